What follows belongs to an exercise in optimizing a design on an open flow for small area; a production flow would make more cautious choices.
The RTL was checked by simulation tests, not by an equivalence proof against the original design.
The runs stand in the order in which they began. Some may have run side by side, so a run need not build on the results above it, and the first need not be the original design.
Some runs may be left out. An edit can pass the tests and still lose a function that they never use.
No activity file was given, so power comes from the tool's default toggle rates.

==> flow/config.mk <==
export PLATFORM = sky130hd
export DESIGN_NAME = ftbc
export DESIGN_NICKNAME = ftbc
export VERILOG_FILES = /design/flow/design.v
export SDC_FILE = /design/flow/constraint.sdc
export NUM_CORES = 4
export LEC_CHECK = 0
export CAP_MARGIN = 20
export CORE_MARGIN = 2
export CORE_UTILIZATION = 20
export PLACE_DENSITY = 0.3
export SLEW_MARGIN = 20
==> flow/constraint.sdc <==
create_clock -name core_clock -period 15.0 [get_ports {clk}]
set_input_delay 3.0000 -clock core_clock [delete_from_list [all_inputs] [get_ports {clk}]]
set_output_delay 3.0000 -clock core_clock [all_outputs]
set_load 0.01 [all_outputs]
==> flow/design.v <==
module ftbc (
    input  wire        clk,
    input  wire        rst,           
    input  wire        bus_en,
    input  wire        bus_we,
    input  wire [1:0]  bus_size,      
    input  wire [12:0] bus_addr,      
    input  wire [31:0] bus_wdata,
    output reg  [31:0] bus_rdata,
    output reg         bus_berr,
    output wire        tx_valid,
    output wire [7:0]  tx_data,
    input  wire [2:0]  tx_resp,
    output wire        rx_rd,
    input  wire [2:0]  rx_resp,
    input  wire [7:0]  rx_data,
    input  wire        tick,
    output wire        irq
);
    localparam BUF_BYTES = 32;
    localparam AW        = $clog2(BUF_BYTES);    
    localparam [3:0] IDLE    = 4'd0,
                     S_HDR   = 4'd1,
                     S_PAY   = 4'd2,
                     S_ACK   = 4'd3,
                     R_HDR   = 4'd4,
                     R_PAY   = 4'd5,
                     R_CHK   = 4'd6,
                     R_ACK   = 4'd7,
                     R_FLUSH = 4'd8;
    localparam [3:0] E_NONE       = 4'd0,
                     E_CLOSED     = 4'd1,
                     E_WSHORT     = 4'd2,
                     E_WFAIL      = 4'd3,
                     E_TIMEOUT    = 4'd4,
                     E_RFAIL      = 4'd5,
                     E_CHECKSUM   = 4'd6,
                     E_SIZE       = 4'd7,
                     E_SEQUENCE   = 4'd8,
                     E_ACK        = 4'd9,
                     E_INV_SIZE   = 4'd10,
                     E_ILLEGAL    = 4'd11,
                     E_TOO_LARGE  = 4'd12;
    localparam [2:0] TX_WAIT = 3'd0, TX_ACCEPT = 3'd1, TX_SHORT = 3'd2, TX_CLOSED = 3'd4;
    localparam [2:0] RX_NODATA = 3'd0, RX_DATA = 3'd1, RX_CLOSED = 3'd4;
    reg        irq_en, rx_partial;
    reg        done;
    reg [3:0]  err_code;
    reg [31:0] len_r;
    reg [31:0] timeout_r;
    reg [31:0] result_r;
    reg [31:0] pos_r;
    reg [7:0]  hdr_r;
    reg [31:0] codec_data0, codec_data1;
    reg [3:0]  cfg_size;
    reg        cfg_is_first;
    reg [7:0]  cfg_hdr_in;
    reg [3:0]  res_ck;
    reg [7:0]  res_hdr_out;
    reg [3:0]  res_dec_ck;
    reg        res_dec_first;
    reg [2:0]  res_dec_size;
    reg [3:0]  state;
    reg        first_r;
    reg [3:0]  bsize_r, rsize_r, k_r;
    reg [32:0] elapsed_r;
    reg [7:0]  buf_mem [0:BUF_BYTES-1];
    wire busy = (state != IDLE);
    function [3:0] crc4;
        input [63:0] p;      
        input [3:0]  n;
        reg   [3:0]  c;
        reg          fb;
        integer      i, j;
        begin
            c = 4'h0;
            for (i = 0; i < 8; i = i + 1) begin
                if (i < n) begin
                    for (j = 7; j >= 0; j = j - 1) begin
                        fb = c[3] ^ p[8*i+j];
                        c  = {c[2:0], 1'b0};
                        if (fb) c = c ^ 4'h3;
                    end
                end
            end
            crc4 = c;
        end
    endfunction
    function [7:0] enc;
        input [63:0] p;
        input [3:0]  n;      
        input        f;
        reg   [3:0]  nm1;
        begin
            nm1 = n - 4'd1;
            enc = {crc4(p, n), f, nm1[2:0]};
        end
    endfunction
    function [63:0] buf_window;
        input [31:0] base;
        reg   [AW-1:0] idx;
        integer      i;
        begin
            for (i = 0; i < 8; i = i + 1) begin
                idx = base[AW-1:0] + i[AW-1:0];
                buf_window[8*i +: 8] = buf_mem[idx];
            end
        end
    endfunction
    function [3:0] min8;
        input [31:0] v;
        begin
            min8 = (v > 32'd8) ? 4'd8 : v[3:0];
        end
    endfunction
    wire        in_regs  = (bus_addr < 13'h034);
    wire        in_buf   = (bus_addr >= 13'h1000) && (bus_addr < 13'h1000 + BUF_BYTES);
    wire [AW-1:0] buf_idx  = bus_addr[AW-1:0];
    wire [AW-1:0] buf_idx1 = buf_idx + 1'b1;
    wire [AW-1:0] buf_idx2 = buf_idx + 2'd2;
    wire [AW-1:0] buf_idx3 = buf_idx + 2'd3;
    wire [3:0]  reg_idx  = bus_addr[5:2];
    reg         acc_ok;
    always @(*) begin
        acc_ok = 1'b0;
        if (in_regs)
            acc_ok = (bus_size == 2'd2) && (bus_addr[1:0] == 2'b00);
        else if (in_buf) begin
            case (bus_size)
                2'd0: acc_ok = 1'b1;
                2'd1: acc_ok = (bus_addr[0] == 1'b0);
                2'd2: acc_ok = (bus_addr[1:0] == 2'b00);
                default: acc_ok = 1'b0;
            endcase
        end
    end
    wire host_ok = bus_en && !rst && acc_ok;
    wire host_wr = host_ok && bus_we;
    wire reg_wr  = host_wr && in_regs;
    wire buf_wr  = host_wr && in_buf && !busy;
    reg [31:0] reg_rdata;
    always @(*) begin
        case (reg_idx)
            4'd0:  reg_rdata = {30'd0, rx_partial, irq_en};
            4'd1:  reg_rdata = 32'd0;
            4'd2:  reg_rdata = {24'd0, state, first_r, (err_code != 4'd0), done, busy};
            4'd3:  reg_rdata = {28'd0, err_code};
            4'd4:  reg_rdata = len_r;
            4'd5:  reg_rdata = timeout_r;
            4'd6:  reg_rdata = result_r;
            4'd7:  reg_rdata = pos_r;
            4'd8:  reg_rdata = {24'd0, hdr_r};
            4'd9:  reg_rdata = codec_data0;
            4'd10: reg_rdata = codec_data1;
            4'd11: reg_rdata = {16'd0, cfg_hdr_in, 3'd0, cfg_is_first, cfg_size};
            4'd12: reg_rdata = {5'd0, res_dec_size, 3'd0, res_dec_first, res_dec_ck,
                                res_hdr_out, 4'd0, res_ck};
            default: reg_rdata = 32'd0;
        endcase
    end
    reg [31:0] buf_rdata;
    always @(*) begin
        case (bus_size)
            2'd0: buf_rdata = {24'd0, buf_mem[buf_idx]};
            2'd1: buf_rdata = {16'd0, buf_mem[buf_idx1], buf_mem[buf_idx]};
            default: buf_rdata = {buf_mem[buf_idx3], buf_mem[buf_idx2],
                                  buf_mem[buf_idx1], buf_mem[buf_idx]};
        endcase
    end
    always @(*) begin
        bus_rdata = 32'd0;
        bus_berr  = 1'b0;
        if (bus_en && !rst) begin
            if (!acc_ok)
                bus_berr = 1'b1;
            else if (!bus_we)
                bus_rdata = in_regs ? reg_rdata : buf_rdata;
        end
    end
    wire [AW-1:0] pay_idx = pos_r[AW-1:0] + k_r[2:0];
    assign tx_valid = !rst && (state == S_HDR || state == S_PAY || state == R_ACK);
    assign tx_data  = !tx_valid ? 8'h00 :
                      (state == S_PAY) ? buf_mem[pay_idx] : hdr_r;
    assign rx_rd    = !rst && (state == S_ACK || state == R_HDR ||
                                state == R_PAY || state == R_FLUSH);
    assign irq      = !rst && irq_en && done;
    wire        timeout_expired = (timeout_r != 32'd0) && (elapsed_r > {1'b0, timeout_r});
    wire [32:0] elapsed_inc     = (elapsed_r == {33{1'b1}}) ? elapsed_r
                                                           : elapsed_r + {32'd0, tick};
    wire [31:0] rxfail          = rx_partial ? pos_r : 32'd0;
    wire [3:0]  start_bsize = min8(len_r);
    wire [7:0]  start_hdr   = enc(buf_window(32'd0), start_bsize, 1'b1);
    wire [31:0] s_next_pos   = pos_r + {28'd0, bsize_r};
    wire [3:0]  s_next_bsize = min8(len_r - s_next_pos);
    wire [7:0]  s_next_hdr   = enc(buf_window(s_next_pos), s_next_bsize, 1'b0);
    wire [3:0]  rx_rsize     = {1'b0, rx_data[2:0]} + 4'd1;
    wire [7:0]  chk_hdr      = enc(buf_window(pos_r), rsize_r, first_r);
    wire [31:0] r_next_pos   = pos_r + {28'd0, rsize_r};
    wire [3:0]  r_next_bsize = min8(len_r - r_next_pos);
    wire [63:0] codec_p      = {codec_data1, codec_data0};
    wire        codec_size_ok = (cfg_size != 4'd0) && (cfg_size <= 4'd8);
    wire [3:0]  codec_ck     = crc4(codec_p, cfg_size);
    wire        cmd_start = reg_wr && (reg_idx == 4'd1) && !busy;
    wire [3:0]  cmd_op    = bus_wdata[3:0];
    always @(posedge clk) begin
        if (rst) begin
            irq_en        <= 1'b0;
            rx_partial    <= 1'b0;
            done          <= 1'b0;
            err_code      <= E_NONE;
            len_r         <= 32'd0;
            timeout_r     <= 32'd0;
            result_r      <= 32'd0;
            pos_r         <= 32'd0;
            hdr_r         <= 8'd0;
            codec_data0   <= 32'd0;
            codec_data1   <= 32'd0;
            cfg_size      <= 4'd0;
            cfg_is_first  <= 1'b0;
            cfg_hdr_in    <= 8'd0;
            res_ck        <= 4'd0;
            res_hdr_out   <= 8'd0;
            res_dec_ck    <= 4'd0;
            res_dec_first <= 1'b0;
            res_dec_size  <= 3'd0;
            state         <= IDLE;
            first_r       <= 1'b0;
            bsize_r       <= 4'd0;
            rsize_r       <= 4'd0;
            k_r           <= 4'd0;
            elapsed_r     <= 33'd0;
        end else begin
            if (reg_wr) begin
                case (reg_idx)
                    4'd0: begin
                        irq_en <= bus_wdata[0];
                        if (!busy) rx_partial <= bus_wdata[1];
                    end
                    4'd2: if (bus_wdata[1]) done <= 1'b0;
                    4'd4: if (!busy) len_r <= bus_wdata;
                    4'd5: if (!busy) timeout_r <= bus_wdata;
                    4'd9:  codec_data0 <= bus_wdata;
                    4'd10: codec_data1 <= bus_wdata;
                    4'd11: begin
                        cfg_size     <= bus_wdata[3:0];
                        cfg_is_first <= bus_wdata[4];
                        cfg_hdr_in   <= bus_wdata[15:8];
                    end
                    default: ;
                endcase
            end
            if (cmd_start) begin
                done <= 1'b0;
                case (cmd_op)
                    4'h1: begin  
                        if (codec_size_ok) begin
                            res_ck   <= codec_ck;
                            err_code <= E_NONE;
                        end else
                            err_code <= E_INV_SIZE;
                        done <= 1'b1;
                    end
                    4'h2: begin  
                        if (codec_size_ok) begin
                            res_hdr_out <= enc(codec_p, cfg_size, cfg_is_first);
                            err_code    <= E_NONE;
                        end else
                            err_code <= E_INV_SIZE;
                        done <= 1'b1;
                    end
                    4'h3: begin  
                        res_dec_ck    <= cfg_hdr_in[7:4];
                        res_dec_first <= cfg_hdr_in[3];
                        res_dec_size  <= cfg_hdr_in[2:0];
                        err_code      <= E_NONE;
                        done          <= 1'b1;
                    end
                    4'h4, 4'h5: begin  
                        err_code <= E_NONE;
                        result_r <= 32'd0;
                        pos_r    <= 32'd0;
                        if (len_r > BUF_BYTES) begin
                            err_code <= E_TOO_LARGE;
                            first_r  <= 1'b0;
                            done     <= 1'b1;
                        end else if (len_r == 32'd0) begin
                            first_r  <= 1'b0;
                            done     <= 1'b1;
                        end else begin
                            first_r <= 1'b1;
                            bsize_r <= start_bsize;
                            if (cmd_op == 4'h4) begin
                                hdr_r <= start_hdr;
                                k_r   <= 4'd0;
                                state <= S_HDR;
                            end else begin
                                elapsed_r <= 33'd0;
                                state     <= R_HDR;
                            end
                        end
                    end
                    default: begin  
                        err_code <= E_ILLEGAL;
                        done     <= 1'b1;
                    end
                endcase
            end
            case (state)
                S_HDR: begin
                    case (tx_resp)
                        TX_WAIT: ;
                        TX_ACCEPT: begin
                            k_r   <= 4'd0;
                            state <= S_PAY;
                        end
                        default: begin
                            err_code <= (tx_resp == TX_SHORT)  ? E_WSHORT :
                                        (tx_resp == TX_CLOSED) ? E_CLOSED : E_WFAIL;
                            result_r <= pos_r;
                            state    <= IDLE;
                            done     <= 1'b1;
                        end
                    endcase
                end
                S_PAY: begin
                    case (tx_resp)
                        TX_WAIT: ;
                        TX_ACCEPT: begin
                            if (k_r + 4'd1 == bsize_r) begin
                                k_r       <= 4'd0;
                                elapsed_r <= 33'd0;
                                state     <= S_ACK;
                            end else
                                k_r <= k_r + 4'd1;
                        end
                        default: begin
                            err_code <= (tx_resp == TX_SHORT)  ? E_WSHORT :
                                        (tx_resp == TX_CLOSED) ? E_CLOSED : E_WFAIL;
                            result_r <= pos_r + {28'd0, k_r};
                            state    <= IDLE;
                            done     <= 1'b1;
                        end
                    endcase
                end
                S_ACK: begin
                    elapsed_r <= elapsed_inc;
                    case (rx_resp)
                        RX_DATA: begin
                            if (rx_data == hdr_r) begin
                                pos_r   <= s_next_pos;
                                first_r <= 1'b0;
                                if (s_next_pos == len_r) begin
                                    err_code <= E_NONE;
                                    result_r <= len_r;
                                    state    <= IDLE;
                                    done     <= 1'b1;
                                end else begin
                                    bsize_r <= s_next_bsize;
                                    hdr_r   <= s_next_hdr;
                                    k_r     <= 4'd0;
                                    state   <= S_HDR;
                                end
                            end else begin
                                err_code <= E_ACK;
                                result_r <= pos_r;
                                state    <= IDLE;
                                done     <= 1'b1;
                            end
                        end
                        RX_NODATA: begin
                            if (timeout_expired) begin
                                err_code <= E_TIMEOUT;
                                result_r <= pos_r;
                                state    <= IDLE;
                                done     <= 1'b1;
                            end
                        end
                        default: begin
                            err_code <= (rx_resp == RX_CLOSED) ? E_CLOSED : E_RFAIL;
                            result_r <= pos_r;
                            state    <= IDLE;
                            done     <= 1'b1;
                        end
                    endcase
                end
                R_HDR: begin
                    elapsed_r <= elapsed_inc;
                    case (rx_resp)
                        RX_DATA: begin
                            hdr_r   <= rx_data;
                            rsize_r <= rx_rsize;
                            if (rx_rsize > bsize_r) begin
                                err_code <= E_SIZE;
                                result_r <= rxfail;
                                state    <= IDLE;
                                done     <= 1'b1;
                            end else if (rx_data[3] != first_r) begin
                                state <= R_FLUSH;
                            end else begin
                                k_r       <= 4'd0;
                                elapsed_r <= 33'd0;
                                state     <= R_PAY;
                            end
                        end
                        RX_NODATA: begin
                            if (timeout_expired) begin
                                err_code <= E_TIMEOUT;
                                result_r <= rxfail;
                                state    <= IDLE;
                                done     <= 1'b1;
                            end
                        end
                        default: begin
                            err_code <= (rx_resp == RX_CLOSED) ? E_CLOSED : E_RFAIL;
                            result_r <= rxfail;
                            state    <= IDLE;
                            done     <= 1'b1;
                        end
                    endcase
                end
                R_FLUSH: begin
                    if (rx_resp != RX_DATA) begin
                        err_code <= E_SEQUENCE;
                        result_r <= rxfail;
                        state    <= IDLE;
                        done     <= 1'b1;
                    end
                end
                R_PAY: begin
                    elapsed_r <= elapsed_inc;
                    case (rx_resp)
                        RX_DATA: begin
                            if (k_r + 4'd1 == rsize_r) begin
                                k_r   <= 4'd0;
                                state <= R_CHK;
                            end else
                                k_r <= k_r + 4'd1;
                        end
                        RX_NODATA: begin
                            if (timeout_expired) begin
                                err_code <= E_TIMEOUT;
                                result_r <= rxfail;
                                state    <= IDLE;
                                done     <= 1'b1;
                            end
                        end
                        default: begin
                            err_code <= (rx_resp == RX_CLOSED) ? E_CLOSED : E_RFAIL;
                            result_r <= rxfail;
                            state    <= IDLE;
                            done     <= 1'b1;
                        end
                    endcase
                end
                R_CHK: begin
                    if (chk_hdr == hdr_r)
                        state <= R_ACK;
                    else begin
                        err_code <= E_CHECKSUM;
                        result_r <= rxfail;
                        state    <= IDLE;
                        done     <= 1'b1;
                    end
                end
                R_ACK: begin
                    case (tx_resp)
                        TX_WAIT: ;
                        TX_ACCEPT: begin
                            pos_r   <= r_next_pos;
                            first_r <= 1'b0;
                            if (r_next_pos == len_r) begin
                                err_code <= E_NONE;
                                result_r <= len_r;
                                state    <= IDLE;
                                done     <= 1'b1;
                            end else begin
                                bsize_r   <= r_next_bsize;
                                elapsed_r <= 33'd0;
                                state     <= R_HDR;
                            end
                        end
                        default: begin
                            err_code <= (tx_resp == TX_SHORT)  ? E_WSHORT :
                                        (tx_resp == TX_CLOSED) ? E_CLOSED : E_WFAIL;
                            result_r <= pos_r;
                            state    <= IDLE;
                            done     <= 1'b1;
                        end
                    endcase
                end
                default: ;
            endcase
        end
    end
    always @(posedge clk) begin
        if (!rst) begin
            if (buf_wr) begin
                case (bus_size)
                    2'd0: buf_mem[buf_idx] <= bus_wdata[7:0];
                    2'd1: begin
                        buf_mem[buf_idx]        <= bus_wdata[7:0];
                        buf_mem[buf_idx1] <= bus_wdata[15:8];
                    end
                    default: begin
                        buf_mem[buf_idx]        <= bus_wdata[7:0];
                        buf_mem[buf_idx1] <= bus_wdata[15:8];
                        buf_mem[buf_idx2] <= bus_wdata[23:16];
                        buf_mem[buf_idx3] <= bus_wdata[31:24];
                    end
                endcase
            end else if (state == R_PAY && rx_resp == RX_DATA)
                buf_mem[pay_idx] <= rx_data;
        end
    end
endmodule
==> flow/run.sh <==
#!/bin/bash
# synth_recipe.tcl (not shown) runs the flow's synth.tcl, then flattens the netlist and writes it again
# the make line also repeats each setting of config.mk as NAME=value (left out here)
make -C /OpenROAD-flow-scripts/flow DESIGN_CONFIG=/design/flow/config.mk WORK_HOME=/design/flow/orfs CLKGATE_MAP_FILE= SYNTH_SCRIPT=/design/flow/synth_recipe.tcl finish
==> reports/summary.txt, run 1 <==
status: finished clean
initial core utilization: 20.07%
Syn Nets: 9937
CTS resizes: 0
# DRC: 0
Worst setup EP type: flop
final hold vios: 0
Cell Rows: 236
Synth-to-Final Area Change: 13.68%
Synth cell types: 99
Seq/Total Area, Yosys: 16.30%
critical path arrival: 14.30 ns
Cell Pwr Density: 59.72 nW/um^2
post-DR vias/cell: 5.890
most frequent CP cell: xnor2_1
Layout fillers: 44814
Worst Setup SP: pos_r[0]
Design Area, Final: 94110 um^2
share of layout cells above drive strength 1: 20.84%
commonest non-fill, non-tap cell in the layout: nand2_1
Clock Sinks: 546
clock buffer count from CTS: 78
final cycle utilization of the critical path: 91.34%
CTS tree: done
RR Startpoint: pos_r[0]
# IOs: 110
Cells after Synth: 9714
die width: 647.4 um
Post-synth EDFFs: 256
largest net degree at the start of global routing: 137
Max clock buf depth: 3
Synth async-reset ratio: 0%
DP HPWL: 433500 um
number of synthesized register bits: 546
worst-margin pin slew: 1.226 ns
Core ar.: 412500 um^2
# Post-CTS Setup Buffers: 0
first-pass GRT wire length: 779200 um
port bufs: 109
antenna violations before repair: 69
number of nets in the layout: 9606
Final TNS setup: 0 ns
fin crit period: 13.70 ns
critical path required time: 15.60 ns
routed len/inst: 39.47 um
Total Power: 5620 uW
Hold Buf Count CTS: 0
total buffers and inverters traversed by the critical path: 1
Worst path max stage delay: 0.84 ns
Ys Warns: 1
Setup CP Type: reg2reg
Final Skew: 0.1061 ns
startpoint types: flop
Antenna Nets Post-Route: 0
syn avg cell area: 8.522 um^2
GPL Wtd Cong: 0.9636
HP Class: reg2reg
Worst Hold Launch: cfg_is_first
via count: 87982
Detailed Route WL: 589500 um
clk slew on worst S/H paths: 0.06 ns
most frequent cells in the layout: nand2_1, mux4_2, nor2_1
final setup fails: 0
final worst slack: 1.299 ns
vias in the first global route: 82640
DIE AREA: 419100 um^2
CP max-delay cell: nor3_1
worst vdd ir: 0.09107 mV
mapped cell area: 82790 um^2
Die Height: 647.4 um
H-tree levels: 3
Slew Limit Fails: 0
Lkg Pwr: 0.03146 uW
DR iter-0 viols: 11988
Placed Area: 91490 um^2
Max-Cap Viols: 0
clk root buf: clkbuf_16
delay-heaviest family, CP: simple AND/OR/NAND/NOR gates
ys flop type: dfxtp_1
pre-CTS setup slack: 1.262 ns
Pre-antenna DRT Iters: 12
GRT overflow: 0
Max Freq: 0.07299 GHz
crit path max fanout: 28
Total GRT Usage: 27.12%
Rel. slew slack: 15.94%
Clock Latency Late Sink: 0.80 ns
RSZ-0062 raised after global routing: no
==> per-layer routing <==
layer	share of wire (%)	up-vias	GRT usage, %
li1	-	35821	-
met1	40	44912	33.63
met2	44	5728	42.28
met3	9.6	1495	7.736
met4	6.5	26	14.84
met5	0.037	-	0
==> final cells by class <==
cell class                      count  area [um^2]  area share (%)
Inverter                          140        528.0          0.5610
Sequential cell                   546        13510           14.36
Antenna cell                       23        57.56         0.06115
Clock inverter                     34        426.7          0.4533
Tap cell                         5474         6849           7.277
Clock buffer                      103         2106           2.237
Timing Repair Buffer              692         5405           5.743
Multi-Input combinational cell   7925        65230           69.31
==> through the flow <==
stage	instances	utilization [%]	hold WS [ns]
finish	14937	22.81	0.4673
global route	14917	22.80	0.4940
CTS	14913	22.79	0.4752
detailed placement	14776	22.18	0.4665
global placement	14774	22.17	0.4616
floorplan	9714	-	0.4360
==> worst paths after layout <==
path,cells after the start,end,slack (ns)
setup / recovery,42,hdr_r[5],1.30
setup reg to reg,42,hdr_r[5],1.30
hold reg to reg,2,res_hdr_out[3],0.47
hold / removal,2,res_hdr_out[3],0.47
==> state kept, by name, indices dropped and copies added (netlist names), 3 cells and up <==
signal	count
codec_data1	32
cfg_size	4
res_hdr_out	8
buf_mem	256
res_ck	4
res_dec_ck	4
pos_r	32
codec_data0	32
result_r	32
elapsed_r	33
err_code	4
state	4
res_dec_size	3
hdr_r	8
bsize_r	4
k_r	4
cfg_hdr_in	8
rsize_r	4
len_r	32
timeout_r	32
==> where the power goes <==
group / internal (uW) / total [uW] / switching [uW] / leakage [uW]
clock network: 1070 / 1980 / 907 / 0.00122
registers: 1600 / 1680 / 73.7 / 0.00465
logic: 602 / 1970 / 1360 / 0.0256
total: 3280 / 5620 / 2340 / 0.0315
==> synth_stat cells, drive strengths merged (67+ instances only) <==
library cell,number,area share [%]
mux4,951,26
nand4,71,0.54
nor3,107,0.65
a211oi,70,0.63
a22oi,106,0.96
dfxtp,290,7.0
o21ai,825,5.0
ha,152,2.3
xnor2,449,4.8
mux2,105,1.4
nand2,1390,6.3
o211ai,80,0.73
a31oi,67,0.51
nand3,195,1.2
inv,137,0.62
edfxtp,256,9.3
nor2,923,4.2
clkbuf,942,4.3
xor2,207,2.2
mux2i,375,4.6
buf,161,1.0
a21oi,885,5.4
==> worst register-to-register path, delay by kind of cell, from the launching register on <==
| kind | cells | cell delay (ns) |
|---|---|---|
| compound gates | 14 | 3.65 |
| xor+xnor | 10 | 3.78 |
| fa+ha+maj | 3 | 0.96 |
| buf+inv | 1 | 0.28 |
| flops | 1 | 0.72 |
| simple gates | 14 | 4.20 |
==> kinds of logic after synthesis <==
group | synth area share [%]
multiplexers | 31.87
AND/OR/NAND/NOR | 15.78
flip-flops | 16.30
buffers and inverters | 5.940
XOR/XNOR | 9.026
AO/OA/AOI/OAI | 18.67
adder cells (fa/ha/maj) | 2.418
==> run 2: changes to the inputs <==
==> flow/design.v (replaced) <==
module ftbc (
    input  wire        clk,
    input  wire        rst,           
    input  wire        bus_en,
    input  wire        bus_we,
    input  wire [1:0]  bus_size,      
    input  wire [12:0] bus_addr,      
    input  wire [31:0] bus_wdata,
    output reg  [31:0] bus_rdata,
    output reg         bus_berr,
    output wire        tx_valid,
    output wire [7:0]  tx_data,
    input  wire [2:0]  tx_resp,
    output wire        rx_rd,
    input  wire [2:0]  rx_resp,
    input  wire [7:0]  rx_data,
    input  wire        tick,
    output wire        irq
);
    localparam [3:0] IDLE    = 4'd0,
                     S_HDR   = 4'd1,
                     S_PAY   = 4'd2,
                     S_ACK   = 4'd3,
                     R_HDR   = 4'd4,
                     R_PAY   = 4'd5,
                     R_CHK   = 4'd6,
                     R_ACK   = 4'd7,
                     R_FLUSH = 4'd8;
    localparam [3:0] E_NONE       = 4'd0,
                     E_CLOSED     = 4'd1,
                     E_WSHORT     = 4'd2,
                     E_WFAIL      = 4'd3,
                     E_TIMEOUT    = 4'd4,
                     E_RFAIL      = 4'd5,
                     E_CHECKSUM   = 4'd6,
                     E_SIZE       = 4'd7,
                     E_SEQUENCE   = 4'd8,
                     E_ACK        = 4'd9,
                     E_INV_SIZE   = 4'd10,
                     E_ILLEGAL    = 4'd11,
                     E_TOO_LARGE  = 4'd12;
    reg        irq_en, rx_partial;
    reg        done;
    reg [3:0]  err_code;
    reg [31:0] len_r;
    reg [31:0] timeout_r;
    reg [5:0]  result_r;
    reg [5:0]  pos_r;
    reg [7:0]  hdr_r;
    reg [31:0] codec_data0, codec_data1;
    reg [3:0]  cfg_size;
    reg        cfg_is_first;
    reg [7:0]  cfg_hdr_in;
    reg [3:0]  res_ck;
    reg [7:0]  res_hdr_out;
    reg [3:0]  res_dec_ck;
    reg        res_dec_first;
    reg [2:0]  res_dec_size;
    reg [3:0]  state;
    reg        first_r;
    reg [2:0]  k_r;           
    reg [31:0] tmo_cnt;       
    reg        tmo_past;      
    reg [3:0]  rx_ck;         
    reg [255:0] bufm;         
    wire busy = (state != IDLE);
    function [3:0] ck_sum;
        input [63:0] w;
        begin
            ck_sum[0] = w[0] ^ w[3] ^ w[4] ^ w[6] ^ w[9] ^ w[10] ^ w[11] ^ w[12] ^ w[17] ^ w[20] ^ w[21] ^ w[23] ^ w[24] ^ w[26] ^ w[27] ^ w[28] ^ w[29] ^ w[34] ^ w[37] ^ w[38] ^ w[41] ^ w[43] ^ w[44] ^ w[45] ^ w[46] ^ w[51] ^ w[54] ^ w[55] ^ w[56] ^ w[58] ^ w[60] ^ w[61] ^ w[62] ^ w[63];
            ck_sum[1] = w[0] ^ w[1] ^ w[3] ^ w[5] ^ w[6] ^ w[7] ^ w[8] ^ w[9] ^ w[13] ^ w[17] ^ w[18] ^ w[20] ^ w[22] ^ w[23] ^ w[24] ^ w[25] ^ w[26] ^ w[30] ^ w[34] ^ w[35] ^ w[37] ^ w[39] ^ w[40] ^ w[41] ^ w[42] ^ w[43] ^ w[47] ^ w[48] ^ w[51] ^ w[52] ^ w[54] ^ w[57] ^ w[58] ^ w[59] ^ w[60];
            ck_sum[2] = w[1] ^ w[2] ^ w[4] ^ w[6] ^ w[7] ^ w[8] ^ w[9] ^ w[10] ^ w[14] ^ w[18] ^ w[19] ^ w[21] ^ w[23] ^ w[24] ^ w[25] ^ w[26] ^ w[27] ^ w[31] ^ w[32] ^ w[35] ^ w[36] ^ w[38] ^ w[41] ^ w[42] ^ w[43] ^ w[44] ^ w[49] ^ w[52] ^ w[53] ^ w[55] ^ w[56] ^ w[58] ^ w[59] ^ w[60] ^ w[61];
            ck_sum[3] = w[2] ^ w[3] ^ w[5] ^ w[7] ^ w[8] ^ w[9] ^ w[10] ^ w[11] ^ w[15] ^ w[16] ^ w[19] ^ w[20] ^ w[22] ^ w[25] ^ w[26] ^ w[27] ^ w[28] ^ w[33] ^ w[36] ^ w[37] ^ w[39] ^ w[40] ^ w[42] ^ w[43] ^ w[44] ^ w[45] ^ w[50] ^ w[53] ^ w[54] ^ w[57] ^ w[59] ^ w[60] ^ w[61] ^ w[62];
        end
    endfunction
    function [3:0] ck_mul8;
        input [3:0] v;
        begin
            ck_mul8[0] = v[0] ^ v[2];
            ck_mul8[1] = v[1] ^ v[2] ^ v[3];
            ck_mul8[2] = v[0] ^ v[2] ^ v[3];
            ck_mul8[3] = v[1] ^ v[3];
        end
    endfunction
    function [3:0] ck_mul16;
        input [3:0] v;
        begin
            ck_mul16[0] = v[3];
            ck_mul16[1] = v[0] ^ v[3];
            ck_mul16[2] = v[1];
            ck_mul16[3] = v[2];
        end
    endfunction
    function [3:0] ck_mul32;
        input [3:0] v;
        begin
            ck_mul32[0] = v[2];
            ck_mul32[1] = v[2] ^ v[3];
            ck_mul32[2] = v[0] ^ v[3];
            ck_mul32[3] = v[1];
        end
    endfunction
    function [3:0] ck_step;
        input [3:0] c;
        input [7:0] d;
        begin
            ck_step[0] = c[0] ^ c[2] ^ d[0] ^ d[3] ^ d[4] ^ d[6];
            ck_step[1] = c[1] ^ c[2] ^ c[3] ^ d[0] ^ d[1] ^ d[3] ^ d[5] ^ d[6] ^ d[7];
            ck_step[2] = c[0] ^ c[2] ^ c[3] ^ d[1] ^ d[2] ^ d[4] ^ d[6] ^ d[7];
            ck_step[3] = c[1] ^ c[3] ^ d[2] ^ d[3] ^ d[5] ^ d[7];
        end
    endfunction
    wire        in_regs = (bus_addr[12:6] == 7'd0) && (bus_addr[5:0] < 6'h34);
    wire        in_buf  = (bus_addr[12:5] == 8'h80);
    wire        al_word = (bus_size == 2'd2) && (bus_addr[1:0] == 2'b00);
    wire        acc_ok  = in_regs ? al_word :
                          in_buf  ? (al_word || (bus_size == 2'd0) ||
                                     ((bus_size == 2'd1) && !bus_addr[0])) : 1'b0;
    wire        host_ok = bus_en && !rst && acc_ok;
    wire        host_rd = host_ok && !bus_we;
    wire        reg_wr  = host_ok && bus_we && in_regs;
    wire        buf_wr  = host_ok && bus_we && in_buf && !busy;
    wire [3:0]  reg_idx = bus_addr[5:2];
    reg [12:0]  rsel;                
    reg [12:0]  wsel;                
    integer     ri;
    always @(*) begin
        for (ri = 0; ri < 13; ri = ri + 1) begin
            rsel[ri] = host_rd && in_regs && (reg_idx == ri);
            wsel[ri] = reg_wr && (reg_idx == ri);
        end
    end
    wire [31:0] reg_rdata =
          ({32{rsel[0]}}  & {30'd0, rx_partial, irq_en})
        | ({32{rsel[2]}}  & {24'd0, state, first_r, (err_code != 4'd0), done, busy})
        | ({32{rsel[3]}}  & {28'd0, err_code})
        | ({32{rsel[4]}}  & len_r)
        | ({32{rsel[5]}}  & timeout_r)
        | ({32{rsel[6]}}  & {26'd0, result_r})
        | ({32{rsel[7]}}  & {26'd0, pos_r})
        | ({32{rsel[8]}}  & {24'd0, hdr_r})
        | ({32{rsel[9]}}  & codec_data0)
        | ({32{rsel[10]}} & codec_data1)
        | ({32{rsel[11]}} & {16'd0, cfg_hdr_in, 3'd0, cfg_is_first, cfg_size})
        | ({32{rsel[12]}} & {5'd0, res_dec_size, 3'd0, res_dec_first, res_dec_ck,
                             res_hdr_out, 4'd0, res_ck});
    wire        brd = host_rd && in_buf;
    reg  [31:0] bword;
    integer     wi;
    always @(*) begin
        bword = 32'd0;
        for (wi = 0; wi < 8; wi = wi + 1)
            bword = bword | ({32{brd && (bus_addr[4:2] == wi)}} & bufm[32*wi +: 32]);
    end
    wire [1:0]  ba = bus_addr[1:0];
    wire [7:0]  brd_b0 = ({8{ba == 2'd0}} & bword[7:0])   | ({8{ba == 2'd1}} & bword[15:8]) |
                         ({8{ba == 2'd2}} & bword[23:16]) | ({8{ba == 2'd3}} & bword[31:24]);
    wire [7:0]  brd_b1 = ({8{bus_size != 2'd0 && !ba[1]}} & bword[15:8]) |
                         ({8{bus_size != 2'd0 &&  ba[1]}} & bword[31:24]);
    wire [15:0] brd_hi = {16{bus_size[1]}} & bword[31:16];
    always @(*) begin
        bus_rdata = reg_rdata | {brd_hi, brd_b1, brd_b0};
        bus_berr  = bus_en && !rst && !acc_ok;
    end
    wire        st_idle  = (state == IDLE);
    wire        st_shdr  = (state == S_HDR);
    wire        st_spay  = (state == S_PAY);
    wire        st_sack  = (state == S_ACK);
    wire        st_rhdr  = (state == R_HDR);
    wire        st_rpay  = (state == R_PAY);
    wire        st_rchk  = (state == R_CHK);
    wire        st_rack  = (state == R_ACK);
    wire        st_flush = (state == R_FLUSH);
    wire        tx_acc   = (tx_resp == 3'd1);
    wire        tx_wait  = (tx_resp == 3'd0);
    wire [3:0]  tx_err   = (tx_resp == 3'd2) ? E_WSHORT :
                           (tx_resp == 3'd4) ? E_CLOSED : E_WFAIL;
    wire        rx_dat   = (rx_resp == 3'd1);
    wire        rx_nod   = (rx_resp == 3'd0);
    wire [3:0]  rx_err   = (rx_resp == 3'd4) ? E_CLOSED : E_RFAIL;
    wire [4:0]  pay_idx  = pos_r[4:0] + {2'b00, k_r};
    wire        k_last   = (k_r == hdr_r[2:0]);
    wire [5:0]  npos     = pos_r + {3'd0, hdr_r[2:0]} + 6'd1;
    wire        npos_end = (npos == len_r[5:0]);
    wire [5:0]  rxfail   = rx_partial ? pos_r : 6'd0;
    wire [5:0]  bbase    = st_sack ? npos : (st_idle ? 6'd0 : pos_r);
    wire [5:0]  bleft    = len_r[5:0] - bbase;
    wire [2:0]  bsz_m1   = (bleft[5:3] != 3'd0) ? 3'd7 : (bleft[2:0] - 3'd1);
    wire        timed    = st_sack || st_rhdr || st_rpay;
    wire        tmo_load = !timed || (st_rhdr && rx_dat);
    wire        tmo_dec  = timed && tick;
    wire [32:0] tmo_sub  = {1'b0, tmo_cnt} - {32'd0, tmo_dec};
    wire        expired  = tmo_past && (timeout_r != 32'd0);
    wire        cmd_start = wsel[1] && !busy;
    wire [3:0]  cmd_op    = bus_wdata[3:0];
    wire        len_big   = (len_r[31:6] != 26'd0) || (len_r[5] && (len_r[4:0] != 5'd0));
    wire        len_zero  = (len_r == 32'd0);
    wire        size_ok   = (cfg_size != 4'd0) && (cfg_size <= 4'd8);
    wire        ck_codec  = st_idle && !bus_wdata[2];
    wire [2:0]  ck_m1     = ck_codec ? (cfg_size[2:0] - 3'd1) : bsz_m1;
    wire [63:0] codec_p = {codec_data1, codec_data0};
    reg  [63:0] win;
    integer     gi, bi;
    always @(*) begin
        win = 64'd0;
        for (bi = 0; bi < 8; bi = bi + 1) begin
            win[8*bi +: 8] = {8{ck_codec && (bi <= ck_m1)}} & codec_p[8*bi +: 8];
            for (gi = 0; gi < 4; gi = gi + 1)
                win[8*bi +: 8] = win[8*bi +: 8] |
                    ({8{!ck_codec && (bbase[4:3] == gi) && (st_spay || bi <= ck_m1)}} &
                     bufm[64*gi + 8*bi +: 8]);
        end
    end
    wire [3:0]  ck_s0 = ck_sum(win);
    wire [3:0]  ck_s1 = ck_m1[0] ? ck_mul8(ck_s0)  : ck_s0;
    wire [3:0]  ck_s2 = ck_m1[1] ? ck_mul16(ck_s1) : ck_s1;
    wire [3:0]  ck    = ck_m1[2] ? ck_mul32(ck_s2) : ck_s2;
    reg  [7:0]  pay_byte;
    integer     pi;
    always @(*) begin
        pay_byte = 8'd0;
        for (pi = 0; pi < 8; pi = pi + 1)
            pay_byte = pay_byte | ({8{k_r == pi}} & win[8*pi +: 8]);
    end
    assign tx_valid = !rst && (st_shdr || st_spay || st_rack);
    assign tx_data  = !tx_valid ? 8'h00 : st_spay ? pay_byte : hdr_r;
    assign rx_rd    = !rst && (st_sack || st_rhdr || st_rpay || st_flush);
    assign irq      = !rst && irq_en && done;
    wire [31:0] wd = rst ? 32'd0 : bus_wdata;
    always @(posedge clk) begin
        if (rst || wsel[0]) irq_en <= wd[0];
        if (rst || (wsel[0] && !busy)) rx_partial <= wd[1];
        if (rst || (wsel[4] && !busy)) len_r <= wd;
        if (rst || (wsel[5] && !busy)) timeout_r <= wd;
        if (rst || wsel[9])  codec_data0 <= wd;
        if (rst || wsel[10]) codec_data1 <= wd;
        if (rst || wsel[11]) begin
            cfg_size     <= wd[3:0];
            cfg_is_first <= wd[4];
            cfg_hdr_in   <= wd[15:8];
        end
    end
    always @(posedge clk) begin
        if (tmo_load) begin
            tmo_cnt  <= timeout_r;
            tmo_past <= 1'b0;
        end else begin
            tmo_cnt  <= tmo_sub[31:0];
            tmo_past <= tmo_past || tmo_sub[32];
        end
    end
    always @(posedge clk) begin
        if ((st_spay && tx_acc) || (st_rpay && rx_dat))
            k_r <= k_last ? 3'd0 : k_r + 3'd1;
        else if (!(st_spay || st_rpay))
            k_r <= 3'd0;
        if (st_rpay) begin
            if (rx_dat) rx_ck <= ck_step(rx_ck, rx_data);
        end else
            rx_ck <= 4'd0;
    end
    always @(posedge clk) begin
        if (rst) begin
            done          <= 1'b0;
            err_code      <= E_NONE;
            result_r      <= 6'd0;
            pos_r         <= 6'd0;
            hdr_r         <= 8'd0;
            res_ck        <= 4'd0;
            res_hdr_out   <= 8'd0;
            res_dec_ck    <= 4'd0;
            res_dec_first <= 1'b0;
            res_dec_size  <= 3'd0;
            state         <= IDLE;
            first_r       <= 1'b0;
        end else begin
            if (wsel[2] && bus_wdata[1]) done <= 1'b0;
            if (cmd_start) begin
                done <= 1'b1;
                case (cmd_op)
                    4'h1: begin  
                        if (size_ok) begin
                            res_ck   <= ck;
                            err_code <= E_NONE;
                        end else
                            err_code <= E_INV_SIZE;
                    end
                    4'h2: begin  
                        if (size_ok) begin
                            res_hdr_out <= {ck, cfg_is_first, ck_m1};
                            err_code    <= E_NONE;
                        end else
                            err_code <= E_INV_SIZE;
                    end
                    4'h3: begin  
                        res_dec_ck    <= cfg_hdr_in[7:4];
                        res_dec_first <= cfg_hdr_in[3];
                        res_dec_size  <= cfg_hdr_in[2:0];
                        err_code      <= E_NONE;
                    end
                    4'h4, 4'h5: begin  
                        err_code <= len_big ? E_TOO_LARGE : E_NONE;
                        result_r <= 6'd0;
                        pos_r    <= 6'd0;
                        first_r  <= !len_big && !len_zero;
                        if (!len_big && !len_zero) begin
                            done <= 1'b0;
                            if (!cmd_op[0]) begin
                                hdr_r <= {ck, 1'b1, ck_m1};
                                state <= S_HDR;
                            end else
                                state <= R_HDR;
                        end
                    end
                    default: err_code <= E_ILLEGAL;
                endcase
            end
            case (state)
                S_HDR, S_PAY, R_ACK: begin
                    if (!tx_wait && !tx_acc) begin
                        err_code <= tx_err;
                        result_r <= st_spay ? {1'b0, pay_idx} : pos_r;
                        state    <= IDLE;
                        done     <= 1'b1;
                    end else if (tx_acc) begin
                        if (st_shdr)
                            state <= S_PAY;
                        else if (st_spay) begin
                            if (k_last) state <= S_ACK;
                        end else begin
                            pos_r   <= npos;
                            first_r <= 1'b0;
                            if (npos_end) begin
                                result_r <= npos;
                                state    <= IDLE;
                                done     <= 1'b1;
                            end else
                                state <= R_HDR;
                        end
                    end
                end
                S_ACK: begin
                    if (rx_dat) begin
                        if (rx_data == hdr_r) begin
                            pos_r   <= npos;
                            first_r <= 1'b0;
                            if (npos_end) begin
                                result_r <= npos;
                                state    <= IDLE;
                                done     <= 1'b1;
                            end else begin
                                hdr_r <= {ck, 1'b0, ck_m1};
                                state <= S_HDR;
                            end
                        end else begin
                            err_code <= E_ACK;
                            result_r <= pos_r;
                            state    <= IDLE;
                            done     <= 1'b1;
                        end
                    end else if (!rx_nod || expired) begin
                        err_code <= rx_nod ? E_TIMEOUT : rx_err;
                        result_r <= pos_r;
                        state    <= IDLE;
                        done     <= 1'b1;
                    end
                end
                R_HDR: begin
                    if (rx_dat) begin
                        hdr_r <= rx_data;
                        if (rx_data[2:0] > bsz_m1) begin
                            err_code <= E_SIZE;
                            result_r <= rxfail;
                            state    <= IDLE;
                            done     <= 1'b1;
                        end else if (rx_data[3] != first_r)
                            state <= R_FLUSH;
                        else
                            state <= R_PAY;
                    end else if (!rx_nod || expired) begin
                        err_code <= rx_nod ? E_TIMEOUT : rx_err;
                        result_r <= rxfail;
                        state    <= IDLE;
                        done     <= 1'b1;
                    end
                end
                R_FLUSH: begin
                    if (!rx_dat) begin
                        err_code <= E_SEQUENCE;
                        result_r <= rxfail;
                        state    <= IDLE;
                        done     <= 1'b1;
                    end
                end
                R_PAY: begin
                    if (rx_dat) begin
                        if (k_last) state <= R_CHK;
                    end else if (!rx_nod || expired) begin
                        err_code <= rx_nod ? E_TIMEOUT : rx_err;
                        result_r <= rxfail;
                        state    <= IDLE;
                        done     <= 1'b1;
                    end
                end
                R_CHK: begin
                    if (rx_ck == hdr_r[7:4])
                        state <= R_ACK;
                    else begin
                        err_code <= E_CHECKSUM;
                        result_r <= rxfail;
                        state    <= IDLE;
                        done     <= 1'b1;
                    end
                end
                default: ;
            endcase
        end
    end
    wire [7:0] lane0 = busy ? rx_data : bus_wdata[7:0];
    wire [7:0] lane1 = busy ? rx_data : (bus_size == 2'd0) ? bus_wdata[7:0]  : bus_wdata[15:8];
    wire [7:0] lane2 = busy ? rx_data : (bus_size == 2'd2) ? bus_wdata[23:16] : bus_wdata[7:0];
    wire [7:0] lane3 = busy ? rx_data : (bus_size == 2'd0) ? bus_wdata[7:0]  :
                                        (bus_size == 2'd1) ? bus_wdata[15:8] : bus_wdata[31:24];
    wire       rx_wr = !rst && st_rpay && rx_dat;
    reg [31:0] bwe;
    integer    bj;
    always @(*) begin
        for (bj = 0; bj < 32; bj = bj + 1)
            bwe[bj] = (buf_wr && ((bus_size == 2'd0) ? (bus_addr[4:0] == bj) :
                                  (bus_size == 2'd1) ? (bus_addr[4:1] == (bj >> 1)) :
                                                       (bus_addr[4:2] == (bj >> 2)))) ||
                      (rx_wr && (pay_idx == bj));
    end
    integer bk;
    always @(posedge clk) begin
        for (bk = 0; bk < 32; bk = bk + 1)
            if (bwe[bk])
                bufm[8*bk +: 8] <= (bk % 4 == 0) ? lane0 : (bk % 4 == 1) ? lane1 :
                                   (bk % 4 == 2) ? lane2 : lane3;
    end
endmodule
==> run 2 against run 1 <==
Against the previous run:
- highest routed layer unchanged
- still clean on timing, DRC and antenna
- first-iteration DRC count down 75%
- utilization up 1.6 points
- global-route usage down 5.5 points
- sequential cell count down 57
- clock skew down 0.081 ns
- critical path depth down 21
- routed wire length down 74%
- sequential power down 7%
- area after synthesis down 68%
==> reports/summary.txt, run 2 <==
status: finished clean (unchanged)
final cycle utilization of the critical path: 81.10% (was 91.34%)
Syn Nets: 2645 (was 9937)
antenna violations before repair: 10 (was 69)
commonest non-fill, non-tap cell in the layout: edfxtp_1 (was nand2_1)
Synth-to-Final Area Change: 21.65% (was 13.68%)
Antenna Nets Post-Route: 0 (unchanged)
clk slew on worst S/H paths: 0.06 ns (about the same)
met3 WL: 9613 um (was 56500 um)
P_sw: 1392 uW (was 2344 uW)
clock share of power: 36.7% (was 35.2%)
# DRC: 0 (unchanged)
Max-Cap Viols: 0 (unchanged)
Hold Path Stages: 2 (unchanged)
Setup CP Type: reg2out (was reg2reg)
die width: 369.8 um (was 647.4 um)
Hold Buf Count CTS: 0 (unchanged)
most frequent cells in the layout: edfxtp_1, nand2_1, a22oi_1 (was nand2_1, mux4_2, nor2_1)
Design Area, Final: 32560 um^2 (was 94110 um^2)
clock buffer count from CTS: 61 (was 78)
crit path max fanout: 29 (was 28)
Worst setup endpoint: tx_data[6] (was hdr_r[5])
clk root buf: clkbuf_16 (unchanged)
Reg2Reg Depth: 22 (was 42)
P_int: 2801 uW (was 3276 uW)
fin crit period: 12.17 ns (was 13.70 ns)
Max Freq: 0.08220 GHz (was 0.07299 GHz)
Detailed Route WL: 152200 um (was 589500 um)
syn avg cell area: 10.49 um^2 (was 8.522 um^2)
port bufs: 109 (unchanged)
critical path arrival: 9.17 ns (was 14.30 ns)
Synth async-reset ratio: 0% (unchanged)
final hold vios: 0 (unchanged)
mapped cell area: 26760 um^2 (was 82790 um^2)
Die Height: 369.8 um (was 647.4 um)
number of synthesized register bits: 489 (was 546)
worst vdd ir: 0.1488 mV (was 0.09107 mV)
vias in the first global route: 22850 (was 82640)
share of layout cells above drive strength 1: 10.39% (was 20.84%)
Post-synth EDFFs: 402 (was 256)
flop-to-flop setup slack: 4.97 ns (was 1.30 ns)
Synth cell types: 86 (was 99)
Cells after Synth: 2552 (was 9714)
Worst Setup SP: state[2] (was pos_r[0])
commonest cells in the netlist: edfxtp_1, nand2_1, a22oi_1 (was nand2_1, mux4_2, clkbuf_1)
Gate power share: 25.8% (was 35.0%)
CTS resizes: 0 (unchanged)
Clock Sinks: 489 (was 546)
Net Sw Frac: 33.20% (was 41.71%)
Rel. slew slack: 21.70% (was 15.94%)
startpoint types: flop (unchanged)
max reg flops: 256 (unchanged)
initial core utilization: 20.10% (was 20.07%)
worst-margin pin slew: 1.162 ns (was 1.226 ns)
DIE AREA: 136800 um^2 (was 419100 um^2)
Core ar.: 133100 um^2 (was 412500 um^2)
RSZ-0062 raised after global routing: no (unchanged)
Total GRT Usage: 21.64% (was 27.12%)
GPL Wtd Cong: 0.9138 (was 0.9636)
Placed Area: 30460 um^2 (was 91490 um^2)
# Post-CTS Setup Buffers: 0 (unchanged)
post-synth top area cell: edfxtp_1 (was mux4_2)
Lkg Pwr: 0.01036 uW (was 0.03146 uW)
CTS tree: done (unchanged)
DR iter-0 viols: 3000 (was 11988)
Max clock buf depth: 3 (unchanged)
Cell Pwr Density: 128.8 nW/um^2 (was 59.72 nW/um^2)
DP HPWL: 115800 um (was 433500 um)
largest net degree at the start of global routing: 84 (was 137)
met2 WL: 67810 um (was 260200 um)
Clock Latency Late Sink: 0.70 ns (was 0.80 ns)
Pre-antenna DRT Iters: 7 (was 12)
Final TNS setup: 0 ns (unchanged)
H-tree levels: 2 (was 3)
routed len/inst: 33.86 um (was 39.47 um)
wire length on met1: 69840 um (was 234000 um)
GRT overflow: 0 (unchanged)
Worst setup EP type: output pin (was flop)
RR Startpoint: state[2] (was pos_r[0])
via count: 23784 (was 87982)
top cell type's share of synthesized area: 45.11% (was 25.87%)
largest register by flop count: bufm (was buf_mem)
top sig layer: met5 (unchanged)
Seq/Total Area, Yosys: 51.62% (was 16.30%)
Ys Warns: 1 (unchanged)
final setup fails: 0 (unchanged)
number of nets in the layout: 2765 (was 9606)
post-DR vias/cell: 5.291 (was 5.890)
top-count cell post-synth: edfxtp_1 (was nand2_1)
critical path required time: 12.00 ns (was 15.60 ns)
Slew Limit Fails: 0 (unchanged)
ys flop type: edfxtp_1 (was dfxtp_1)
# IOs: 110 (unchanged)
Reg2Reg Capture Point: res_hdr_out[7] (was hdr_r[5])
Cell Rows: 134 (was 236)
HP Class: reg2reg (unchanged)
synth top area cells: edfxtp_1, dfxtp_1, a22oi_1 (was mux4_2, edfxtp_1, dfxtp_1)
Flop pwr share: 37.4% (was 29.9%)
Final Skew: 0.02495 ns (was 0.1061 ns)
first-pass GRT wire length: 204500 um (was 779200 um)
[run 2: logic make-up (layout without fill, tap and decap cells)]
family	Yosys count	after routing	synth area share (%)
simple gates	739	739	12.80
xor+xnor	147	147	5.966
compound gates	851	851	21.86
buf+inv	213	385	3.175
mux	86	86	3.240
flops	489	489	51.62
other cells	0	3	0
fa+ha+maj	27	27	1.347
[run 2: worst min-delay path by stage]
stage / startpoint / end / slack, ns
after detailed placement: res_ck[2] / res_ck[2] / 0.45
after CTS: res_ck[2] / res_ck[2] / 0.46
final: res_ck[2] / res_ck[2] / 0.47
after floorplan: tmo_past / tmo_past / 0.43
after global routing: res_ck[2] / res_ck[2] / 0.48
after global placement: res_ck[2] / res_ck[2] / 0.45
[run 2: metrics by stage]
step,utilization [%],worst slack (ns),power [uW],hold slack [ns],std cells
final,24.45,2.835,4193,0.4675,4495
after detailed placement,22.88,3.116,2668,0.4508,4376
after global placement,22.86,1.306,2656,0.4500,4375
after CTS,24.42,2.788,4226,0.4637,4491
after global routing,24.45,2.489,4329,0.4770,4492
after floorplan,-,6.294,2249,0.4305,2552
[run 2: power by group through the flow]
stage / registers, uW / clock network, uW / logic, uW
after detailed placement: 1600 / 0 / 1070
final: 1570 / 1540 / 1080
after CTS: 1570 / 1580 / 1070
after global placement: 1600 / 0 / 1060
after floorplan: 1560 / 0 / 685
after global routing: 1570 / 1630 / 1130
[run 2: critical path, stage by stage (launching register included)]
cell	delay, ns
dfxtp_1	0.55
nand4bb_1	0.91
a2111oi_1	0.95
a221oi_4	0.04
buf_4	0.33
ha_1	0.40
o21ai_0	0.12
a2111oi_0	0.45
a311oi_1	0.12
a21o_1	0.23
a221oi_4	0.62
a31oi_1	0.53
buf_4	0.35
o21ai_1	0.30
nand2_1	0.19
a22oi_1	0.33
nor2b_1	0.15
a21oi_1	0.14
a21oi_1	0.09
a2111oi_0	0.79
nor2_1	0.29
clkdlybuf4s50_1	0.56
[run 2: layer usage]
layer	global-route usage, %	vias to the layer above
met5	0	-
met4	6.332	2
li1	-	10122
met3	2.994	196
met1	30.91	12279
met2	33.82	1185
[run 2: area by class of cell]
cell class | instances | area, um^2
antenna | 3 | 7.507
clock buffer | 76 | 1604
clock inverter | 39 | 452.9
fill | 14170 | 100600
inverter | 37 | 138.9
multi-input combinational | 1850 | 12300
sequential | 489 | 13810
tap | 1768 | 2212
timing repair buffer | 233 | 2029
==> run 3: changes to the inputs <==
--- a/flow/design.v
+++ b/flow/design.v
@@ -45,5 +45,5 @@
     reg [31:0] len_r;
     reg [31:0] timeout_r;
-    reg [5:0]  result_r;
+    reg        res_pos;       
     reg [5:0]  pos_r;
     reg [7:0]  hdr_r;
@@ -65,40 +65,4 @@
     reg [255:0] bufm;         
     wire busy = (state != IDLE);
-    function [3:0] ck_sum;
-        input [63:0] w;
-        begin
-            ck_sum[0] = w[0] ^ w[3] ^ w[4] ^ w[6] ^ w[9] ^ w[10] ^ w[11] ^ w[12] ^ w[17] ^ w[20] ^ w[21] ^ w[23] ^ w[24] ^ w[26] ^ w[27] ^ w[28] ^ w[29] ^ w[34] ^ w[37] ^ w[38] ^ w[41] ^ w[43] ^ w[44] ^ w[45] ^ w[46] ^ w[51] ^ w[54] ^ w[55] ^ w[56] ^ w[58] ^ w[60] ^ w[61] ^ w[62] ^ w[63];
-            ck_sum[1] = w[0] ^ w[1] ^ w[3] ^ w[5] ^ w[6] ^ w[7] ^ w[8] ^ w[9] ^ w[13] ^ w[17] ^ w[18] ^ w[20] ^ w[22] ^ w[23] ^ w[24] ^ w[25] ^ w[26] ^ w[30] ^ w[34] ^ w[35] ^ w[37] ^ w[39] ^ w[40] ^ w[41] ^ w[42] ^ w[43] ^ w[47] ^ w[48] ^ w[51] ^ w[52] ^ w[54] ^ w[57] ^ w[58] ^ w[59] ^ w[60];
-            ck_sum[2] = w[1] ^ w[2] ^ w[4] ^ w[6] ^ w[7] ^ w[8] ^ w[9] ^ w[10] ^ w[14] ^ w[18] ^ w[19] ^ w[21] ^ w[23] ^ w[24] ^ w[25] ^ w[26] ^ w[27] ^ w[31] ^ w[32] ^ w[35] ^ w[36] ^ w[38] ^ w[41] ^ w[42] ^ w[43] ^ w[44] ^ w[49] ^ w[52] ^ w[53] ^ w[55] ^ w[56] ^ w[58] ^ w[59] ^ w[60] ^ w[61];
-            ck_sum[3] = w[2] ^ w[3] ^ w[5] ^ w[7] ^ w[8] ^ w[9] ^ w[10] ^ w[11] ^ w[15] ^ w[16] ^ w[19] ^ w[20] ^ w[22] ^ w[25] ^ w[26] ^ w[27] ^ w[28] ^ w[33] ^ w[36] ^ w[37] ^ w[39] ^ w[40] ^ w[42] ^ w[43] ^ w[44] ^ w[45] ^ w[50] ^ w[53] ^ w[54] ^ w[57] ^ w[59] ^ w[60] ^ w[61] ^ w[62];
-        end
-    endfunction
-    function [3:0] ck_mul8;
-        input [3:0] v;
-        begin
-            ck_mul8[0] = v[0] ^ v[2];
-            ck_mul8[1] = v[1] ^ v[2] ^ v[3];
-            ck_mul8[2] = v[0] ^ v[2] ^ v[3];
-            ck_mul8[3] = v[1] ^ v[3];
-        end
-    endfunction
-    function [3:0] ck_mul16;
-        input [3:0] v;
-        begin
-            ck_mul16[0] = v[3];
-            ck_mul16[1] = v[0] ^ v[3];
-            ck_mul16[2] = v[1];
-            ck_mul16[3] = v[2];
-        end
-    endfunction
-    function [3:0] ck_mul32;
-        input [3:0] v;
-        begin
-            ck_mul32[0] = v[2];
-            ck_mul32[1] = v[2] ^ v[3];
-            ck_mul32[2] = v[0] ^ v[3];
-            ck_mul32[3] = v[1];
-        end
-    endfunction
     function [3:0] ck_step;
         input [3:0] c;
@@ -137,7 +101,7 @@
         | ({32{rsel[4]}}  & len_r)
         | ({32{rsel[5]}}  & timeout_r)
-        | ({32{rsel[6]}}  & {26'd0, result_r})
+        | ({32{rsel[6]}}  & {26'd0, res_pos & pos_r[5], {5{res_pos}} & pay_idx})
         | ({32{rsel[7]}}  & {26'd0, pos_r})
-        | ({32{rsel[8]}}  & {24'd0, hdr_r})
+        | ({32{rsel[8]}}  & {24'd0, hdr_v})
         | ({32{rsel[9]}}  & codec_data0)
         | ({32{rsel[10]}} & codec_data1)
@@ -146,11 +110,10 @@
                              res_hdr_out, 4'd0, res_ck});
     wire        brd = host_rd && in_buf;
-    reg  [31:0] bword;
+    reg  [7:0]  bwsel;
     integer     wi;
-    always @(*) begin
-        bword = 32'd0;
-        for (wi = 0; wi < 8; wi = wi + 1)
-            bword = bword | ({32{brd && (bus_addr[4:2] == wi)}} & bufm[32*wi +: 32]);
-    end
+    always @(*)
+        for (wi = 0; wi < 8; wi = wi + 1) bwsel[wi] = brd && (bus_addr[4:2] == wi);
+    wire [31:0] bword;
+    ftbc_bword u_bword (.bufm(bufm), .s(bwsel), .y(bword));
     wire [1:0]  ba = bus_addr[1:0];
     wire [7:0]  brd_b0 = ({8{ba == 2'd0}} & bword[7:0])   | ({8{ba == 2'd1}} & bword[15:8]) |
@@ -183,7 +146,5 @@
     wire [5:0]  npos     = pos_r + {3'd0, hdr_r[2:0]} + 6'd1;
     wire        npos_end = (npos == len_r[5:0]);
-    wire [5:0]  rxfail   = rx_partial ? pos_r : 6'd0;
-    wire [5:0]  bbase    = st_sack ? npos : (st_idle ? 6'd0 : pos_r);
-    wire [5:0]  bleft    = len_r[5:0] - bbase;
+    wire [5:0]  bleft    = len_r[5:0] - pos_r;
     wire [2:0]  bsz_m1   = (bleft[5:3] != 3'd0) ? 3'd7 : (bleft[2:0] - 3'd1);
     wire        timed    = st_sack || st_rhdr || st_rpay;
@@ -197,32 +158,30 @@
     wire        len_zero  = (len_r == 32'd0);
     wire        size_ok   = (cfg_size != 4'd0) && (cfg_size <= 4'd8);
-    wire        ck_codec  = st_idle && !bus_wdata[2];
+    wire        ck_codec  = st_idle;
     wire [2:0]  ck_m1     = ck_codec ? (cfg_size[2:0] - 3'd1) : bsz_m1;
     wire [63:0] codec_p = {codec_data1, codec_data0};
-    reg  [63:0] win;
+    reg  [39:0] wnsel;       
     integer     gi, bi;
     always @(*) begin
-        win = 64'd0;
         for (bi = 0; bi < 8; bi = bi + 1) begin
-            win[8*bi +: 8] = {8{ck_codec && (bi <= ck_m1)}} & codec_p[8*bi +: 8];
             for (gi = 0; gi < 4; gi = gi + 1)
-                win[8*bi +: 8] = win[8*bi +: 8] |
-                    ({8{!ck_codec && (bbase[4:3] == gi) && (st_spay || bi <= ck_m1)}} &
-                     bufm[64*gi + 8*bi +: 8]);
+                wnsel[5*bi+gi] = !ck_codec && (pos_r[4:3] == gi) &&
+                                 (st_spay ? (k_r == bi) : (bi <= ck_m1));
+            wnsel[5*bi+4] = ck_codec && (bi <= ck_m1);
         end
     end
-    wire [3:0]  ck_s0 = ck_sum(win);
-    wire [3:0]  ck_s1 = ck_m1[0] ? ck_mul8(ck_s0)  : ck_s0;
-    wire [3:0]  ck_s2 = ck_m1[1] ? ck_mul16(ck_s1) : ck_s1;
-    wire [3:0]  ck    = ck_m1[2] ? ck_mul32(ck_s2) : ck_s2;
+    wire [63:0] win;
+    ftbc_win u_win (.bufm(bufm), .cp(codec_p), .sel(wnsel), .win(win));
+    wire [3:0]  ck;
+    ftbc_ck u_ck (.win(win), .m1(ck_m1), .ck(ck));
     reg  [7:0]  pay_byte;
     integer     pi;
     always @(*) begin
         pay_byte = 8'd0;
-        for (pi = 0; pi < 8; pi = pi + 1)
-            pay_byte = pay_byte | ({8{k_r == pi}} & win[8*pi +: 8]);
+        for (pi = 0; pi < 8; pi = pi + 1) pay_byte = pay_byte | win[8*pi +: 8];
     end
     assign tx_valid = !rst && (st_shdr || st_spay || st_rack);
-    assign tx_data  = !tx_valid ? 8'h00 : st_spay ? pay_byte : hdr_r;
+    wire [7:0]  hdr_v    = st_shdr ? {ck, first_r, bsz_m1} : hdr_r;
+    assign tx_data  = !tx_valid ? 8'h00 : st_spay ? pay_byte : hdr_v;
     assign rx_rd    = !rst && (st_sack || st_rhdr || st_rpay || st_flush);
     assign irq      = !rst && irq_en && done;
@@ -251,7 +210,9 @@
     end
     always @(posedge clk) begin
-        if ((st_spay && tx_acc) || (st_rpay && rx_dat))
+        if (st_shdr || st_rhdr)
+            k_r <= 3'd0;
+        else if ((st_spay && tx_acc) || (st_rpay && rx_dat))
             k_r <= k_last ? 3'd0 : k_r + 3'd1;
-        else if (!(st_spay || st_rpay))
+        else if (st_rpay && (!rx_nod || expired))
             k_r <= 3'd0;
         if (st_rpay) begin
@@ -264,5 +225,5 @@
             done          <= 1'b0;
             err_code      <= E_NONE;
-            result_r      <= 6'd0;
+            res_pos       <= 1'b0;
             pos_r         <= 6'd0;
             hdr_r         <= 8'd0;
@@ -301,13 +262,12 @@
                     4'h4, 4'h5: begin  
                         err_code <= len_big ? E_TOO_LARGE : E_NONE;
-                        result_r <= 6'd0;
+                        res_pos  <= 1'b0;
                         pos_r    <= 6'd0;
                         first_r  <= !len_big && !len_zero;
                         if (!len_big && !len_zero) begin
                             done <= 1'b0;
-                            if (!cmd_op[0]) begin
-                                hdr_r <= {ck, 1'b1, ck_m1};
+                            if (!cmd_op[0])
                                 state <= S_HDR;
-                            end else
+                            else
                                 state <= R_HDR;
                         end
@@ -316,9 +276,10 @@
                 endcase
             end
+            if (st_shdr) hdr_r <= hdr_v;
             case (state)
                 S_HDR, S_PAY, R_ACK: begin
                     if (!tx_wait && !tx_acc) begin
                         err_code <= tx_err;
-                        result_r <= st_spay ? {1'b0, pay_idx} : pos_r;
+                        res_pos  <= 1'b1;
                         state    <= IDLE;
                         done     <= 1'b1;
@@ -332,5 +293,5 @@
                             first_r <= 1'b0;
                             if (npos_end) begin
-                                result_r <= npos;
+                                res_pos  <= 1'b1;
                                 state    <= IDLE;
                                 done     <= 1'b1;
@@ -346,14 +307,12 @@
                             first_r <= 1'b0;
                             if (npos_end) begin
-                                result_r <= npos;
+                                res_pos  <= 1'b1;
                                 state    <= IDLE;
                                 done     <= 1'b1;
-                            end else begin
-                                hdr_r <= {ck, 1'b0, ck_m1};
+                            end else
                                 state <= S_HDR;
-                            end
                         end else begin
                             err_code <= E_ACK;
-                            result_r <= pos_r;
+                            res_pos  <= 1'b1;
                             state    <= IDLE;
                             done     <= 1'b1;
@@ -361,5 +320,5 @@
                     end else if (!rx_nod || expired) begin
                         err_code <= rx_nod ? E_TIMEOUT : rx_err;
-                        result_r <= pos_r;
+                        res_pos  <= 1'b1;
                         state    <= IDLE;
                         done     <= 1'b1;
@@ -371,5 +330,5 @@
                         if (rx_data[2:0] > bsz_m1) begin
                             err_code <= E_SIZE;
-                            result_r <= rxfail;
+                            res_pos  <= rx_partial;
                             state    <= IDLE;
                             done     <= 1'b1;
@@ -380,5 +339,5 @@
                     end else if (!rx_nod || expired) begin
                         err_code <= rx_nod ? E_TIMEOUT : rx_err;
-                        result_r <= rxfail;
+                        res_pos  <= rx_partial;
                         state    <= IDLE;
                         done     <= 1'b1;
@@ -388,5 +347,5 @@
                     if (!rx_dat) begin
                         err_code <= E_SEQUENCE;
-                        result_r <= rxfail;
+                        res_pos  <= rx_partial;
                         state    <= IDLE;
                         done     <= 1'b1;
@@ -398,5 +357,5 @@
                     end else if (!rx_nod || expired) begin
                         err_code <= rx_nod ? E_TIMEOUT : rx_err;
-                        result_r <= rxfail;
+                        res_pos  <= rx_partial;
                         state    <= IDLE;
                         done     <= 1'b1;
@@ -408,5 +367,5 @@
                     else begin
                         err_code <= E_CHECKSUM;
-                        result_r <= rxfail;
+                        res_pos  <= rx_partial;
                         state    <= IDLE;
                         done     <= 1'b1;
@@ -417,18 +376,24 @@
         end
     end
-    wire [7:0] lane0 = busy ? rx_data : bus_wdata[7:0];
-    wire [7:0] lane1 = busy ? rx_data : (bus_size == 2'd0) ? bus_wdata[7:0]  : bus_wdata[15:8];
-    wire [7:0] lane2 = busy ? rx_data : (bus_size == 2'd2) ? bus_wdata[23:16] : bus_wdata[7:0];
-    wire [7:0] lane3 = busy ? rx_data : (bus_size == 2'd0) ? bus_wdata[7:0]  :
-                                        (bus_size == 2'd1) ? bus_wdata[15:8] : bus_wdata[31:24];
+    wire [31:0] lanes;
+    ftbc_lanes u_lanes (.rx(rx_data), .w(bus_wdata),
+                        .sel({busy, !busy && bus_size == 2'd0, !busy && bus_size == 2'd1,
+                              !busy && bus_size == 2'd2, !busy,
+                              !busy && bus_size != 2'd2,
+                              !busy && bus_size != 2'd0}),
+                        .y(lanes));
     wire       rx_wr = !rst && st_rpay && rx_dat;
+    wire [4:0] wa    = busy ? pay_idx : bus_addr[4:0];
+    wire       wr_sz0 = busy || (bus_size == 2'd0);
+    wire       wr_sz1 = !busy && (bus_size == 2'd1);
+    wire       wr_any = busy ? rx_wr : buf_wr;
+    reg [3:0]  lane_en;
     reg [31:0] bwe;
     integer    bj;
     always @(*) begin
+        for (bj = 0; bj < 4; bj = bj + 1)
+            lane_en[bj] = wr_sz0 ? (wa[1:0] == bj) : wr_sz1 ? (wa[1] == (bj >> 1)) : 1'b1;
         for (bj = 0; bj < 32; bj = bj + 1)
-            bwe[bj] = (buf_wr && ((bus_size == 2'd0) ? (bus_addr[4:0] == bj) :
-                                  (bus_size == 2'd1) ? (bus_addr[4:1] == (bj >> 1)) :
-                                                       (bus_addr[4:2] == (bj >> 2)))) ||
-                      (rx_wr && (pay_idx == bj));
+            bwe[bj] = wr_any && (wa[4:2] == (bj >> 2)) && lane_en[bj % 4];
     end
     integer bk;
@@ -436,6 +401,114 @@
         for (bk = 0; bk < 32; bk = bk + 1)
             if (bwe[bk])
-                bufm[8*bk +: 8] <= (bk % 4 == 0) ? lane0 : (bk % 4 == 1) ? lane1 :
-                                   (bk % 4 == 2) ? lane2 : lane3;
+                bufm[8*bk +: 8] <= lanes[8*(bk % 4) +: 8];
+    end
+endmodule
+module ftbc_win (
+    input  wire [255:0] bufm,
+    input  wire [63:0]  cp,
+    input  wire [39:0]  sel,
+    output reg  [63:0]  win
+);
+    integer i, g;
+    always @(*) begin
+        for (i = 0; i < 8; i = i + 1) begin
+            win[8*i +: 8] = {8{sel[5*i+4]}} & cp[8*i +: 8];
+            for (g = 0; g < 4; g = g + 1)
+                win[8*i +: 8] = win[8*i +: 8] | ({8{sel[5*i+g]}} & bufm[64*g + 8*i +: 8]);
+        end
+    end
+endmodule
+module ftbc_bword (
+    input  wire [255:0] bufm,
+    input  wire [7:0]   s,
+    output reg  [31:0]  y
+);
+    integer i;
+    always @(*) begin
+        y = 32'd0;
+        for (i = 0; i < 8; i = i + 1) y = y | ({32{s[i]}} & bufm[32*i +: 32]);
     end
 endmodule
+module ftbc_ck (
+    input  wire [63:0] win,
+    input  wire [2:0]  m1,
+    output wire [3:0]  ck
+);
+    function [3:0] ck_sum;
+        input [63:0] w;
+        reg [14:0] c;
+        reg [3:1] lo, hi;
+        begin
+            c[0] = w[12] ^ w[29] ^ w[46] ^ w[63];
+            c[1] = w[13] ^ w[30] ^ w[47] ^ w[48];
+            c[2] = w[14] ^ w[31] ^ w[32] ^ w[49];
+            c[3] = w[15] ^ w[16] ^ w[33] ^ w[50];
+            c[4] = w[0] ^ w[17] ^ w[34] ^ w[51];
+            c[5] = w[1] ^ w[18] ^ w[35] ^ w[52];
+            c[6] = w[2] ^ w[19] ^ w[36] ^ w[53];
+            c[7] = w[3] ^ w[20] ^ w[37] ^ w[54];
+            c[8] = w[4] ^ w[21] ^ w[38] ^ w[55] ^ w[56];
+            c[9] = w[5] ^ w[22] ^ w[39] ^ w[40] ^ w[57];
+            c[10] = w[6] ^ w[23] ^ w[24] ^ w[41] ^ w[58];
+            c[11] = w[7] ^ w[8] ^ w[25] ^ w[42] ^ w[59];
+            c[12] = w[9] ^ w[26] ^ w[43] ^ w[60];
+            c[13] = w[10] ^ w[27] ^ w[44] ^ w[61];
+            c[14] = w[11] ^ w[28] ^ w[45] ^ w[62];
+            lo[1] = c[0] ^ c[8] ^ c[13] ^ c[14];
+            lo[2] = c[1] ^ c[5] ^ c[9] ^ c[11];
+            lo[3] = c[4] ^ c[7] ^ c[10] ^ c[12];
+            hi[1] = c[2] ^ c[5] ^ c[8] ^ c[10];
+            hi[2] = c[3] ^ c[7] ^ c[9] ^ c[14];
+            hi[3] = c[6] ^ c[11] ^ c[12] ^ c[13];
+            ck_sum[0] = lo[1] ^ lo[3];
+            ck_sum[1] = lo[2] ^ lo[3];
+            ck_sum[2] = hi[1] ^ hi[3];
+            ck_sum[3] = hi[2] ^ hi[3];
+        end
+    endfunction
+    function [3:0] ck_mul8;
+        input [3:0] v;
+        begin
+            ck_mul8[0] = v[0] ^ v[2];
+            ck_mul8[1] = v[1] ^ v[2] ^ v[3];
+            ck_mul8[2] = v[0] ^ v[2] ^ v[3];
+            ck_mul8[3] = v[1] ^ v[3];
+        end
+    endfunction
+    function [3:0] ck_mul16;
+        input [3:0] v;
+        begin
+            ck_mul16[0] = v[3];
+            ck_mul16[1] = v[0] ^ v[3];
+            ck_mul16[2] = v[1];
+            ck_mul16[3] = v[2];
+        end
+    endfunction
+    function [3:0] ck_mul32;
+        input [3:0] v;
+        begin
+            ck_mul32[0] = v[2];
+            ck_mul32[1] = v[2] ^ v[3];
+            ck_mul32[2] = v[0] ^ v[3];
+            ck_mul32[3] = v[1];
+        end
+    endfunction
+    wire [3:0]  s0 = ck_sum(win);
+    wire [3:0]  s1 = m1[0] ? ck_mul8(s0)  : s0;
+    wire [3:0]  s2 = m1[1] ? ck_mul16(s1) : s1;
+    assign      ck = m1[2] ? ck_mul32(s2) : s2;
+endmodule
+module ftbc_lanes (
+    input  wire [7:0]  rx,
+    input  wire [31:0] w,
+    input  wire [6:0]  sel,
+    output wire [31:0] y
+);
+    wire       s_rx = sel[6], s0 = sel[5], s1 = sel[4], s2 = sel[3];
+    wire       hs = sel[2], n2 = sel[1], n0 = sel[0];
+    wire [7:0] w0 = w[7:0], w1 = w[15:8], w2 = w[23:16], w3 = w[31:24];
+    assign y[7:0]   = ({8{s_rx}} & rx) | ({8{hs}} & w0);
+    assign y[15:8]  = ({8{s_rx}} & rx) | ({8{s0}} & w0) | ({8{n0}} & w1);
+    assign y[23:16] = ({8{s_rx}} & rx) | ({8{n2}} & w0) | ({8{s2}} & w2);
+    assign y[31:24] = ({8{s_rx}} & rx) | ({8{s0}} & w0) | ({8{s1}} & w1) | ({8{s2}} & w3);
+endmodule
==> flow/flow/run.sh (new file) <==
#!/bin/bash
# Layout flow: the standard ORFS flow, with
#  - synthesis: the standard flow's script, but ABC maps with an area-oriented script (flow/area.abc);
#    registers, passes and flattening are the standard synthesis's
#  - port buffers: sky130_fd_sc_hd__buf_1 on every input and output port
#  - CTS: clkbuf_8 tree without dummy loads
# Each tool's output is in orfs/logs/; make's output is in standard.log.
set -euo pipefail
HERE=$(pwd)
ABC_SCRIPT="$HERE/flow/area.abc"
{
  head -1 synth_recipe.tcl
  cat <<EOT
proc abc {args} {
  set i [lsearch -exact \$args -script]
  if {\$i >= 0} { lset args [expr {\$i + 1}] {$ABC_SCRIPT} }
  yosys abc {*}\$args
}
EOT
  tail -n +2 synth_recipe.tcl
} > synth_area.tcl

bash standard.sh \
  SYNTH_SCRIPT="$HERE/synth_area.tcl" \
  "BUFFER_PORTS_ARGS=-buffer_cell sky130_fd_sc_hd__buf_1" \
  "CTS_ARGS=-sink_clustering_enable -repair_clock_nets -dont_use_dummy_load -buf_list sky130_fd_sc_hd__clkbuf_8 -sink_clustering_size 16 -sink_clustering_max_diameter 60" \
  finish > standard.log 2>&1
==> flow/flow/area.abc (new file) <==
&get -n
&st
&deepsyn -T 20
&dch -f
&nf -a -R 1000
&put
==> flow/standard.sh (new file) <==
#!/bin/bash
# synth_recipe.tcl (not shown) runs the flow's synth.tcl, then flattens the netlist and writes it again
# the make line also repeats each setting of config.mk as NAME=value (left out here)
make -C /OpenROAD-flow-scripts/flow DESIGN_CONFIG=/design/flow/config.mk WORK_HOME=/design/flow/orfs CLKGATE_MAP_FILE= SYNTH_SCRIPT=/design/flow/synth_recipe.tcl "${@:-finish}"
--- a/flow/config.mk
+++ b/flow/config.mk
@@ -8,5 +8,6 @@
 export CAP_MARGIN = 20
 export CORE_MARGIN = 2
-export CORE_UTILIZATION = 20
-export PLACE_DENSITY = 0.3
+export CORE_UTILIZATION = 60
+export PLACE_DENSITY = 0.7
 export SLEW_MARGIN = 20
+export SYNTH_HIERARCHICAL = 1
removed: flow/run.sh
==> run 3 against run 2 <==
Against the previous run:
- routed wire length down 39%
- sequential cell count down 5
- non-clock buffer count is 94 lower
- count of clock-buffer cells in the layout down 35
- via count shrank 15%
- design area shrank 23%
- critical path type unchanged
- highest routed layer is now met4
==> reports/summary.txt, run 3 <==
Final TNS setup: 0 ns (unchanged)
Layout fillers: 2815 (was 14170)
startpoint types: flop (unchanged)
Rel. slew slack: 19.34% (was 21.70%)
initial core utilization: 61.10% (was 20.10%)
Die Height: 200.3 um (was 369.8 um)
fin crit period: 12.02 ns (was 12.17 ns)
top-count cell post-synth: edfxtp_1 (unchanged)
CTS resizes: 0 (unchanged)
Setup CP Type: reg2out (unchanged)
Cells after Synth: 1973 (was 2552)
Total GRT Usage: 45.35% (was 21.64%)
Max clock buf depth: 3 (unchanged)
commonest non-fill, non-tap cell in the layout: edfxtp_1 (unchanged)
Post-synth EDFFs: 399 (was 402)
via count: 20267 (was 23784)
final hold vios: 0 (unchanged)
Worst Hold Launch: res_hdr_out[2] (was res_ck[2])
Worst Hold Path EP: res_hdr_out[2] (was res_ck[2])
DP HPWL: 70090 um (was 115800 um)
clk root buf: clkbuf_8 (was clkbuf_16)
CP max-delay cell: dfxtp_1 (was a2111oi_1)
register area: 13680 um^2 (was 13810 um^2)
largest register by flop count: bufm (unchanged)
routed len/inst: 34.75 um (was 33.86 um)
DIE AREA: 40120 um^2 (was 136800 um^2)
largest net degree at the start of global routing: 66 (was 84)
Hold Buf Count CTS: 0 (unchanged)
# IOs: 110 (unchanged)
Synth async-reset ratio: 0% (unchanged)
Max Freq: 0.08318 GHz (was 0.08220 GHz)
number of synthesized register bits: 484 (was 489)
Cell Rows: 71 (was 134)
Final Skew: 0.06023 ns (was 0.02495 ns)
final hold slack: 0.4806 ns (was 0.4675 ns)
first-pass GRT wire length: 130400 um (was 204500 um)
commonest cells in the netlist: edfxtp_1, a22oi_1, nand2_1 (was edfxtp_1, nand2_1, a22oi_1)
max reg flops: 256 (unchanged)
RSZ-0062 raised after global routing: no (unchanged)
Ys Warns: 10 (was 1)
syn avg cell area: 11.72 um^2 (was 10.49 um^2)
Synth cell types: 50 (was 86)
Antenna Nets Post-Route: 0 (unchanged)
vias in the first global route: 18709 (was 22850)
Pre-antenna DRT Iters: 14 (was 7)
Hold Path Stages: 2 (unchanged)
# Post-CTS Setup Buffers: 0 (unchanged)
total buffers and inverters traversed by the critical path: 5 (was 3)
Clock Latency Late Sink: 0.65 ns (was 0.70 ns)
Syn Nets: 2066 (was 2645)
Seq/Total Area, Yosys: 59.18% (was 51.62%)
Reg2Reg Capture Point: hdr_r[6] (was res_hdr_out[7])
Compound-Gate Fraction of Synth Area: 19.52% (was 21.86%)
most frequent CP cell: xnor2_1
GPL Wtd Cong: 1.037 (was 0.9138)
synth top area cells: edfxtp_1, a22oi_1, dfxtp_1 (was edfxtp_1, dfxtp_1, a22oi_1)
port bufs: 109 (unchanged)
post-DR vias/cell: 7.602 (was 5.291)
final setup fails: 0 (unchanged)
Max-Cap Viols: 0 (unchanged)
RR Startpoint: state[2] (unchanged)
H-tree levels: 2 (unchanged)
# DRC: 0 (unchanged)
Slew Limit Fails: 0 (unchanged)
number of nets in the layout: 2248 (was 2765)
top cell type's share of synthesized area: 51.82% (was 45.11%)
die width: 200.3 um (was 369.8 um)
Synth-to-Final Area Change: 8.431% (was 21.65%)
Detailed Route WL: 92640 um (was 152200 um)
GRT overflow: 0 (unchanged)
worst-margin pin slew: 1.205 ns (was 1.162 ns)
Core ar.: 37840 um^2 (was 133100 um^2)
crit path max fanout: 45 (was 29)
CTS tree: done (unchanged)
most frequent cells in the layout: edfxtp_1, a22oi_1, nand2_1 (was edfxtp_1, nand2_1, a22oi_1)
status: finished clean (unchanged)
critical path arrival: 9.02 ns (was 9.17 ns)
flop-to-flop setup slack: 7.14 ns (was 4.97 ns)
share of layout cells above drive strength 1: 4.552% (was 10.39%)
Reg2Reg Depth: 30 (was 22)
antenna violations before repair: 3 (was 10)
Simple-Gate Fraction of Synth Area: 13.06% (was 12.80%)
final cycle utilization of the critical path: 80.15% (was 81.10%)
Worst setup EP type: output pin (unchanged)
Adder-Cell Fraction of Synth Area: 1.559% (was 1.346%)
xor and xnor fraction of the mapped netlist area: 4.605% (was 5.966%)
mapped cell area: 23120 um^2 (was 26760 um^2)
DR iter-0 viols: 3734 (was 3000)
largest family of logic cells by synthesized area: compound AO/OA/AOI/OAI gates (unchanged)
HP Class: reg2reg (unchanged)
multi-input logic area: 9366 um^2 (was 12300 um^2)
mux contribution to synthesized area: 1.304% (was 3.240%)
delay-heaviest family, CP: compound AO/OA/AOI/OAI gates (unchanged)
Worst path max stage delay: 0.66 ns (was 0.95 ns)
post-synth top area cell: edfxtp_1 (unchanged)
clock buffer count from CTS: 41 (was 61)
critical path required time: 12.00 ns (about the same)
ys flop type: edfxtp_1 (unchanged)
clk slew on worst S/H paths: 0.10 ns (was 0.06 ns)
Clock Sinks: 484 (was 489)
-- run 3: cell count changes after synthesis, moves of 47 or more --
| cell | previous run | this run |
|---|---|---|
| a22oi_1 | 184 | 252 |
| nand2_1 | 311 | 214 |
| mux2i_1 | 81 | 20 |
| clkbuf_1 | 134 | 0 |
| a221oi_1 | 63 | 16 |
| a222oi_1 | 22 | 87 |
| a21oi_1 | 125 | 52 |
| o21ai_0 | 163 | 94 |
| o22ai_1 | 64 | 5 |
-- run 3: final cells by class --
cell class | instances | share of cell area, %
repair buffers | 139 | 2.535
well taps | 511 | 2.550
clock buffers | 41 | 2.251
flip-flops and latches | 484 | 54.58
inverters | 47 | 0.7037
multi-input cells | 1442 | 37.36
diodes | 2 | 0.01996
-- run 3: stage by stage --
step	instance area (um^2)	worst slack, ns	util (%)	std cells
final	25070	2.978	66.25	2666
after global routing	25070	2.476	66.23	2664
after global placement	24490	4.132	64.70	2623
after floorplan	23120	4.612	-	1973
after CTS	25060	3.310	66.21	2664
after detailed placement	24490	3.983	64.72	2623
-- run 3: cell families (layout without fill, tap and decap cells) --
group / count (synthesis) / in the layout
muxes: 25 / 25
other: 0 / 2
xor gates and xnor gates: 120 / 120
buffers and inverters: 47 / 227
DFF: 484 / 484
AOI/OAI and AO/OA: 616 / 616
and+or+nand+nor: 654 / 654
adders and majority gates: 27 / 27
-- run 3: layer usage --
metal	global-route usage, %	share of wire, %	vias to the layer above
li1	-	-	8277
met4	22.22	6.4	0
met3	19.77	17	368
met2	65.22	42	1931
met1	58.97	35	9691
met5	0	0	-
-- run 3: per-module statistics from Yosys, one instance, submodules excluded --
| module | area (um^2) | times used |
|---|---|---|
| ftbc_bword | 1161 | 1 |
| ftbc_win | 1361 | 1 |
| ftbc_ck | 792.0 | 1 |
| ftbc | 19420 | 1 |
| ftbc_lanes | 390.4 | 1 |
-- run 3: tightest hold or removal path, stage by stage (launching register included) --
cell and delay, ns:
dfxtp_1 0.35, nand2_1 0.05, o21ai_0 0.06
-- run 3: how the worst max path moves through the flow --
stage | start | endpoint | depth (start not counted)
final | state[2] | bus_rdata[7] | 31
after global placement | state[0] | bus_rdata[7] | 31
after CTS | pos_r[1] | bus_rdata[5] | 33
after global routing | pos_r[1] | bus_rdata[7] | 33
after floorplan | state[0] | bus_rdata[5] | 29
after detailed placement | pos_r[1] | bus_rdata[5] | 33
Power of run 3 is not shown: the default activity estimate is doubtful for this run.
==> run 4: changes to the inputs <==
==> flow/run.sh (new file) <==
#!/bin/bash
# synth_recipe.tcl (not shown) runs the flow's synth.tcl, then flattens the netlist and writes it again
# the make line also repeats each setting of config.mk as NAME=value (left out here)
make -C /OpenROAD-flow-scripts/flow DESIGN_CONFIG=/design/flow/config.mk WORK_HOME=/design/flow/orfs CLKGATE_MAP_FILE= SYNTH_SCRIPT=/design/flow/synth_recipe.tcl finish
--- a/flow/config.mk
+++ b/flow/config.mk
@@ -8,6 +8,9 @@
 export CAP_MARGIN = 20
 export CORE_MARGIN = 2
-export CORE_UTILIZATION = 60
-export PLACE_DENSITY = 0.7
+export CORE_UTILIZATION = 45
+export CTS_BUF_LIST = sky130_fd_sc_hd__clkbuf_8
+export CTS_CLUSTER_DIAMETER = 60
+export CTS_CLUSTER_SIZE = 16
+export PLACE_DENSITY = 0.55
 export SLEW_MARGIN = 20
 export SYNTH_HIERARCHICAL = 1
removed: flow/flow/run.sh
removed: flow/flow/area.abc
removed: flow/standard.sh
==> run 4 against run 3 <==
Against the previous run:
- die area grew 45%
- register-to-register slack gained 0.26 ns
- sequential cell count is the same
- global-route usage shrank 9.1 points
- design area grew 11%
- via count grew 5.2%
- setup slack lost 0.37 ns
- routed wire length grew 15%
- count of clock-buffer cells in the layout grew 6
- critical path depth shrank 9
- area after synthesis grew 9.3%
- hold slack lost 0.0089 ns
- largest cell class unchanged
==> reports/summary.txt, run 4 <==
status: finished clean (unchanged)
final cycle utilization of the critical path: 82.62% (was 80.15%)
commonest non-fill, non-tap cell in the layout: edfxtp_1 (unchanged)
largest net degree at the start of global routing: 67 (was 66)
Adder-Cell Fraction of Synth Area: 1.426% (was 1.559%)
Setup CP Type: reg2out (unchanged)
crit path max fanout: 15 (was 45)
critical path arrival: 9.39 ns (was 9.02 ns)
worst-margin pin slew: 1.176 ns (was 1.205 ns)
clk root buf: clkbuf_8 (unchanged)
Cell Rows: 86 (was 71)
largest family of logic cells by synthesized area: compound AO/OA/AOI/OAI gates (unchanged)
Detailed Route WL: 106500 um (was 92640 um)
DIE AREA: 58050 um^2 (was 40120 um^2)
Synth async-reset ratio: 0% (unchanged)
Final TNS setup: 0 ns (unchanged)
DR iter-0 viols: 3981 (was 3734)
post-DR vias/cell: 6.852 (was 7.602)
Post-synth EDFFs: 399 (unchanged)
first-pass GRT wire length: 147300 um (was 130400 um)
H-tree levels: 2 (unchanged)
Max-Cap Viols: 0 (unchanged)
mapped cell area: 25260 um^2 (was 23120 um^2)
Synth cell types: 84 (was 50)
# DRC: 0 (unchanged)
# IOs: 110 (unchanged)
RSZ-0062 raised after global routing: no (unchanged)
startpoint types: flop (unchanged)
GPL Wtd Cong: 1.018 (was 1.037)
# Post-CTS Setup Buffers: 0 (unchanged)
Design Area, Final: 27940 um^2 (was 25070 um^2)
Ys Warns: 10 (unchanged)
clock buffer count from CTS: 45 (was 41)
Rel. slew slack: 21.20% (was 19.34%)
Antenna Nets Post-Route: 0 (unchanged)
Syn Nets: 2368 (was 2066)
synth top area cells: edfxtp_1, a22oi_1, dfxtp_1 (unchanged)
top cell type's share of synthesized area: 47.43% (was 51.82%)
Final Skew: 0.02994 ns (was 0.06023 ns)
Worst setup EP type: output pin (unchanged)
Simple-Gate Fraction of Synth Area: 15.17% (was 13.06%)
share of layout cells above drive strength 1: 8.008% (was 4.552%)
antenna violations before repair: 8 (was 3)
Synth-to-Final Area Change: 10.61% (was 8.431%)
fin crit period: 12.39 ns (was 12.02 ns)
port bufs: 109 (unchanged)
CTS resizes: 0 (unchanged)
Clock Sinks: 484 (unchanged)
Layout fillers: 5034 (was 2815)
via count: 21318 (was 20267)
largest register by flop count: bufm (unchanged)
vias in the first global route: 19552 (was 18709)
ys flop type: edfxtp_1 (unchanged)
Clock Latency Late Sink: 0.68 ns (was 0.65 ns)
Pre-antenna DRT Iters: 10 (was 14)
number of synthesized register bits: 484 (unchanged)
Core ar.: 55310 um^2 (was 37840 um^2)
Compound-Gate Fraction of Synth Area: 18.08% (was 19.52%)
final worst slack: 2.607 ns (was 2.978 ns)
pre-CTS setup slack: 3.615 ns (was 3.983 ns)
syn avg cell area: 11.10 um^2 (was 11.72 um^2)
commonest cells in the netlist: edfxtp_1, nand2_1, a22oi_1 (was edfxtp_1, a22oi_1, nand2_1)
routed len/inst: 34.24 um (was 34.75 um)
clk slew on worst S/H paths: 0.10 ns (about the same)
mux contribution to synthesized area: 2.026% (was 1.304%)
Die Height: 240.9 um (was 200.3 um)
final setup fails: 0 (unchanged)
post-synth top area cell: edfxtp_1 (unchanged)
CTS tree: done (unchanged)
Total GRT Usage: 36.27% (was 45.35%)
top-count cell post-synth: edfxtp_1 (unchanged)
Cells after Synth: 2275 (was 1973)
die width: 240.9 um (was 200.3 um)
Max clock buf depth: 3 (unchanged)
Seq/Total Area, Yosys: 54.17% (was 59.18%)
xor and xnor fraction of the mapped netlist area: 5.671% (was 4.605%)
initial core utilization: 45.67% (was 61.10%)
DP HPWL: 80970 um (was 70090 um)
Max Freq: 0.08069 GHz (was 0.08318 GHz)
GRT overflow: 0 (unchanged)
number of nets in the layout: 2422 (was 2248)
HP Class: reg2reg (unchanged)
most frequent cells in the layout: edfxtp_1, nand2_1, a22oi_1 (was edfxtp_1, a22oi_1, nand2_1)
Hold Buf Count CTS: 0 (unchanged)
max reg flops: 256 (unchanged)
Slew Limit Fails: 0 (unchanged)
final hold vios: 0 (unchanged)
critical path required time: 12.00 ns (about the same)
Placed Area: 26970 um^2 (was 24490 um^2)
final hold slack: 0.4717 ns (was 0.4806 ns)
-- run 4: changes by cell type after synthesis, moves of 30 or more --
| cell | previous run | this run |
|---|---|---|
| clkbuf_1 | 0 | 83 |
| clkinv_1 | 47 | 2 |
| inv_1 | 0 | 40 |
| nand2_1 | 214 | 252 |
| a22o_1 | 34 | 3 |
| buf_2 | 0 | 30 |
-- run 4: per-stage QoR --
| step | instances | utilization [%] |
|---|---|---|
| 2_1_floorplan | 2275 | - |
| 3_3_place_gp | 3030 | 48.77 |
| 3_5_place_dp | 3030 | 48.77 |
| 4_1_cts | 3108 | 50.50 |
| 5_1_grt | 3109 | 50.51 |
| 6_report | 3111 | 50.52 |
-- run 4: area by class of cell --
class / instances / area, um^2 / area share [%]
antenna: 3 / 7.507 / 0.02687
clock buffer: 47 / 646.9 / 2.315
clock inverter: 31 / 311.5 / 1.115
inverter: 42 / 157.7 / 0.5642
multi-input combinational: 1605 / 10800 / 38.65
sequential: 484 / 13680 / 48.97
tap: 748 / 935.9 / 3.349
timing repair buffer: 151 / 1401 / 5.015
-- run 4: final timing paths --
kind | start | end | slack, ns | depth (start not counted)
worst min register to register | res_dec_size[1] | res_dec_size[1] | 0.47 | 2
worst max register to register | pos_r[3] | hdr_r[6] | 7.40 | 21
worst max-delay path | pos_r[3] | bus_rdata[6] | 2.61 | 22
worst min-delay path | res_dec_size[1] | res_dec_size[1] | 0.47 | 2
-- run 4: kinds of logic after synthesis --
| logic type | after synthesis |
|---|---|
| fa+ha+maj | 27 |
| xor+xnor | 143 |
| flops | 484 |
| simple gates | 783 |
| mux | 45 |
| compound gates | 607 |
| buf+inv | 186 |
-- run 4: worst max-delay path, cell delays in order, from the launching register on --
cell and delay, ns:
dfxtp_1 0.62, inv_1 0.25, ha_1 0.36, or4_1 0.60, a221oi_4 0.58, a31oi_4 0.39
a31oi_1 0.54, nor2_1 0.25, a222oi_1 0.47, nand2_1 0.19, xnor2_1 0.18, xnor2_1 0.29
xnor3_1 0.48, xnor2_1 0.29, xnor3_1 0.32, mux2i_4 0.17, xnor2_2 0.15, xor2_1 0.20
mux4_2 0.53, mux2_2 0.31, a222oi_1 0.85, nand2_1 0.18, clkdlybuf4s50_1 0.53
-- run 4: per-module statistics from Yosys, one instance, submodules excluded --
module      flip-flops and latches  cells inside  area, um^2  copies in the design
ftbc_lanes                       0            88       462.9                     1
ftbc_win                         0           224        1541                     1
ftbc                           484          1679       20890                     1
ftbc_bword                       0           184        1343                     1
ftbc_ck                          0           100        1027                     1
-- run 4: layer usage --
layer	wire length, um	global-route usage, %
met1	41710	49.76
met2	45970	54.14
met3	13900	10.74
met4	4877	14.07
met5	55	0
Power of run 4 is not shown: the default activity estimate is doubtful for this run.
==> run 5: changes to the inputs <==
==> flow/flow/run.sh (new file) <==
#!/bin/bash
# Layout flow: the standard ORFS flow, with
#  - synthesis: the standard flow's script, but ABC maps with an area-oriented script (flow/area.abc);
#    registers, passes and flattening are the standard synthesis's
#  - port buffers: sky130_fd_sc_hd__buf_1 on every input and output port
#  - CTS: clkbuf_8 tree without dummy loads
# Each tool's output is in orfs/logs/; make's output is in standard.log.
set -euo pipefail
HERE=$(pwd)
ABC_SCRIPT="$HERE/flow/area.abc"
{
  head -1 synth_recipe.tcl
  cat <<EOT
proc abc {args} {
  set i [lsearch -exact \$args -script]
  if {\$i >= 0} { lset args [expr {\$i + 1}] {$ABC_SCRIPT} }
  yosys abc {*}\$args
}
EOT
  tail -n +2 synth_recipe.tcl
} > synth_area.tcl

bash standard.sh \
  SYNTH_SCRIPT="$HERE/synth_area.tcl" \
  "BUFFER_PORTS_ARGS=-buffer_cell sky130_fd_sc_hd__buf_1" \
  "CTS_ARGS=-sink_clustering_enable -repair_clock_nets -dont_use_dummy_load -buf_list sky130_fd_sc_hd__clkbuf_8 -sink_clustering_size 16 -sink_clustering_max_diameter 60" \
  finish > standard.log 2>&1
==> flow/flow/area.abc (new file) <==
&get -n
&st
&deepsyn -T 20
&dch -f
&nf -a -R 1000
&put
==> flow/standard.sh (new file) <==
#!/bin/bash
# synth_recipe.tcl (not shown) runs the flow's synth.tcl, then flattens the netlist and writes it again
# the make line also repeats each setting of config.mk as NAME=value (left out here)
make -C /OpenROAD-flow-scripts/flow DESIGN_CONFIG=/design/flow/config.mk WORK_HOME=/design/flow/orfs CLKGATE_MAP_FILE= SYNTH_SCRIPT=/design/flow/synth_recipe.tcl "${@:-finish}"
==> flow/config.mk (replaced) <==
export PLATFORM = sky130hd
export DESIGN_NAME = ftbc
export DESIGN_NICKNAME = ftbc
export VERILOG_FILES = /design/flow/design.v
export SDC_FILE = /design/flow/constraint.sdc
export NUM_CORES = 4
export LEC_CHECK = 0
export CAP_MARGIN = 10
export CORE_MARGIN = 2
export CORE_UTILIZATION = 40
export PLACE_DENSITY = 0.5
export SLEW_MARGIN = 10
export SYNTH_HIERARCHICAL = 1
removed: flow/run.sh
==> run 5 against run 4 <==
Against the previous run:
- maximum frequency grew 2.9%
- global-route usage shrank 1.5 points
- design area shrank 8.6%
- setup slack gained 0.35 ns
- count of clock-buffer cells in the layout shrank 1
- synthesized cell count shrank 13%
- register-to-register slack lost 0.44 ns
- highest routed layer unchanged
==> reports/summary.txt, run 5 <==
share of layout cells above drive strength 1: 5.161% (was 8.008%)
initial core utilization: 40.23% (was 45.67%)
DP HPWL: 80000 um (was 80970 um)
Worst path max stage delay: 0.70 ns (was 0.85 ns)
most frequent CP cell: xnor2_1 (unchanged)
Clock Latency Late Sink: 0.69 ns (was 0.68 ns)
RSZ-0062 raised after global routing: no (unchanged)
Seq/Total Area, Yosys: 59.18% (was 54.17%)
Slew Limit Fails: 0 (unchanged)
startpoint types: flop (unchanged)
GPL Wtd Cong: 1.073 (was 1.018)
ys flop type: edfxtp_1 (unchanged)
port bufs: 109 (unchanged)
final setup fails: 0 (unchanged)
CP max-delay cell: dfxtp_1 (was a222oi_1)
Max Freq: 0.08303 GHz (was 0.08069 GHz)
Syn Nets: 2066 (was 2368)
# DRC: 0 (unchanged)
number of synthesized register bits: 484 (unchanged)
via count: 20036 (was 21318)
Core ar.: 57480 um^2 (was 55310 um^2)
Worst setup EP type: output pin (unchanged)
die width: 244.4 um (was 240.9 um)
antenna violations before repair: 3 (was 8)
Synth-to-Final Area Change: 10.49% (was 10.61%)
final hold vios: 0 (unchanged)
CTS resizes: 0 (unchanged)
H-tree levels: 2 (unchanged)
top cell type's share of synthesized area: 51.82% (was 47.43%)
Max clock buf depth: 3 (unchanged)
Final TNS setup: 0 ns (unchanged)
Pre-antenna DRT Iters: 10 (unchanged)
syn avg cell area: 11.72 um^2 (was 11.10 um^2)
# Post-CTS Setup Buffers: 0 (unchanged)
fin crit period: 12.04 ns (was 12.39 ns)
Post-synth EDFFs: 399 (unchanged)
Cells after Synth: 1973 (was 2275)
top-count cell post-synth: edfxtp_1 (unchanged)
clk slew on worst S/H paths: 0.08 ns (was 0.10 ns)
Final Skew: 0.08856 ns (was 0.02994 ns)
largest register by flop count: bufm (unchanged)
clk root buf: clkbuf_8 (unchanged)
worst-margin pin slew: 1.240 ns (was 1.176 ns)
DIE AREA: 59740 um^2 (was 58050 um^2)
post-DR vias/cell: 6.817 (was 6.852)
Hold Buf Count CTS: 0 (unchanged)
vias in the first global route: 18673 (was 19552)
mapped cell area: 23120 um^2 (was 25260 um^2)
Rel. slew slack: 17.05% (was 21.20%)
most frequent cells in the layout: edfxtp_1, a22oi_1, nand2_1 (was edfxtp_1, nand2_1, a22oi_1)
critical path required time: 12.00 ns (about the same)
commonest cells in the netlist: edfxtp_1, a22oi_1, nand2_1 (was edfxtp_1, nand2_1, a22oi_1)
Clock Sinks: 484 (unchanged)
Die Height: 244.4 um (was 240.9 um)
critical path arrival: 9.04 ns (was 9.39 ns)
post-synth top area cell: edfxtp_1 (unchanged)
Synth cell types: 50 (was 84)
Total GRT Usage: 34.80% (was 36.27%)
# IOs: 110 (unchanged)
DR iter-0 viols: 3705 (was 3981)
HP Class: reg2reg (unchanged)
Synth async-reset ratio: 0% (unchanged)
Detailed Route WL: 105400 um (was 106500 um)
number of nets in the layout: 2265 (was 2422)
Cell Rows: 88 (was 86)
max reg flops: 256 (unchanged)
synth top area cells: edfxtp_1, a22oi_1, dfxtp_1 (unchanged)
Layout fillers: 5495 (was 5034)
final cycle utilization of the critical path: 80.29% (was 82.62%)
CTS tree: done (unchanged)
GRT overflow: 0 (unchanged)
largest net degree at the start of global routing: 66 (was 67)
first-pass GRT wire length: 145800 um (was 147300 um)
Max-Cap Viols: 0 (unchanged)
crit path max fanout: 31 (was 15)
Setup CP Type: reg2out (unchanged)
status: finished clean (unchanged)
clock buffer count from CTS: 46 (was 45)
routed len/inst: 35.86 um (was 34.24 um)
commonest non-fill, non-tap cell in the layout: edfxtp_1 (unchanged)
Antenna Nets Post-Route: 0 (unchanged)
Ys Warns: 10 (unchanged)
## run 5: cell types whose count changed in the layout (fill, tap and decap cells not counted), sizes merged, moves of 20 or more
| cell | previous run | this run |
|---|---|---|
| o21ai | 69 | 94 |
| a22o | 3 | 34 |
| clkinv | 12 | 47 |
| clkdlybuf4s50 | 108 | 0 |
| or3 | 10 | 33 |
| inv | 53 | 0 |
| nand3 | 55 | 35 |
| nor3 | 41 | 19 |
| nand2 | 252 | 214 |
| buf | 43 | 150 |
| a31oi | 12 | 33 |
| xnor2 | 102 | 78 |
| a21oi | 79 | 52 |
## run 5: per-stage QoR
step / setup WS (ns) / util, % / instance area, um^2 / instances / hold slack, ns
6_report: 2.956 / 44.45 / 25550 / 2939 / 0.4703
5_1_grt: 2.385 / 44.44 / 25540 / 2936 / 0.5021
4_1_cts: 3.156 / 44.43 / 25540 / 2935 / 0.4766
3_5_place_dp: 3.874 / 43.33 / 24900 / 2889 / 0.4566
3_3_place_gp: 3.917 / 43.33 / 24900 / 2889 / 0.4451
2_1_floorplan: 4.612 / - / 23120 / 1973 / 0.4255
## run 5: cells by family after synthesis
| group | after synthesis | synth area share [%] |
|---|---|---|
| compound gates | 616 | 19.52 |
| fa+ha+maj | 27 | 1.559 |
| flops | 484 | 59.18 |
| simple gates | 654 | 13.06 |
| buf+inv | 47 | 0.7630 |
| xor+xnor | 120 | 4.605 |
| mux | 25 | 1.304 |
## run 5: final cells by class
cell class | count | area, um^2 | area share [%]
well taps | 765 | 957.2 | 3.747
multi-input cells | 1442 | 9361 | 36.64
repair buffers | 151 | 725.7 | 2.841
clock buffers | 46 | 633.1 | 2.478
diodes | 4 | 10.01 | 0.03918
inverters | 47 | 176.4 | 0.6906
flip-flops and latches | 484 | 13680 | 53.56
## run 5: modules after synthesis, one instance, submodules excluded
module	flip-flops and latches	times used	cell area, um^2	cells
ftbc_ck	0	1	792.0	98
ftbc_bword	0	1	1161	160
ftbc_lanes	0	1	390.4	64
ftbc	484	1	19420	1459
ftbc_win	0	1	1361	192
## run 5: critical path, delay by kind of cell, from the launching register on
family	cells	cell delay [ns]
XOR/XNOR	10	2.55
multiplexers	1	0.53
AO/OA/AOI/OAI	8	2.22
flip-flops	1	0.70
AND/OR/NAND/NOR	9	1.29
buffers and inverters	5	1.03
## run 5: final timing paths
kind	endpoint	slack, ns	cells after the start	start
worst max-delay path	bus_rdata[5]	2.96	33	state[2]
worst min-delay path	tmo_past	0.47	1	tmo_past
worst max register to register	hdr_r[5]	6.96	30	state[2]
worst min register to register	tmo_past	0.47	1	tmo_past
## run 5: metal layers
metal,wire (um),GRT usage (%)
met1,43210,48.19
met2,44480,51.00
met3,12550,9.877
met4,5151,14.80
met5,11,0
Power of run 5 is not shown: the default activity estimate is doubtful for this run.
==> run 6: changes to the inputs <==
--- a/flow/flow/run.sh
+++ b/flow/flow/run.sh
@@ -1,6 +1,7 @@
 #!/bin/bash
 # Layout flow: the standard ORFS flow, with
-#  - synthesis: the standard flow's script, but ABC maps with an area-oriented script (flow/area.abc);
-#    registers, passes and flattening are the standard synthesis's
+#  - synthesis: the standard flow's script, but ABC maps with an area-oriented script (flow/area.abc)
+#    and adders are left to ABC (no ADDER_MAP_FILE); registers, passes and
+#    flattening are the standard synthesis's
 #  - port buffers: sky130_fd_sc_hd__buf_1 on every input and output port
 #  - CTS: clkbuf_8 tree without dummy loads
@@ -23,4 +24,5 @@
 bash standard.sh \
   SYNTH_SCRIPT="$HERE/synth_area.tcl" \
+  ADDER_MAP_FILE= \
   "BUFFER_PORTS_ARGS=-buffer_cell sky130_fd_sc_hd__buf_1" \
   "CTS_ARGS=-sink_clustering_enable -repair_clock_nets -dont_use_dummy_load -buf_list sky130_fd_sc_hd__clkbuf_8 -sink_clustering_size 16 -sink_clustering_max_diameter 60" \
--- a/flow/config.mk
+++ b/flow/config.mk
@@ -6,8 +6,8 @@
 export NUM_CORES = 4
 export LEC_CHECK = 0
-export CAP_MARGIN = 10
+export CAP_MARGIN = 20
 export CORE_MARGIN = 2
-export CORE_UTILIZATION = 40
-export PLACE_DENSITY = 0.5
-export SLEW_MARGIN = 10
+export CORE_UTILIZATION = 60
+export PLACE_DENSITY = 0.7
+export SLEW_MARGIN = 20
 export SYNTH_HIERARCHICAL = 1
==> run 6 against run 5 <==
Against the previous run:
- still clean
- critical path type unchanged
- utilization up 22 points
- global-route usage up 13 points
- critical path depth down 3
- synthesized cell count down 1.2%
- final cell count down 9.6%
==> reports/summary.txt, run 6 <==
routed len/inst: 35.90 um (was 35.86 um)
Synth cell types: 56 (was 50)
max reg flops: 256 (unchanged)
Final Skew: 0.06923 ns (was 0.08856 ns)
Die Height: 199.5 um (was 244.4 um)
Max clock buf depth: 3 (unchanged)
Syn Nets: 2015 (was 2066)
worst-margin pin slew: 1.173 ns (was 1.240 ns)
ys flop type: edfxtp_1 (unchanged)
Worst path max stage delay: 0.92 ns (was 0.70 ns)
syn avg cell area: 11.77 um^2 (was 11.72 um^2)
Reg2Reg Capture Point: hdr_r[6] (was hdr_r[5])
Worst setup endpoint: bus_rdata[6] (was bus_rdata[5])
Synth-to-Final Area Change: 9.118% (was 10.49%)
antenna violations before repair: 4 (was 3)
Setup CP Type: reg2out (unchanged)
RR Startpoint: state[3] (was state[2])
CP max-delay cell: o21ai_0 (was dfxtp_1)
Worst Setup SP: state[3] (was state[2])
Design Area, Final: 25040 um^2 (was 25550 um^2)
crit path max fanout: 25 (was 31)
first-pass GRT wire length: 132900 um (was 145800 um)
commonest non-fill, non-tap cell in the layout: edfxtp_1 (unchanged)
GRT overflow: 0 (unchanged)
Slew Limit Fails: 0 (unchanged)
flop-to-flop setup slack: 5.87 ns (was 6.96 ns)
Placed Area: 24400 um^2 (was 24900 um^2)
DP HPWL: 71690 um (was 80000 um)
number of nets in the layout: 2213 (was 2265)
Core ar.: 37670 um^2 (was 57480 um^2)
most frequent CP cell: xnor2_1 (unchanged)
Clock Sinks: 484 (unchanged)
Seq/Total Area, Yosys: 59.64% (was 59.18%)
DIE AREA: 39820 um^2 (was 59740 um^2)
vias in the first global route: 19099 (was 18673)
Post-synth EDFFs: 399 (unchanged)
multi-input logic area: 9251 um^2 (was 9361 um^2)
GPL Wtd Cong: 1.124 (was 1.073)
Final TNS setup: 0 ns (unchanged)
Synth async-reset ratio: 0% (unchanged)
die width: 199.5 um (was 244.4 um)
register area: 13680 um^2 (unchanged)
CTS resizes: 0 (unchanged)
Max Freq: 0.07615 GHz (was 0.08303 GHz)
Worst setup EP type: output pin (unchanged)
Detailed Route WL: 95430 um (was 105400 um)
largest net degree at the start of global routing: 62 (was 66)
HP Class: reg2reg (unchanged)
mapped cell area: 22940 um^2 (was 23120 um^2)
most frequent cells in the layout: edfxtp_1, a22oi_1, nor2_1 (was edfxtp_1, a22oi_1, nand2_1)
largest register by flop count: bufm (unchanged)
Cells after Synth: 1949 (was 1973)
critical path required time: 12.00 ns (about the same)
# IOs: 110 (unchanged)
fin crit period: 13.13 ns (was 12.04 ns)
Layout fillers: 2841 (was 5495)
clk root buf: clkbuf_8 (unchanged)
post-synth top area cell: edfxtp_1 (unchanged)
initial core utilization: 60.91% (was 40.23%)
DR iter-0 viols: 4548 (was 3705)
Max-Cap Viols: 0 (unchanged)
Cell Rows: 71 (was 88)
clk slew on worst S/H paths: 0.11 ns (was 0.08 ns)
# DRC: 0 (unchanged)
final hold vios: 0 (unchanged)
Rel. slew slack: 21.10% (was 17.05%)
CTS tree: done (unchanged)
critical path arrival: 10.13 ns (was 9.04 ns)
Antenna Nets Post-Route: 0 (unchanged)
via count: 20854 (was 20036)
top-count cell post-synth: edfxtp_1 (unchanged)
Total GRT Usage: 47.83% (was 34.80%)
port bufs: 109 (unchanged)
final setup fails: 0 (unchanged)
synth top area cells: edfxtp_1, a22oi_1, dfxtp_1 (unchanged)
startpoint types: flop (unchanged)
share of layout cells above drive strength 1: 5.361% (was 5.161%)
top cell type's share of synthesized area: 52.22% (was 51.82%)
Reg2Reg Depth: 27 (was 30)
status: finished clean (unchanged)
# Post-CTS Setup Buffers: 0 (unchanged)
RSZ-0062 raised after global routing: no (unchanged)
Ys Warns: 10 (unchanged)
Clock Latency Late Sink: 0.67 ns (was 0.69 ns)
Hold Buf Count CTS: 0 (unchanged)
post-DR vias/cell: 7.846 (was 6.817)
Pre-antenna DRT Iters: 15 (was 10)
commonest cells in the netlist: edfxtp_1, a22oi_1, nor2_1 (was edfxtp_1, a22oi_1, nand2_1)
final cycle utilization of the critical path: 87.55% (was 80.29%)
clock buffer count from CTS: 44 (was 46)
H-tree levels: 2 (unchanged)
number of synthesized register bits: 484 (unchanged)
==> run 6: routing by layer <==
metal,vias to the layer above,routed length [um],GRT usage (%),part of all wire (%)
met3,548,17910,22.03,19
met5,-,66,0,0.069
met1,9741,32780,63.04,34
met4,8,7005,25.16,7.3
li1,8227,-,-,-
met2,2330,37680,65.84,39
==> run 6: Yosys stat by module (local to each module, per instance) <==
module | cells | area [um^2]
ftbc | 1435 | 19240
ftbc_ck | 98 | 792.0
ftbc_bword | 160 | 1161
ftbc_lanes | 64 | 390.4
ftbc_win | 192 | 1361
==> run 6: worst max-delay path: cells and delay by family (launching register included) <==
kind                      cells  cell delay (ns)
AOI/OAI and AO/OA             6             2.97
buffers and inverters         4             1.04
DFF                           1             0.70
muxes                         2             0.59
and+or+nand+nor               9             1.79
xor gates and xnor gates      9             2.38
==> run 6: cell type report <==
cell class | instances | area share [%]
repair buffers | 152 | 2.979
multi-input cells | 1437 | 36.95
flip-flops and latches | 484 | 54.66
clock buffers | 44 | 2.419
well taps | 511 | 2.554
diodes | 2 | 0.01999
inverters | 28 | 0.4198
==> run 6: how the worst min path moves through the flow <==
stage                           start          end  slack, ns  depth (start not counted)
after floorplan              tmo_past     tmo_past       0.43                          1
after global placement       tmo_past     tmo_past       0.44                          1
after detailed placement     tmo_past     tmo_past       0.47                          1
after CTS                 tmo_cnt[11]  tmo_cnt[11]       0.48                          2
after global routing        res_ck[0]    res_ck[0]       0.49                          1
final                     tmo_cnt[11]  tmo_cnt[11]       0.48                          2
==> run 6: per-stage QoR <==
step	hold slack (ns)	util, %	instances	setup WS (ns)
after global placement	0.4436	64.74	2610	2.851
final	0.4842	66.47	2658	1.868
after floorplan	0.4342	-	1949	4.617
after CTS	0.4831	66.39	2655	2.402
after detailed placement	0.4655	64.78	2611	3.100
after global routing	0.4925	66.45	2656	1.736
==> run 6: kinds of logic (layout without fill, tap and decap cells) <==
family	Yosys count	count (layout)	share of synthesized area (%)
buf+inv	28	224	0.4581
mux	26	26	1.462
simple gates	693	693	14.04
other cells	0	2	0
fa+ha+maj	3	3	0.1309
xor+xnor	137	137	5.290
flops	484	484	59.64
compound gates	578	578	18.98
Power of run 6 is not shown: the default activity estimate is doubtful for this run.

separate check: timing with driven ports:
No port has a modelled driver above. Below, the same layouts with a new extraction and two added sets of constraints. Step 1 assumes that a clkbuf_16 drives the clock port and a buf_2 every other input. Step 2, shift: input delay + t, output delay - t, t = (earliest + latest rising clock arrival at the registers) / 2. This alone moves slack from input paths to output paths. Three values: ideal ports, drivers, drivers and shift; two values: the first two.
| run | shift t [ns] | setup WS [ns] | worst register clock-pin slew, ns | pins driven straight from the clock port |
|---|---|---|---|---|
| run 1 | 0.856 | 1.299 / 1.299 / 1.299 | 0.07 / 0.07 | 1 |
| run 2 | 0.760 | 2.835 / 2.760 / 2.996 | 0.07 / 0.07 | 1 |
| run 3 | 0.678 | 2.978 / 2.922 / 3.600 | 0.11 / 0.11 | 1 |
| run 4 | 0.728 | 2.606 / 2.545 / 3.273 | 0.11 / 0.11 | 1 |
| run 5 | 0.708 | 2.956 / 2.899 / 3.606 | 0.11 / 0.11 | 1 |
| run 6 | 0.685 | 1.868 / 1.816 / 2.501 | 0.11 / 0.11 | 1 |
After both steps setup and hold are still met in every run listed.
